From an optimization exercise on the open Yosys and OpenROAD flow, aimed at small area and few clock cycles; shortcuts taken in it are not production practice. In this exercise RTL edits were held to simulation tests only and were not proved equivalent to the original. Runs are listed by start time; runs that overlapped did not see each other's results, and the first one shown may already differ from the original design. Not every run is shown, and edits may drop behaviour that the tests do not exercise. No driver is modelled on the clock port, so clocking that relies on it looks cheaper here than on a real chip. Power is estimated from default activity; no workload was simulated.

==> design/flow/config.mk <==
export PLATFORM = sky130hd
export DESIGN_NAME = dr1363_encoder
export DESIGN_NICKNAME = dr1363_encoder
export VERILOG_FILES = /design/flow/design.v
export SDC_FILE = /design/flow/constraint.sdc
export NUM_CORES = 4
export LEC_CHECK = 0
export CAP_MARGIN = 20
export CORE_MARGIN = 2
export CORE_UTILIZATION = 40
export PLACE_DENSITY = 0.6
export SLEW_MARGIN = 20
==> design/flow/constraint.sdc <==
create_clock -name core_clock -period 8.0 [get_ports {clk}]
set_input_delay 1.6000 -clock core_clock [delete_from_list [all_inputs] [get_ports {clk}]]
set_output_delay 1.6000 -clock core_clock [all_outputs]
set_load 0.01 [all_outputs]
==> design/flow/design.v <==
module dr1363_encoder (
    input  wire        clk,
    input  wire        rst,         
    input  wire        cmd_valid,
    output wire        cmd_ready,
    input  wire [7:0]  cmd_addr,
    input  wire [7:0]  cmd_cid1,
    input  wire [7:0]  cmd_cid2,
    input  wire [11:0] cmd_len,
    input  wire        info_valid,
    output wire        info_ready,
    input  wire [7:0]  info_data,
    output reg         out_valid,
    input  wire        out_ready,
    output reg  [7:0]  out_data,
    output reg         out_last,
    output reg         res_valid,
    output reg  [7:0]  res_code,
    output reg  [7:0]  res_info
);
    localparam [2:0] S_IDLE  = 3'd0;
    localparam [2:0] S_HDR   = 3'd1;
    localparam [2:0] S_INFO  = 3'd2;
    localparam [2:0] S_CHK   = 3'd3;
    localparam [2:0] S_EOI   = 3'd4;
    localparam [2:0] S_DRAIN = 3'd5;
    localparam [2:0] S_DONE  = 3'd6;
    function [7:0] hexdig;
        input [3:0] v;
        begin
            if (v < 4'd10)
                hexdig = 8'h30 + {4'd0, v};
            else
                hexdig = 8'h37 + {4'd0, v};
        end
    endfunction
    reg [2:0]  state;
    reg [7:0]  addr, cid1, cid2;
    reg [11:0] len;
    reg [11:0] idx;           
    reg [15:0] sum;           
    wire [3:0]  len_s   = len[3:0] + len[7:4] + len[11:8];
    wire [15:0] len_fld = {4'd0 - len_s, len};
    wire [15:0] chk_fld = 16'd0 - sum;
    wire out_free = !out_valid || out_ready;
    assign cmd_ready  = (state == S_IDLE);
    assign info_ready = ((state == S_INFO) && out_free) || (state == S_DRAIN);
    reg [7:0] hdr_ch;
    always @(*) begin
        case (idx[3:0])
            4'd0:  hdr_ch = 8'h7E;
            4'd1:  hdr_ch = 8'h32;
            4'd2:  hdr_ch = 8'h32;
            4'd3:  hdr_ch = hexdig(addr[7:4]);
            4'd4:  hdr_ch = hexdig(addr[3:0]);
            4'd5:  hdr_ch = hexdig(cid1[7:4]);
            4'd6:  hdr_ch = hexdig(cid1[3:0]);
            4'd7:  hdr_ch = hexdig(cid2[7:4]);
            4'd8:  hdr_ch = hexdig(cid2[3:0]);
            4'd9:  hdr_ch = hexdig(len_fld[15:12]);
            4'd10: hdr_ch = hexdig(len_fld[11:8]);
            4'd11: hdr_ch = hexdig(len_fld[7:4]);
            default: hdr_ch = hexdig(len_fld[3:0]);
        endcase
    end
    reg [7:0] chk_ch;
    always @(*) begin
        case (idx[1:0])
            2'd0:    chk_ch = hexdig(chk_fld[15:12]);
            2'd1:    chk_ch = hexdig(chk_fld[11:8]);
            2'd2:    chk_ch = hexdig(chk_fld[7:4]);
            default: chk_ch = hexdig(chk_fld[3:0]);
        endcase
    end
    always @(posedge clk) begin
        if (rst) begin
            state     <= S_IDLE;
            out_valid <= 1'b0;
            out_last  <= 1'b0;
            res_valid <= 1'b0;
            idx       <= 12'd0;
            sum       <= 16'd0;
        end else begin
            res_valid <= 1'b0;
            if (out_valid && out_ready)
                out_valid <= 1'b0;
            case (state)
                S_IDLE: begin
                    if (cmd_valid) begin
                        addr <= cmd_addr;
                        cid1 <= cmd_cid1;
                        cid2 <= cmd_cid2;
                        len  <= cmd_len;
                        idx  <= 12'd0;
                        sum  <= 16'd0;
                        if (cmd_len[0])
                            state <= S_DRAIN;
                        else
                            state <= S_HDR;
                    end
                end
                S_HDR: begin
                    if (out_free) begin
                        out_valid <= 1'b1;
                        out_data  <= hdr_ch;
                        out_last  <= 1'b0;
                        if (idx != 12'd0)
                            sum <= sum + {8'd0, hdr_ch};
                        if (idx == 12'd12) begin
                            idx   <= 12'd0;
                            state <= (len == 12'd0) ? S_CHK : S_INFO;
                        end else begin
                            idx <= idx + 12'd1;
                        end
                    end
                end
                S_INFO: begin
                    if (out_free && info_valid) begin
                        out_valid <= 1'b1;
                        out_data  <= info_data;
                        out_last  <= 1'b0;
                        sum       <= sum + {8'd0, info_data};
                        if (idx == len - 12'd1) begin
                            idx   <= 12'd0;
                            state <= S_CHK;
                        end else begin
                            idx <= idx + 12'd1;
                        end
                    end
                end
                S_CHK: begin
                    if (out_free) begin
                        out_valid <= 1'b1;
                        out_data  <= chk_ch;
                        out_last  <= 1'b0;
                        if (idx == 12'd3) begin
                            idx   <= 12'd0;
                            state <= S_EOI;
                        end else begin
                            idx <= idx + 12'd1;
                        end
                    end
                end
                S_EOI: begin
                    if (out_free) begin
                        out_valid <= 1'b1;
                        out_data  <= 8'h0D;
                        out_last  <= 1'b1;
                        state     <= S_DONE;
                    end
                end
                S_DRAIN: begin
                    if (info_valid) begin
                        if (idx == len - 12'd1) begin
                            idx   <= 12'd0;
                            state <= S_DONE;
                        end else begin
                            idx <= idx + 12'd1;
                        end
                    end
                end
                default: begin  
                    if (!out_valid || out_ready) begin
                        res_valid <= 1'b1;
                        res_code  <= len[0] ? 8'h83 : 8'h00;
                        res_info  <= len[0] ? 8'd1  : 8'd0;
                        state     <= S_IDLE;
                    end
                end
            endcase
        end
    end
endmodule
==> design/flow/run.sh <==
#!/bin/bash
# synth_recipe.tcl (not shown) runs the flow's synth.tcl, then flattens the netlist and writes it again
# the make line also repeats each setting of config.mk as NAME=value (left out here)
make -C /OpenROAD-flow-scripts/flow DESIGN_CONFIG=/design/flow/config.mk WORK_HOME=/design/flow/orfs CLKGATE_MAP_FILE= SYNTH_SCRIPT=/design/flow/synth_recipe.tcl finish
==> metrics.md, run 1 <==
| Metric | Value |
|---|---|
| Total routing resource utilization after global routing | 22.1% |
| Remaining DRCs | 0 |
| Cell area after technology mapping | 6950 µm² |
| Warnings, synthesis | 1 |
| Total overflow reported by the global router | 0 |
| Number of buffers on the longest clock path | 2 |
| Ratio of cells with drive above 1 in the final layout | 5.78% |
| Element type at the critical path start | register |
| Clock edge transition at the registers on the reported setup and hold paths | 0.06 ns |
| Number of filler cells placed in the layout | 1747 |
| Maximum Capacitance Violations | 0 |
| Skew-Pair Late Insertion Delay | 0.35 ns |
| Final hold vios | 0 |
| Register-to-register setup slack | 2.43 ns |
| TNS Setup | 0 ns |
| Worst EP required | 8.22 ns |
| Commonest cells after routing, fill and taps aside | nand2_1, clkdlybuf4s50_1, a21oi_1 |
| Share of the cycle needed by the critical path after routing | 69.6% |
| Antenna violations before repair | 0 |
| Hold-fix buffers, CTS | 0 |
| Initial cell density of the core | 40.6% |
| Flops & latches, synth | 79 |
| Placement Rows | 48 |
| ANT nets after route | 0 |
| Number of buffers and inverters on the critical path | 2 |
| Util after Layout | 46.3% |
| Post-synthesis sequential area ratio | 29.3% |
| Growth of design area from synthesis to finish | 14.0% |
| Worst VDD drop | 0.000303 V |
| Max transition margin | 29.3% |
| FMAX | 0.180 GHz |
| CTS tree | built |
| Most common cell on crit path | a21o_1 |
| Setup bufs post-CTS | 0 |
| Cell family with most CP delay | compound AO/OA/AOI/OAI gates |
| Crit path kind | reg2reg |
| Ordered cell list for the critical path | inv_1, fa_1, ha_1, inv_1, fa_1, xnor2_1, xnor3_1, a221oi_1, o41ai_1, o21ai_0, ha_1, a21o_1, a21o_1, a21o_1, a2111o_1, a31oi_1, or4_1, a21oi_1 |
| Drt total wl | 19600 µm |
| Peak per-stage delay on the critical path | 0.53 ns |
| Unrepaired setup endpoints after global routing | no |
| Height of the die | 136 µm |
| Critical Path Fanout Max | 11 |
| Die area | 18400 µm² |
| First-pass detailed-route iteration total | 6 |
| Wire length of the first global-routing pass | 31600 µm |
| Number of gates resized after CTS | 0 |
| Net count of the finished layout | 968 |
| Final setup viols | 0 |
| Element type at the critical path end | register |
| Final count of pins violating max slew | 0 |
| Root cell of the clock tree | clkbuf_16 |
| Synthesized netlist cell count | 851 |
| Cell Pwr Density | 345 nW/µm² |
| Post-place instance area | 7650 µm² |
| Core area | 17100 µm² |
| Routed len/inst | 17.7 µm |
| Number of enable-type register cells in the synthesized netlist | 45 |
| Static Leakage | 2.97 nW |
| Worst slew pin tran | 1.06 ns |
| Sinks on the clock net | 79 |
| Routed vias | 6346 |
| Most common cell after layout, fill and taps aside | nand2_1 |
| Cell variety after synth | 84 |
| Global placer's final weighted congestion | 0.896 |
| Routed via count divided by cell count | 5.73 |
| Number of global-route vias before repair | 5739 |
| Predominant post-synthesis flop cell | edfxtp_1 |
| Outcome | no timing/DRC/antenna violations |
| PortBufs | 65 |
| Slowest-stage cell, CP | edfxtp_1 |
| Power Total | 0.00273 W |
| Worst min path class | reg2reg |
| Number of antenna repair diodes | 0 |
| Worst clock skew | 0.00787 ns |
| CTS buffer count | 9 |
| Syn Area/Cell | 8.16 µm² |
| Chip Width | 136 µm |
| Maximum number of pins on one net before global-route repair | 37 |
| DP Wirelength | 15000 µm |
| Number of H-tree branching levels | 3 |
| Arrival time of the worst setup path | 5.79 ns |
| Async set-or-reset flop fraction in the synthesized netlist | 0% |
| Tmin final | 5.57 ns |
| Starting DRT DRC Count | 538 |
| Number of I/O pins | 78 |
| Final Cell Area | 7920 µm² |
metrics by stage:
step	setup WS, ns	hold slack (ns)	std cells
after floorplan	2.83	0.470	862
after global placement	2.49	0.518	1093
after detailed placement	2.41	0.524	1093
after CTS	2.40	0.535	1108
after global routing	1.86	0.565	1108
final	2.43	0.535	1108
cell type report:
type | count | area (µm²) | share of cell area [%]
clock buffers | 11 | 233 | 2.94
clock inverters | 4 | 23.8 | 0.300
inverters | 53 | 199 | 2.51
multi-input cells | 666 | 4460 | 56.3
flip-flops and latches | 79 | 2030 | 25.7
well taps | 225 | 282 | 3.56
repair buffers | 70 | 688 | 8.69
metal layers:
| layer | vias up | wire, µm | global-route usage, % |
|---|---|---|---|
| li1 | 3163 | - | - |
| met1 | 2975 | 9530 | 32.5 |
| met2 | 186 | 8770 | 33.6 |
| met3 | 22 | 981 | 3.48 |
| met4 | 0 | 326 | 5.90 |
| met5 | - | 0 | 0 |
registers in the layout, summed over array words and instances (netlist names):
name,cells
sum,16
idx,12
len,12
res_valid,1
res_code,1
cid1,8
cid2,8
out_last,1
state,3
out_valid,1
out_data,8
addr,8
cells in the mapped netlist, drive strengths merged, types with 12 or more instances:
cell	instances	area share (%)
nand2	71	3.8
edfxtp	45	19
o22ai	12	1.1
ha	36	6.5
buf	25	2.4
a21o	12	1.3
nor2	63	3.4
o21ai	49	3.5
nor3	15	1.2
a21oi	62	4.5
nor2b	20	1.8
xor2	20	2.5
dfxtp	34	9.8
xnor2	33	4.2
inv	53	2.9
clkbuf	39	2.1
nand3	29	2.1
a31oi	18	1.6
a211oi	19	2.1
nor4	12	1.4
worst reg2reg max path, cell delays in order (launching register included):
cell and delay, ns:
edfxtp_1 0.53, inv_1 0.15, fa_1 0.50, ha_1 0.29, inv_1 0.05, fa_1 0.42, xnor2_1 0.20, xnor3_1 0.47
a221oi_1 0.33, o41ai_1 0.09, o21ai_0 0.35, ha_1 0.31, a21o_1 0.15, a21o_1 0.19, a21o_1 0.19, a2111o_1 0.45
a31oi_1 0.50, or4_1 0.20, a21oi_1 0.06
cell families after synthesis:
| family | Yosys count | synth area share [%] |
|---|---|---|
| buffers and inverters | 117 | 7.37 |
| XOR/XNOR | 54 | 7.01 |
| flip-flops | 79 | 29.3 |
| AND/OR/NAND/NOR | 304 | 23.8 |
| other | 1 | 0.0540 |
| adder cells (fa/ha/maj) | 40 | 7.64 |
| AO/OA/AOI/OAI | 247 | 23.5 |
| multiplexers | 9 | 1.37 |
where the power goes:
part,leakage [nW],switching (W),internal [W],total [W]
clock network,0.119,0.000168,0.000207,0.000375
registers,0.687,0.0000995,0.000514,0.000614
logic,2.16,0.00102,0.000723,0.00174
path summary, 6_finish.rpt:
path	from	to	depth (start not counted)
max	len[2]$_DFFE_PP_	sum[15]$_SDFFE_PP0P_	18
min reg2reg	idx[8]$_SDFFE_PP0P_	idx[8]$_SDFFE_PP0P_	2
min	idx[8]$_SDFFE_PP0P_	idx[8]$_SDFFE_PP0P_	2
max reg2reg	len[2]$_DFFE_PP_	sum[15]$_SDFFE_PP0P_	18
Testbench counts, summed over its fixed seeds: cycles 181,570.
==> run 2, diff against run 1 <==
==> design/flow/design.v (replaced) <==
module dr1363_encoder (
    input  wire        clk,
    input  wire        rst,         
    input  wire        cmd_valid,
    output wire        cmd_ready,
    input  wire [7:0]  cmd_addr,
    input  wire [7:0]  cmd_cid1,
    input  wire [7:0]  cmd_cid2,
    input  wire [11:0] cmd_len,
    input  wire        info_valid,
    output wire        info_ready,
    input  wire [7:0]  info_data,
    output reg         out_valid,
    input  wire        out_ready,
    output reg  [7:0]  out_data,
    output wire        out_last,
    output reg         res_valid,
    output wire [7:0]  res_code,
    output wire [7:0]  res_info
);
    localparam [1:0] P_HDR   = 2'd0;    
    localparam [1:0] P_INFO  = 2'd1;
    localparam [1:0] P_TAIL  = 2'd2;    
    localparam [1:0] P_DRAIN = 2'd3;    
    reg [1:0]  phase;
    reg [3:0]  pos;
    reg [7:0]  addr, cid1, cid2;
    reg [11:0] len;
    reg [15:0] nsum;          
    reg        res_bad;
    wire out_free = !out_valid || out_ready;
    wire in_hdr   = (phase == P_HDR);
    wire in_info  = (phase == P_INFO);
    wire in_tail  = (phase == P_TAIL);
    wire in_drain = (phase == P_DRAIN);
    wire at_start = in_hdr && (pos == 4'd0);
    assign out_last = at_start;
    assign res_code = {res_bad, 5'b00000, res_bad, res_bad};
    assign res_info = {7'd0, res_bad};
    assign cmd_ready  = at_start && out_free;
    assign info_ready = (in_info && out_free) || in_drain;
    wire [12:0] lb;
    wire [11:0] len_dec;
    assign lb[0] = 1'b1;
    genvar i;
    generate for (i = 0; i < 12; i = i + 1) begin : g_dec
        assign len_dec[i] = len[i] ^ lb[i];
        assign lb[i+1]    = lb[i] & ~len[i];
    end endgenerate
    wire [4:0] pc;
    wire [3:0] pos_inc;
    assign pc[0] = 1'b1;
    generate for (i = 0; i < 4; i = i + 1) begin : g_inc
        assign pos_inc[i] = pos[i] ^ pc[i];
        assign pc[i+1]    = pc[i] & pos[i];
    end endgenerate
    wire [4:0] c1, c2;
    wire [3:0] s1, s2;
    assign c1[0] = 1'b0;
    assign c2[0] = 1'b0;
    generate for (i = 0; i < 4; i = i + 1) begin : g_lchk
        assign s1[i]   = len[i] ^ len[4+i] ^ c1[i];
        assign c1[i+1] = (len[i] & len[4+i]) | (c1[i] & (len[i] ^ len[4+i]));
        assign s2[i]   = s1[i] ^ len[8+i] ^ c2[i];
        assign c2[i+1] = (s1[i] & len[8+i]) | (c2[i] & (s1[i] ^ len[8+i]));
    end endgenerate
    wire [3:0] lchk = ~s2 + 4'd1;
    wire len_zero = (len == 12'd0);
    wire len_one  = (len == 12'd1);
    reg [3:0] nib;
    always @(*) begin
        if (in_tail) begin
            case (len[1:0])
                2'b00:   nib = nsum[15:12];
                2'b11:   nib = nsum[11:8];
                2'b10:   nib = nsum[7:4];
                default: nib = nsum[3:0];
            endcase
        end else begin
            case (pos)
                4'd3:    nib = addr[7:4];
                4'd4:    nib = addr[3:0];
                4'd5:    nib = cid1[7:4];
                4'd6:    nib = cid1[3:0];
                4'd7:    nib = cid2[7:4];
                4'd8:    nib = cid2[3:0];
                4'd9:    nib = lchk;
                4'd10:   nib = len[11:8];
                4'd11:   nib = len[7:4];
                default: nib = len[3:0];
            endcase
        end
    end
    wire       letter = nib[3] & (nib[2] | nib[1]);
    wire [2:0] lo3    = letter ? (nib[2:0] - 3'd1) : nib[2:0];
    wire [7:0] hexch  = {1'b0, letter, ~letter, ~letter, nib[3] & ~letter, lo3};
    reg [7:0] ch;
    always @(*) begin
        if (in_info)
            ch = info_data;
        else if (in_tail && len[2] && !len[0] && !len[1])
            ch = 8'h0D;
        else if (at_start)
            ch = 8'h7E;
        else if (in_hdr && (pos == 4'd1 || pos == 4'd2))
            ch = 8'h32;
        else
            ch = hexch;
    end
    wire [16:0] sc;
    wire [15:0] nsum_sub;
    assign sc[0] = 1'b1;
    generate for (i = 0; i < 16; i = i + 1) begin : g_sum
        wire b = (i < 8) ? ~ch[i] : 1'b1;
        assign nsum_sub[i] = nsum[i] ^ b ^ sc[i];
        assign sc[i+1]     = (nsum[i] & b) | (sc[i] & (nsum[i] ^ b));
    end endgenerate
    always @(posedge clk) begin
        if (rst) begin
            phase     <= P_HDR;
            pos       <= 4'd0;
            out_valid <= 1'b0;
            res_valid <= 1'b0;
            res_bad   <= 1'b0;
        end else begin
            res_valid <= out_valid && out_ready && out_last;
            res_bad   <= 1'b0;
            if (out_valid && out_ready)
                out_valid <= 1'b0;
            case (phase)
                P_HDR: begin
                    if (out_free && (pos != 4'd0 || cmd_valid)) begin
                        if (pos == 4'd0) begin
                            addr <= cmd_addr;
                            cid1 <= cmd_cid1;
                            cid2 <= cmd_cid2;
                            len  <= cmd_len;
                        end
                        if (pos == 4'd0 && cmd_len[0]) begin
                            phase <= P_DRAIN;
                        end else begin
                            out_valid <= 1'b1;
                            out_data  <= ch;
                            nsum      <= (pos == 4'd0) ? 16'd0 : nsum_sub;
                            if (pos == 4'd12) begin
                                pos   <= 4'd0;
                                phase <= len_zero ? P_TAIL : P_INFO;
                            end else begin
                                pos <= pos_inc;
                            end
                        end
                    end
                end
                P_INFO: begin
                    if (out_free && info_valid) begin
                        out_valid <= 1'b1;
                        out_data  <= ch;
                        nsum      <= nsum_sub;
                        len       <= len_dec;
                        if (len_one)
                            phase <= P_TAIL;
                    end
                end
                P_TAIL: begin
                    if (out_free) begin
                        out_valid <= 1'b1;
                        out_data  <= ch;
                        len       <= len_dec;
                        if (len[2] && !len[1] && !len[0])
                            phase <= P_HDR;
                    end
                end
                default: begin  
                    if (info_valid) begin
                        len <= len_dec;
                        if (len_one) begin
                            phase     <= P_HDR;
                            res_valid <= 1'b1;
                            res_bad   <= 1'b1;
                        end
                    end
                end
            endcase
        end
    end
endmodule
==> metrics.md, run 2 <==
| Metric | Value |
|---|---|
| Worst VDD drop | 0.000147 V |
| Global placer's final weighted congestion | 0.855 |
| Net count of the finished layout | 567 |
| Core area | 10800 µm² |
| Non-Filler Instances | 616 |
| Final hold vios | 0 |
| Post-synthesis sequential area ratio | 44.8% |
| TNS Setup | 0 ns |
| PortBufs | 65 |
| Final setup viols | 0 |
| Register with the most flip-flops | nsum |
| Critical Path Sink | nsum[15]$_DFFE_PP_ |
| Predominant post-synthesis flop cell | edfxtp_1 |
| Global routing met1 resource utilization | 23.1% |
| Number of buffers on the longest clock path | 2 |
| Number of antenna repair diodes | 0 |
| ANT nets after route | 0 |
| Cell family with most CP delay | adder cells |
| Area share of xor/xnor cells in the synthesized design | 1.98% |
| Largest family of logic cells by synthesized area | compound AO/OA/AOI/OAI gates |
| Yosys top cell area share | 40.7% |
| Routed vias | 3245 |
| Crit path from | len[4]$_DFFE_PP_ |
| Number of filler cells placed in the layout | 1012 |
| Crit path kind | reg2reg |
| Area share of fa/ha/maj cells after synthesis | 15.1% |
| Static Leakage | 2.24 nW |
| Arrival time of the worst setup path | 7.83 ns |
| Maximum Capacitance Violations | 0 |
| Largest cells by area after synthesis | edfxtp_1, ha_1, fa_1 |
| Worst min path class | reg2reg |
| Worst slew pin tran | 0.857 ns |
| Launch instance of the worst register-to-register path | len[4]$_DFFE_PP_ |
| Endpoint of the worst-slack reg-to-reg timing path | nsum[15]$_DFFE_PP_ |
| Footprint of the multi-input gates | 2210 µm² |
| Number of buffers and inverters on the critical path | 4 |
| DP Wirelength | 7260 µm |
| Async set-or-reset flop fraction in the synthesized netlist | 0% |
| Area taken by flip-flops and latches | 1980 µm² |
| Antenna violations before repair | 0 |
| Clock edge transition at the registers on the reported setup and hold paths | 0.09 ns |
| Cell area after technology mapping | 4430 µm² |
| Final count of pins violating max slew | 0 |
| Largest registers | nsum (16), len (12) |
| Sinks on the clock net | 69 |
| Growth of design area from synthesis to finish | 24.3% |
| Total routing resource utilization after global routing | 17.6% |
| Routed len/inst | 16.0 µm |
| Hold-fix buffers, CTS | 0 |
| Peak per-stage delay on the critical path | 0.47 ns |
| Fraction of synthesized area in multiplexers | 3.65% |
| Tmin final | 7.72 ns |
| Routed via count divided by cell count | 5.27 |
| Power Total | 0.00214 W |
| Max transition margin | 42.8% |
| R2R cell count | 31 |
| Number of H-tree branching levels | 3 |
| Routing usage on met3 | 3.77% |
| Wire length of the first global-routing pass | 15800 µm |
| Worst hold slack across all endpoints | 0.549 ns |
| Height of the die | 109 µm |
| Root cell of the clock tree | clkbuf_8 |
| Max FFs per register | 16 |
| Element type at the critical path start | register |
| Flops & latches, synth | 69 |
| Number of enable-type register cells in the synthesized netlist | 60 |
| Element type at the critical path end | register |
| Busiest layer in global routing | met2 |
| FMAX | 0.130 GHz |
| First-pass detailed-route iteration total | 8 |
| Remaining DRCs | 0 |
| Critical Path Fanout Max | 2 |
| Warnings, synthesis | 1 |
| Simple-gate portion of the synthesized area | 10.9% |
| Number of I/O pins | 78 |
| Placement Rows | 38 |
| Syn Area/Cell | 11.0 µm² |
| Outcome | no timing/DRC/antenna violations |
| Worst clock skew | 0.0165 ns |
| Ratio of cells with drive above 1 in the final layout | 10.7% |
| Maximum number of pins on one net before global-route repair | 27 |
| Placed cell count | 596 |
| Library cell with the highest instance count after synthesis | edfxtp_1 |
| Drt total wl | 9880 µm |
| Skew-Pair Late Insertion Delay | 0.36 ns |
| Chip Width | 109 µm |
| Instance count on the critical path | 31 |
| Commonest cells after routing, fill and taps aside | clkdlybuf4s50_1, edfxtp_1, inv_1 |
| Register-to-register setup slack | 0.28 ns |
| Total overflow reported by the global router | 0 |
| Cell Pwr Density | 389 nW/µm² |
| Routing usage on met2 | 28.6% |
| Share of the cycle needed by the critical path after routing | 96.5% |
| Cell variety after synth | 63 |
| Library cell occupying the most area in the post-synthesis netlist | edfxtp_1 |
| Slowest-stage cell, CP | fa_1 |
| Number of global-route vias before repair | 3225 |
| Most frequent cells after synthesis | edfxtp_1, inv_1, ha_1, nor2_1, nand2_1 |
| Die area | 11900 µm² |
| Synthesized netlist cell count | 402 |
| Starting DRT DRC Count | 203 |
| Most common cell on crit path | ha_1 |
| CTS buffer count | 9 |
| Most common cell after layout, fill and taps aside | clkdlybuf4s50_1 |
| Area fraction in compound gates after synthesis | 15.4% |
| Util after Layout | 50.8% |
| Initial cell density of the core | 40.8% |
| Worst EP required | 8.11 ns |
| CTS tree | built |
[run 2: kinds of logic (layout without fill, tap and decap cells)]
kind of cell	after synthesis	in the layout
simple gates	93	93
compound gates	92	92
buf+inv	78	141
mux	16	16
xor+xnor	6	6
other cells	1	12
fa+ha+maj	47	47
flops	69	69
[run 2: final cells by class]
class / instances / share of cell area [%]
inverter: 47 / 3.21
timing repair buffer: 78 / 13.6
clock buffer: 9 / 2.25
tap: 140 / 3.18
sequential: 69 / 36.0
multi-input combinational: 266 / 40.1
clock inverter: 7 / 1.64
[run 2: worst min path at each step]
stage                                  endpoint  depth (start not counted)  slack (ns)                   from
after floorplan           phase[0]$_SDFFE_PP0P_                          2        0.50  phase[0]$_SDFFE_PP0P_
after global placement    phase[0]$_SDFFE_PP0P_                          2        0.52  phase[0]$_SDFFE_PP0P_
after detailed placement  phase[0]$_SDFFE_PP0P_                          2        0.54  phase[0]$_SDFFE_PP0P_
after CTS                 phase[0]$_SDFFE_PP0P_                          2        0.55  phase[0]$_SDFFE_PP0P_
after global routing      phase[0]$_SDFFE_PP0P_                          2        0.59  phase[0]$_SDFFE_PP0P_
final                     phase[0]$_SDFFE_PP0P_                          2        0.55  phase[0]$_SDFFE_PP0P_
[run 2: tightest hold or removal path, stage by stage, from the launching register on]
cell and delay [ns]:
dfxtp_1 0.36, nand2b_1 0.09, a21oi_1 0.05
[run 2: per-stage QoR]
step	instance area [µm²]	setup WS, ns
4_1_cts	5420	0.0186
3_5_place_dp	5190	-0.109
3_3_place_gp	5190	0.161
5_1_grt	5500	-0.0108
6_report	5500	0.284
2_1_floorplan	4470	0.322
[run 2: per-layer routing]
metal	routed length, µm	share of wire [%]
met5	0	0
met4	143	1.4
met3	508	5.1
met2	4700	48
met1	4530	46
[run 2: power by group]
part	switching (W)	internal (W)
sequential	0.0000678	0.000560
clock	0.000142	0.000174
combinational	0.000636	0.000559
total	0.000845	0.00129
[run 2: what timing repair did]
action                     CTS  global route
setup endpoints to repair    2             3
pin swaps                    1             7
resized for setup            1            12
setup buffers                1             2
Testbench counts for the RTL of run 2, summed over its fixed seeds: cycles 175,333.
==> run 3, diff against run 2 <==
==> design/flow/design.v (replaced) <==
module dr1363_encoder (
    input  wire        clk,
    input  wire        rst,         
    input  wire        cmd_valid,
    output wire        cmd_ready,
    input  wire [7:0]  cmd_addr,
    input  wire [7:0]  cmd_cid1,
    input  wire [7:0]  cmd_cid2,
    input  wire [11:0] cmd_len,
    input  wire        info_valid,
    output wire        info_ready,
    input  wire [7:0]  info_data,
    output wire        out_valid,
    input  wire        out_ready,
    output reg  [7:0]  out_data,
    output wire        out_last,
    output reg         res_valid,
    output wire [7:0]  res_code,
    output wire [7:0]  res_info
);
    localparam [1:0] P_HDR   = 2'd0;    
    localparam [1:0] P_INFO  = 2'd1;    
    localparam [1:0] P_TAIL  = 2'd2;    
    localparam [1:0] P_DRAIN = 2'd3;    
    reg [1:0]  phase;
    reg [3:0]  pos;
    reg [7:0]  addr, cid1, cid2;    
    reg [11:0] len;
    reg [15:0] nsum;                
    reg        res_bad;
    wire in_hdr   = (phase == P_HDR);
    wire in_info  = (phase == P_INFO);
    wire in_tail  = (phase == P_TAIL);
    wire in_drain = (phase == P_DRAIN);
    wire idle     = in_hdr && (pos == 4'd0);
    wire hdr_end  = in_hdr && (pos == 4'd13);
    wire is_cr    = in_tail && len[2] && !len[1] && !len[0];
    assign out_valid = (in_hdr && !idle) || in_tail || (in_info && pos[0]);
    assign out_last  = is_cr;
    assign res_code  = {res_bad, 5'b00000, res_bad, res_bad};
    assign res_info  = {7'd0, res_bad};
    wire take     = out_valid && out_ready;
    wire len_zero = (len == 12'd0);
    wire len_one  = (len == 12'd1);
    assign cmd_ready = idle || (is_cr && out_ready);
    wire   cmd_take  = cmd_ready && cmd_valid;
    wire   info_slot  = ((hdr_end && out_ready) || (in_info && (!pos[0] || out_ready))) && !len_zero;
    assign info_ready = info_slot || in_drain;
    wire   info_take  = info_slot && info_valid;
    genvar i;
    wire [12:0] lb;
    wire [11:0] len_dec;
    assign lb[0] = 1'b1;
    generate for (i = 0; i < 12; i = i + 1) begin : g_dec
        assign len_dec[i] = len[i] ^ lb[i];
        assign lb[i+1]    = lb[i] & ~len[i];
    end endgenerate
    wire [4:0] pc;
    wire [3:0] pos_inc;
    assign pc[0] = 1'b1;
    generate for (i = 0; i < 4; i = i + 1) begin : g_inc
        assign pos_inc[i] = pos[i] ^ pc[i];
        assign pc[i+1]    = pc[i] & pos[i];
    end endgenerate
    wire [4:0] c1, c2;
    wire [3:0] s1, s2;
    assign c1[0] = 1'b0;
    assign c2[0] = 1'b0;
    generate for (i = 0; i < 4; i = i + 1) begin : g_lchk
        assign s1[i]   = len[i] ^ len[4+i] ^ c1[i];
        assign c1[i+1] = (len[i] & len[4+i]) | (c1[i] & (len[i] ^ len[4+i]));
        assign s2[i]   = s1[i] ^ len[8+i] ^ c2[i];
        assign c2[i+1] = (s1[i] & len[8+i]) | (c2[i] & (s1[i] ^ len[8+i]));
    end endgenerate
    wire [3:0] lchk = ~s2 + 4'd1;
    reg [3:0] nib;
    always @(*) begin
        if (in_tail) begin
            case (len[1:0])
                2'b00:   nib = nsum[15:12];
                2'b11:   nib = nsum[11:8];
                2'b10:   nib = nsum[7:4];
                default: nib = nsum[3:0];
            endcase
        end else begin
            case (pos)
                4'd4:    nib = addr[7:4];
                4'd5:    nib = addr[3:0];
                4'd6:    nib = cid1[7:4];
                4'd7:    nib = cid1[3:0];
                4'd8:    nib = cid2[7:4];
                4'd9:    nib = cid2[3:0];
                4'd10:   nib = lchk;
                4'd11:   nib = len[11:8];
                4'd12:   nib = len[7:4];
                default: nib = len[3:0];
            endcase
        end
    end
    wire       letter = nib[3] & (nib[2] | nib[1]);
    wire [2:0] lo3    = letter ? (nib[2:0] - 3'd1) : nib[2:0];
    wire [7:0] hexch  = {1'b0, letter, ~letter, ~letter, nib[3] & ~letter, lo3};
    always @(*) begin
        if (in_info)
            out_data = addr;
        else if (is_cr)
            out_data = 8'h0D;
        else if (in_hdr && pos == 4'd1)
            out_data = 8'h7E;
        else if (in_hdr && (pos == 4'd2 || pos == 4'd3))
            out_data = 8'h32;
        else
            out_data = hexch;
    end
    wire [16:0] sc;
    wire [15:0] nsum_sub;
    assign sc[0] = 1'b1;
    generate for (i = 0; i < 16; i = i + 1) begin : g_sum
        wire b = (i < 8) ? ~out_data[i] : 1'b1;
        assign nsum_sub[i] = nsum[i] ^ b ^ sc[i];
        assign sc[i+1]     = (nsum[i] & b) | (sc[i] & (nsum[i] ^ b));
    end endgenerate
    always @(posedge clk) begin
        if (rst) begin
            phase     <= P_HDR;
            pos       <= 4'd0;
            res_valid <= 1'b0;
            res_bad   <= 1'b0;
        end else begin
            res_valid <= is_cr && out_ready;
            res_bad   <= 1'b0;
            if (cmd_take) begin
                addr <= cmd_addr;
                cid1 <= cmd_cid1;
                cid2 <= cmd_cid2;
            end else if (info_take) begin
                addr <= info_data;
            end
            if (take && !in_tail)
                nsum <= (pos == 4'd1 && in_hdr) ? 16'd0 : nsum_sub;
            if (cmd_take)
                len <= cmd_len;
            else if (info_take || (in_tail && out_ready) || (in_drain && info_valid))
                len <= len_dec;
            case (phase)
                P_HDR: begin
                    if (idle) begin
                        if (cmd_valid) begin
                            if (cmd_len[0])
                                phase <= P_DRAIN;
                            else
                                pos <= 4'd1;
                        end
                    end else if (out_ready) begin
                        if (hdr_end) begin
                            phase <= len_zero ? P_TAIL : P_INFO;
                            pos   <= {3'd0, info_take};
                        end else begin
                            pos <= pos_inc;
                        end
                    end
                end
                P_INFO: begin
                    if (!pos[0] || out_ready) begin
                        pos <= {3'd0, info_take};
                        if (pos[0] && len_zero)
                            phase <= P_TAIL;
                    end
                end
                P_TAIL: begin
                    if (is_cr && out_ready) begin
                        if (cmd_valid && cmd_len[0]) begin
                            phase <= P_DRAIN;
                            pos   <= 4'd0;
                        end else begin
                            phase <= P_HDR;
                            pos   <= {3'd0, cmd_valid};
                        end
                    end
                end
                default: begin  
                    if (info_valid && len_one) begin
                        phase     <= P_HDR;
                        pos       <= 4'd0;
                        res_valid <= 1'b1;
                        res_bad   <= 1'b1;
                    end
                end
            endcase
        end
    end
endmodule
==> metrics.md, run 3 <==
| Metric | Value |
|---|---|
| Worst min path class | reg2reg |
| Placement Rows | 37 |
| Number of I/O pins | 78 |
| Height of the die | 106 µm |
| Sinks on the clock net | 60 |
| Yosys top cell area share | 37.4% |
| Flops & latches, synth | 60 |
| Post-synthesis sequential area ratio | 41.2% |
| Drt total wl | 10100 µm |
| Area fraction in compound gates after synthesis | 16.3% |
| Peak per-stage delay on the critical path | 0.49 ns |
| Growth of design area from synthesis to finish | 21.8% |
| Element type at the critical path end | register |
| Routed len/inst | 16.8 µm |
| Most common cell after layout, fill and taps aside | clkdlybuf4s50_1 |
| Register with the most flip-flops | nsum |
| PortBufs | 65 |
| Remaining DRCs | 0 |
| Largest registers | nsum (16), len (12) |
| Routed vias | 3193 |
| Starting DRT DRC Count | 246 |
| Max transition margin | 41.1% |
| Worst clock skew | 0.0103 ns |
| Commonest cells after routing, fill and taps aside | clkdlybuf4s50_1, edfxtp_1, inv_1 |
| Chip Width | 106 µm |
| ANT nets after route | 0 |
| Fraction of synthesized area in multiplexers | 2.66% |
| Most common cell on crit path | fa_1 |
| Number of antenna repair diodes | 0 |
| Cell Pwr Density | 336 nW/µm² |
| Setup ws final | 0.379 ns |
| CTS buffer count | 9 |
| Area taken by flip-flops and latches | 1720 µm² |
| Post-place instance area | 4890 µm² |
| Number of H-tree branching levels | 3 |
| First-pass detailed-route iteration total | 6 |
| Max FFs per register | 16 |
| Total overflow reported by the global router | 0 |
| Die area | 11300 µm² |
| TNS Setup | 0 ns |
| Skew-Pair Late Insertion Delay | 0.35 ns |
| Worst EP required | 8.08 ns |
| Number of enable-type register cells in the synthesized netlist | 52 |
| Syn Area/Cell | 10.6 µm² |
| Tmin final | 7.62 ns |
| Final hold vios | 0 |
| Warnings, synthesis | 1 |
| Setup bufs post-CTS | 0 |
| Clock edge transition at the registers on the reported setup and hold paths | 0.07 ns |
| Number of filler cells placed in the layout | 956 |
| Predominant post-synthesis flop cell | edfxtp_1 |
| Slowest-stage cell, CP | fa_1 |
| Synthesized netlist cell count | 396 |
| Footprint of the multi-input gates | 2160 µm² |
| Maximum number of pins on one net before global-route repair | 36 |
| Cell family with most CP delay | adder cells |
| Worst slew pin tran | 0.883 ns |
| Number of global-route vias before repair | 3183 |
| Largest family of logic cells by synthesized area | compound AO/OA/AOI/OAI gates |
| Critical Path Fanout Max | 4 |
| Final count of pins violating max slew | 0 |
| Pre-CTS setup slack | 0.307 ns |
| Initial cell density of the core | 40.8% |
| Total routing resource utilization after global routing | 18.6% |
| Routed via count divided by cell count | 5.34 |
| Area share of xor/xnor cells in the synthesized design | 2.16% |
| DP Wirelength | 7540 µm |
| Number of buffers and inverters on the critical path | 6 |
| Arrival time of the worst setup path | 7.70 ns |
| Hold-fix buffers, CTS | 0 |
| Net count of the finished layout | 553 |
| Crit path kind | reg2reg |
| Wire length of the first global-routing pass | 16100 µm |
| Worst VDD drop | 0.000181 V |
| Unrepaired setup endpoints after global routing | no |
| Simple-gate portion of the synthesized area | 13.1% |
| Outcome | no timing/DRC/antenna violations |
| Ratio of cells with drive above 1 in the final layout | 10.4% |
| Number of buffers on the longest clock path | 2 |
| Final setup viols | 0 |
| Cell variety after synth | 68 |
| Async set-or-reset flop fraction in the synthesized netlist | 0% |
| Antenna violations before repair | 0 |
| Share of the cycle needed by the critical path after routing | 95.3% |
| Largest cells by area after synthesis | edfxtp_1, ha_1, fa_1 |
| Final Cell Area | 5090 µm² |
| Global placer's final weighted congestion | 0.862 |
| Element type at the critical path start | register |
| Core area | 10200 µm² |
| FMAX | 0.131 GHz |
| Maximum Capacitance Violations | 0 |
| Library cell with the highest instance count after synthesis | edfxtp_1 |
| Library cell occupying the most area in the post-synthesis netlist | edfxtp_1 |
| Most frequent cells after synthesis | edfxtp_1, inv_1, ha_1, nor2_1 |
| Cell area after technology mapping | 4180 µm² |
| Root cell of the clock tree | clkbuf_8 |
| CTS tree | built |
| Area share of fa/ha/maj cells after synthesis | 16.0% |
| Static Leakage | 2.07 nW |
[run 3: cell count changes in the layout (fill, tap and decap cells not counted), moves of 6 or more]
cell,change
mux2i_1,-14
a21oi_1,+11
nor2_1,+9
buf_4,-8
edfxtp_1,-8
o21ai_0,-8
inv_1,-6
mux2_2,+6
nand3_1,+6
nor2b_1,-6
[run 3: timing repair]
action	CTS	global route
setup endpoints to repair	0	1
gates resized for setup	0	3
endpoints found under the hold margin	0	0
[run 3: final cells by class]
cell class	instances	area share (%)
repair buffers	70	13.5
clock buffers	10	2.51
multi-input cells	273	42.4
clock inverters	6	1.25
flip-flops and latches	60	33.8
inverters	43	3.17
well taps	136	3.34
[run 3: worst paths after layout]
kind / to / cells after the start / startpoint / slack, ns
worst max-delay path: nsum[15]$_SDFFCE_PP0P_ / 34 / len[4]$_DFFE_PP_ / 0.38
worst min-delay path: pos[1]$_SDFFE_PP0P_ / 2 / pos[1]$_SDFFE_PP0P_ / 0.52
worst max register to register: nsum[15]$_SDFFCE_PP0P_ / 34 / len[4]$_DFFE_PP_ / 0.38
worst min register to register: pos[1]$_SDFFE_PP0P_ / 2 / pos[1]$_SDFFE_PP0P_ / 0.52
[run 3: logic make-up after synthesis]
logic type	after synthesis
compound gates	87
xor+xnor	7
fa+ha+maj	47
buf+inv	74
flops	60
mux	10
other cells	1
simple gates	110
[run 3: power by group]
group	total (W)	leakage, nW	internal (W)	switching (W)
clock network	0.000275	0.0927	0.000144	0.000131
logic	0.000926	1.43	0.000443	0.000483
registers	0.000511	0.543	0.000453	0.0000577
total	0.00171	2.07	0.00104	0.000673
[run 3: per-stage QoR]
stage	hold WS, ns	instances	total power (W)	util [%]
6_report	0.519	598	0.00171	49.7
5_1_grt	0.539	598	0.00184	49.7
4_1_cts	0.516	598	0.00172	49.7
3_5_place_dp	0.508	582	0.00143	47.8
3_3_place_gp	0.494	582	0.00141	47.8
2_1_floorplan	0.479	407	0.00115	-
[run 3: layer usage]
layer,vias to the layer above,share of wire [%],global-route usage [%]
li1,1525,-,-
met1,1541,44,24.3
met2,117,48,30.7
met3,10,6.6,4.41
met4,0,0.99,5.64
met5,-,0,0
[run 3: worst reg2reg max path: cells and delay by family, from the launching register on]
family	cells	cell delay [ns]
compound gates	5	1.17
fa+ha+maj	19	4.94
buf+inv	6	0.35
xor+xnor	3	0.44
flops	1	0.40
simple gates	1	0.05
Testbench counts for the RTL of run 3, summed over its fixed seeds: cycles 175,333.
==> run 4, diff against run 3 <==
==> design/flow/flow/run.sh (new file) <==
#!/bin/bash
# The standard layout, with small port buffers and no dummy clock loads.
set -euo pipefail
here=$(pwd)
bash standard.sh finish \
  "BUFFER_PORTS_ARGS=-buffer_cell sky130_fd_sc_hd__buf_1" \
  "CTS_ARGS=-sink_clustering_enable -repair_clock_nets -dont_use_dummy_load" \
  > "$here/flow_make.log" 2>&1
==> design/flow/standard.sh (new file) <==
#!/bin/bash
# synth_recipe.tcl (not shown) runs the flow's synth.tcl, then flattens the netlist and writes it again
# the make line also repeats each setting of config.mk as NAME=value (left out here)
make -C /OpenROAD-flow-scripts/flow DESIGN_CONFIG=/design/flow/config.mk WORK_HOME=/design/flow/orfs CLKGATE_MAP_FILE= SYNTH_SCRIPT=/design/flow/synth_recipe.tcl "${@:-finish}"
removed: design/flow/run.sh
==> metrics.md, run 4 <==
| Metric | Value |
|---|---|
| Die area | 11300 µm² |
| Max transition margin | 30.0% |
| Skew-Pair Late Insertion Delay | 0.34 ns |
| Global placer's final weighted congestion | 0.822 |
| Sinks on the clock net | 60 |
| Launch instance of the worst register-to-register path | len[4]$_DFFE_PP_ |
| Commonest cells after routing, fill and taps aside | buf_1, edfxtp_1, inv_1 |
| Largest cells by area after synthesis | edfxtp_1, ha_1, fa_1 |
| Worst clock skew | 0.0259 ns |
| Async set-or-reset flop fraction in the synthesized netlist | 0% |
| Largest registers | nsum (16), len (12) |
| Number of I/O pins | 78 |
| Cell Pwr Density | 345 nW/µm² |
| Cell area after technology mapping | 4180 µm² |
| Maximum Capacitance Violations | 0 |
| Outcome | no timing/DRC/antenna violations |
| Synthesized netlist cell count | 396 |
| Worst EP required | 8.05 ns |
| Post-synthesis sequential area ratio | 41.2% |
| Flops & latches, synth | 60 |
| Tmin final | 7.55 ns |
| FMAX | 0.132 GHz |
| Number of filler cells placed in the layout | 998 |
| Element type at the critical path start | register |
| Number of buffers on the longest clock path | 2 |
| Net count of the finished layout | 558 |
| Remaining DRCs | 0 |
| R2R cell count | 34 |
| Hold path startpoint | pos[1]$_SDFFE_PP0P_ |
| CTS buffer count | 9 |
| Cell depth of the worst min-delay path | 2 |
| Peak per-stage delay on the critical path | 0.52 ns |
| Syn Area/Cell | 10.6 µm² |
| Worst min path class | reg2reg |
| Most common cell on crit path | ha_1 |
| Routed len/inst | 16.2 µm |
| Total overflow reported by the global router | 0 |
| Routed via count divided by cell count | 5.27 |
| Core area | 10200 µm² |
| Wire length of the first global-routing pass | 15800 µm |
| Root cell of the clock tree | clkbuf_8 |
| Growth of design area from synthesis to finish | 11.6% |
| Warnings, synthesis | 1 |
| Most frequent cells after synthesis | edfxtp_1, inv_1, ha_1, nor2_1 |
| First-pass detailed-route iteration total | 5 |
| Routed vias | 3143 |
| Starting DRT DRC Count | 212 |
| Element type at the critical path end | register |
| Unrepaired setup endpoints after global routing | no |
| Register with the most flip-flops | nsum |
| Footprint of the multi-input gates | 2170 µm² |
| Max FFs per register | 16 |
| Number of antenna repair diodes | 0 |
| Placement Rows | 37 |
| Final setup viols | 0 |
| Most common cell after layout, fill and taps aside | buf_1 |
| Library cell with the highest instance count after synthesis | edfxtp_1 |
| Chip Width | 106 µm |
| Height of the die | 106 µm |
| Number of H-tree branching levels | 3 |
| DP Wirelength | 7320 µm |
| Destination of the worst hold path | pos[1]$_SDFFE_PP0P_ |
| Slowest-stage cell, CP | fa_1 |
| Initial cell density of the core | 40.8% |
| Share of the cycle needed by the critical path after routing | 94.4% |
| Worst slew pin tran | 1.05 ns |
| PortBufs | 65 |
| Area taken by flip-flops and latches | 1720 µm² |
| Yosys top cell area share | 37.4% |
| Total routing resource utilization after global routing | 18.1% |
| Number of global-route vias before repair | 3150 |
| Ratio of cells with drive above 1 in the final layout | 10.9% |
| Critical Path Fanout Max | 3 |
| Final count of pins violating max slew | 0 |
| Util after Layout | 45.6% |
| Crit path kind | reg2reg |
| Endpoint of the worst-slack reg-to-reg timing path | nsum[15]$_SDFFCE_PP0P_ |
| Clock edge transition at the registers on the reported setup and hold paths | 0.07 ns |
| Worst VDD drop | 0.000146 V |
| ANT nets after route | 0 |
| Predominant post-synthesis flop cell | edfxtp_1 |
| Static Leakage | 1.89 nW |
| Number of enable-type register cells in the synthesized netlist | 52 |
| CTS tree | built |
| Drt total wl | 9640 µm |
| TNS Setup | 0 ns |
| Maximum number of pins on one net before global-route repair | 36 |
| Register-to-register setup slack | 0.45 ns |
| Arrival time of the worst setup path | 7.61 ns |
| Final hold vios | 0 |
| Library cell occupying the most area in the post-synthesis netlist | edfxtp_1 |
| Antenna violations before repair | 0 |
| Cell variety after synth | 68 |
run 4: changes by cell type in the layout (fill, tap and decap cells not counted), sizes merged:
cell	change
clkinv	-2
clkinvlp	-2
inv	-1
clkdlybuf4s50	-65
clkbuf	-1
bufinv	-1
buf	+70
run 4: worst max path at each step:
| stage | startpoint | to | slack (ns) | depth (start not counted) |
|---|---|---|---|---|
| after detailed placement | len[1]$_DFFE_PP_ | nsum[15]$_SDFFCE_PP0P_ | 0.31 | 33 |
| after CTS | len[4]$_DFFE_PP_ | nsum[15]$_SDFFCE_PP0P_ | 0.29 | 34 |
| after global routing | len[4]$_DFFE_PP_ | nsum[15]$_SDFFCE_PP0P_ | 0.05 | 34 |
| after global placement | len[4]$_DFFE_PP_ | nsum[15]$_SDFFCE_PP0P_ | 0.51 | 34 |
| after floorplan | len[0]$_DFFE_PP_ | nsum[15]$_SDFFCE_PP0P_ | 0.61 | 34 |
| final | len[4]$_DFFE_PP_ | nsum[15]$_SDFFCE_PP0P_ | 0.45 | 34 |
run 4: kinds of logic (layout without fill, tap and decap cells):
| logic type | count (synthesis) | count (layout) | synth area share, % |
|---|---|---|---|
| other | 1 | 12 | 0.0897 |
| AOI/OAI and AO/OA | 87 | 87 | 16.3 |
| muxes | 10 | 10 | 2.66 |
| DFF | 60 | 60 | 41.2 |
| adders and majority gates | 47 | 47 | 16.0 |
| buffers and inverters | 74 | 127 | 8.50 |
| xor gates and xnor gates | 7 | 7 | 2.16 |
| and+or+nand+nor | 110 | 110 | 13.1 |
run 4: routing by layer:
layer,part of all wire (%),wire (µm),GRT usage (%)
met1,45,4300,24.3
met2,48,4610,29.2
met3,6.6,638,4.54
met4,1.0,96,4.51
met5,0,0,0
run 4: what timing repair did:
item,4_1_cts,5_1_grt
resized for setup,0,6
hold endpoints to repair,0,0
setup buffers,0,5
endpoints found under the setup margin,0,2
hold buffers,0,0
run 4: cell type report:
type                    instances  share of cell area (%)
flip-flops and latches         60                    36.9
well taps                     136                    3.65
clock buffers                   9                    2.66
multi-input cells             273                    46.5
inverters                      43                    3.46
repair buffers                 75                    6.84
run 4: worst max-delay path, delay by kind of cell (launching register included):
kind / cells / cell delay [ns]
flip-flops: 1 / 0.38
AO/OA/AOI/OAI: 5 / 1.15
XOR/XNOR: 3 / 0.42
AND/OR/NAND/NOR: 1 / 0.05
adder cells (fa/ha/maj): 19 / 4.91
buffers and inverters: 6 / 0.34
run 4: report_power, final:
part | leakage [nW] | switching (W) | internal (W)
combinational | 1.28 | 0.000493 | 0.000398
sequential | 0.543 | 0.0000576 | 0.000454
clock | 0.0647 | 0.000104 | 0.0000998
run 4: through the flow:
step | instances | hold slack, ns | worst slack (ns) | power, W | cell area, µm²
floorplan | 407 | 0.479 | 0.614 | 0.00115 | 4220
global placement | 582 | 0.494 | 0.506 | 0.00134 | 4480
detailed placement | 582 | 0.511 | 0.315 | 0.00137 | 4480
CTS | 591 | 0.526 | 0.289 | 0.00158 | 4610
global route | 596 | 0.553 | 0.0481 | 0.00175 | 4660
finish | 596 | 0.526 | 0.447 | 0.00161 | 4660
==> run 5, diff against run 4 <==
==> design/flow/run.sh (new file) <==
#!/bin/bash
# synth_recipe.tcl (not shown) runs the flow's synth.tcl, then flattens the netlist and writes it again
# the make line also repeats each setting of config.mk as NAME=value (left out here)
make -C /OpenROAD-flow-scripts/flow DESIGN_CONFIG=/design/flow/config.mk WORK_HOME=/design/flow/orfs CLKGATE_MAP_FILE= SYNTH_SCRIPT=/design/flow/synth_recipe.tcl finish
--- a/design/flow/config.mk
+++ b/design/flow/config.mk
@@ -8,5 +8,8 @@
 export CAP_MARGIN = 20
 export CORE_MARGIN = 2
 export CORE_UTILIZATION = 40
+export CTS_BUF_LIST = sky130_fd_sc_hd__clkbuf_4
+export CTS_CLUSTER_DIAMETER = 150
+export CTS_CLUSTER_SIZE = 40
 export PLACE_DENSITY = 0.6
 export SLEW_MARGIN = 20
removed: design/flow/flow/run.sh
removed: design/flow/standard.sh
==> metrics.md, run 5 <==
| Metric | Value |
|---|---|
| ANT nets after route | 0 |
| Number of global-route vias before repair | 3162 |
| Maximum number of pins on one net before global-route repair | 36 |
| Slowest-stage cell, CP | fa_1 |
| Power spent charging and discharging nets | 0.000666 W |
| Clock power share | 13.4% |
| Worst clock skew | 0.0164 ns |
| FMAX | 0.131 GHz |
| Global placer's final weighted congestion | 0.862 |
| Starting DRT DRC Count | 252 |
| Height of the die | 106 µm |
| Final count of pins violating max slew | 0 |
| Arrival time of the worst setup path | 7.78 ns |
| PortBufs | 65 |
| Tmin final | 7.64 ns |
| Sequential power share | 30.7% |
| Share of the cycle needed by the critical path after routing | 95.5% |
| Area taken by flip-flops and latches | 1720 µm² |
| Flops & latches, synth | 60 |
| Final hold vios | 0 |
| Cell area after technology mapping | 4180 µm² |
| Max FFs per register | 16 |
| Maximum Capacitance Violations | 0 |
| Largest cells by area after synthesis | edfxtp_1, ha_1, fa_1 |
| CTS buffer count | 9 |
| Largest registers | nsum (16), len (12) |
| Outcome | no timing/DRC/antenna violations |
| Fraction of power spent switching nets | 40.1% |
| Util after Layout | 49.3% |
| Pre-CTS setup slack | 0.307 ns |
| Routed len/inst | 16.8 µm |
| Number of filler cells placed in the layout | 954 |
| Cell variety after synth | 68 |
| CTS tree | built |
| Skew-Pair Late Insertion Delay | 0.41 ns |
| Die area | 11300 µm² |
| Worst hold slack across all endpoints | 0.524 ns |
| Peak per-stage delay on the critical path | 0.55 ns |
| Footprint of the multi-input gates | 2160 µm² |
| Total routing resource utilization after global routing | 18.4% |
| Worst VDD drop | 0.000188 V |
| Pint | 0.000995 W |
| Yosys top cell area share | 37.4% |
| TNS Setup | 0 ns |
| Total overflow reported by the global router | 0 |
| Share of power burned in combinational logic | 56.0% |
| Wire length of the first global-routing pass | 16100 µm |
| Routed vias | 3230 |
| Number of buffers on the longest clock path | 2 |
| Register with the most flip-flops | nsum |
| Number of antenna repair diodes | 0 |
| Element type at the critical path start | register |
| Number of enable-type register cells in the synthesized netlist | 52 |
| Async set-or-reset flop fraction in the synthesized netlist | 0% |
| Final setup viols | 0 |
| Most frequent cells after synthesis | edfxtp_1, inv_1, ha_1, nor2_1 |
| First-pass detailed-route iteration total | 5 |
| Max transition margin | 41.7% |
| Most common cell after layout, fill and taps aside | clkdlybuf4s50_1 |
| Number of I/O pins | 78 |
| Crit path kind | reg2reg |
| Growth of design area from synthesis to finish | 20.7% |
| Initial cell density of the core | 40.8% |
| Antenna violations before repair | 0 |
| Clock edge transition at the registers on the reported setup and hold paths | 0.11 ns |
| Synthesized netlist cell count | 396 |
| Ratio of cells with drive above 1 in the final layout | 10.6% |
| Root cell of the clock tree | clkbuf_4 |
| Cell Pwr Density | 329 nW/µm² |
| Core area | 10200 µm² |
| Predominant post-synthesis flop cell | edfxtp_1 |
| Critical Path Fanout Max | 5 |
| Setup ws final | 0.360 ns |
| Syn Area/Cell | 10.6 µm² |
| Hold-fix buffers, CTS | 0 |
| Worst EP required | 8.14 ns |
| Library cell with the highest instance count after synthesis | edfxtp_1 |
| Post-synthesis sequential area ratio | 41.2% |
| Net count of the finished layout | 554 |
| DP Wirelength | 7540 µm |
| Static Leakage | 2.06 nW |
| Placement Rows | 37 |
| Warnings, synthesis | 1 |
| Routed via count divided by cell count | 5.39 |
| Number of H-tree branching levels | 3 |
| Library cell occupying the most area in the post-synthesis netlist | edfxtp_1 |
| Commonest cells after routing, fill and taps aside | clkdlybuf4s50_1, edfxtp_1, inv_1 |
| Chip Width | 106 µm |
| Element type at the critical path end | register |
| Most common cell on crit path | ha_1 |
| Worst min path class | reg2reg |
| Sinks on the clock net | 60 |
| Remaining DRCs | 0 |
| Drt total wl | 10100 µm |
| Worst slew pin tran | 0.875 ns |
run 5: cell types whose count changed in the layout (fill, tap and decap cells not counted), moves of 2 or more:
cell             previous run  this run
buf_1                      65         0
buf_4                      10         6
clkbuf_4                    0        10
clkbuf_8                    9         0
clkdlybuf4s50_1             0        65
clkinv_2                    0         2
clkinvlp_4                  0         2
fa_1                        9        11
fa_2                        2         0
run 5: final cells by class:
type | count | area share, %
Clock inverter | 6 | 1.27
Multi-Input combinational cell | 273 | 42.7
Clock buffer | 10 | 1.49
Inverter | 43 | 3.20
Sequential cell | 60 | 34.1
Timing Repair Buffer | 71 | 13.8
Tap cell | 136 | 3.37
run 5: worst max-delay path: cells and delay by family (launching register included):
family                     cells  cell delay [ns]
xor gates and xnor gates       2             0.28
AOI/OAI and AO/OA              6             1.32
DFF                            1             0.42
and+or+nand+nor                1             0.05
buffers and inverters          7             0.40
adders and majority gates     19             4.87
run 5: worst paths after layout:
path,start,end,slack (ns),depth (start not counted)
setup reg to reg,len[4]$_DFFE_PP_,nsum[15]$_SDFFCE_PP0P_,0.36,35
setup / recovery,len[4]$_DFFE_PP_,nsum[15]$_SDFFCE_PP0P_,0.36,35
hold reg to reg,pos[1]$_SDFFE_PP0P_,pos[1]$_SDFFE_PP0P_,0.52,2
hold / removal,pos[1]$_SDFFE_PP0P_,pos[1]$_SDFFE_PP0P_,0.52,2
run 5: power groups by stage:
stage | Sequential [W] | Combinational, W | Clock (W)
floorplan | 0.000495 | 0.000653 | 0
detailed placement | 0.000518 | 0.000916 | 0
CTS | 0.000511 | 0.000924 | 0.000228
finish | 0.000509 | 0.000930 | 0.000222
global route | 0.000517 | 0.00103 | 0.000240
global placement | 0.000515 | 0.000893 | 0
run 5: kinds of logic after synthesis:
group           after synthesis  synth area share, %
compound gates               87                 16.3
simple gates                110                 13.1
fa+ha+maj                    47                 16.0
mux                          10                 2.66
xor+xnor                      7                 2.16
flops                        60                 41.2
buf+inv                      74                 8.50
other cells                   1               0.0897
run 5: through the flow:
step / instances / cell area, µm² / power, W
5_1_grt: 599 / 5040 / 0.00179
4_1_cts: 598 / 5030 / 0.00166
6_report: 599 / 5040 / 0.00166
3_5_place_dp: 582 / 4890 / 0.00143
2_1_floorplan: 407 / 4220 / 0.00115
3_3_place_gp: 582 / 4890 / 0.00141
run 5: what timing repair did:
item                       CTS  global route
setup buffers                0             1
gates resized for setup      0             2
setup endpoints to repair    0             1
run 5: layer usage:
layer | wire (µm) | up-vias | GRT usage (%)
met5 | 0 | - | 0
met4 | 102 | 0 | 4.42
met3 | 716 | 11 | 4.23
met2 | 4790 | 141 | 30.5
met1 | 4460 | 1553 | 24.5
li1 | - | 1525 | -
==> run 6, diff against run 5 <==
==> design/flow/flow/run.sh (new file) <==
#!/bin/bash
# Standard synthesis, then the gates between the flip-flops re-mapped for area
# (flip-flops untouched), then the standard layout with small port buffers and
# no dummy clock loads. Each tool's output goes to a log file here.
set -euo pipefail
W=$(pwd)
R=$W/orfs/results/$FLOW_PLATFORM/dr1363_encoder/base
LIB=$FLOW_HOME/platforms/$FLOW_PLATFORM/lib/sky130_fd_sc_hd__tt_025C_1v80.lib
YOSYS=$(dirname "$FLOW_HOME")/tools/install/yosys/bin/yosys

bash standard.sh "$R/1_2_yosys.v" > "$W/flow_synth.log" 2>&1
cp "$R/1_2_yosys.v" "$W/1_2_yosys_standard.v"

# flip-flop cells of the standard netlist
KEEP=$(grep -oE 'sky130_fd_sc_hd__[a-z0-9]*df[a-z0-9]*_[0-9]+' "$W/1_2_yosys_standard.v" | sort -u | tr '\n' ' ')
RS_LIB=$LIB RS_TOP=$FLOW_TOP RS_IN="$W/1_2_yosys_standard.v" RS_OUT="$W/1_2_yosys_resynth.v" \
RS_KEEP="$KEEP" RS_DONTUSE="$(tr '\n' ' ' < "$W/flow/dont_use.txt")" \
RS_SCRIPT="+strash;&get,-n;&deepsyn,-T,60,-S,1;&dch,-f;&nf,-R,1000;&put;topo;dnsize" \
  "$YOSYS" -c "$W/flow/resynth.tcl" > "$W/flow_resynth.log" 2>&1
cp "$W/1_2_yosys_resynth.v" "$R/1_2_yosys.v"
touch "$R/1_2_yosys.v"

bash standard.sh finish \
  "BUFFER_PORTS_ARGS=-buffer_cell sky130_fd_sc_hd__buf_1" \
  "CTS_ARGS=-sink_clustering_enable -repair_clock_nets -dont_use_dummy_load" \
  > "$W/flow_make.log" 2>&1
==> design/flow/flow/dont_use.txt (new file) <==
sky130_fd_sc_hd__lpflow_bleeder_1
sky130_fd_sc_hd__lpflow_clkbufkapwr_1
sky130_fd_sc_hd__lpflow_clkbufkapwr_16
sky130_fd_sc_hd__lpflow_clkbufkapwr_2
sky130_fd_sc_hd__lpflow_clkbufkapwr_4
sky130_fd_sc_hd__lpflow_clkbufkapwr_8
sky130_fd_sc_hd__lpflow_clkinvkapwr_1
sky130_fd_sc_hd__lpflow_clkinvkapwr_16
sky130_fd_sc_hd__lpflow_clkinvkapwr_2
sky130_fd_sc_hd__lpflow_clkinvkapwr_4
sky130_fd_sc_hd__lpflow_clkinvkapwr_8
sky130_fd_sc_hd__lpflow_decapkapwr_12
sky130_fd_sc_hd__lpflow_decapkapwr_3
sky130_fd_sc_hd__lpflow_decapkapwr_4
sky130_fd_sc_hd__lpflow_decapkapwr_6
sky130_fd_sc_hd__lpflow_decapkapwr_8
sky130_fd_sc_hd__lpflow_inputiso0n_1
sky130_fd_sc_hd__lpflow_inputiso0p_1
sky130_fd_sc_hd__lpflow_inputiso1n_1
sky130_fd_sc_hd__lpflow_inputiso1p_1
sky130_fd_sc_hd__lpflow_inputisolatch_1
sky130_fd_sc_hd__lpflow_isobufsrc_1
sky130_fd_sc_hd__lpflow_isobufsrc_16
sky130_fd_sc_hd__lpflow_isobufsrc_2
sky130_fd_sc_hd__lpflow_isobufsrc_4
sky130_fd_sc_hd__lpflow_isobufsrc_8
sky130_fd_sc_hd__lpflow_isobufsrckapwr_16
sky130_fd_sc_hd__lpflow_lsbuf_lh_hl_isowell_tap_1
sky130_fd_sc_hd__lpflow_lsbuf_lh_hl_isowell_tap_2
sky130_fd_sc_hd__lpflow_lsbuf_lh_hl_isowell_tap_4
sky130_fd_sc_hd__lpflow_lsbuf_lh_isowell_4
sky130_fd_sc_hd__lpflow_lsbuf_lh_isowell_tap_1
sky130_fd_sc_hd__lpflow_lsbuf_lh_isowell_tap_2
sky130_fd_sc_hd__lpflow_lsbuf_lh_isowell_tap_4
sky130_fd_sc_hd__probe_p_8
sky130_fd_sc_hd__probec_p_8
==> design/flow/flow/resynth.tcl (new file) <==
# Re-map the combinational logic of the standard synthesis netlist for area.
# The flip-flops are kept as they are (same instances, names and cells); only
# the gates between them are re-mapped by ABC.
set lib $::env(RS_LIB)
yosys read_liberty -overwrite -setattr liberty_cell -ignore_miss_func $lib
yosys read_verilog -overwrite $::env(RS_IN)
yosys hierarchy -top $::env(RS_TOP)
foreach c $::env(RS_KEEP) { yosys blackbox $c }
yosys flatten
yosys opt_clean -purge
yosys opt -fast
set du {}
foreach c $::env(RS_DONTUSE) { lappend du -dont_use $c }
yosys abc -liberty $lib {*}$du -script $::env(RS_SCRIPT)
yosys opt_clean -purge
yosys hilomap -singleton -hicell sky130_fd_sc_hd__conb_1 HI -locell sky130_fd_sc_hd__conb_1 LO
yosys splitnets
yosys insbuf -buf sky130_fd_sc_hd__buf_4 A X
yosys opt_clean -purge
yosys stat -liberty $lib
yosys write_verilog -noattr -noexpr -nohex -nodec $::env(RS_OUT)
==> design/flow/standard.sh (new file) <==
#!/bin/bash
# synth_recipe.tcl (not shown) runs the flow's synth.tcl, then flattens the netlist and writes it again
# the make line also repeats each setting of config.mk as NAME=value (left out here)
make -C /OpenROAD-flow-scripts/flow DESIGN_CONFIG=/design/flow/config.mk WORK_HOME=/design/flow/orfs CLKGATE_MAP_FILE= SYNTH_SCRIPT=/design/flow/synth_recipe.tcl "${@:-finish}"
--- a/design/flow/config.mk
+++ b/design/flow/config.mk
@@ -8,8 +8,5 @@
 export CAP_MARGIN = 20
 export CORE_MARGIN = 2
 export CORE_UTILIZATION = 40
-export CTS_BUF_LIST = sky130_fd_sc_hd__clkbuf_4
-export CTS_CLUSTER_DIAMETER = 150
-export CTS_CLUSTER_SIZE = 40
 export PLACE_DENSITY = 0.6
 export SLEW_MARGIN = 20
removed: design/flow/run.sh
==> metrics.md, run 6 <==
| Metric | Value |
|---|---|
| Number of global-route vias before repair | 2979 |
| Busiest layer in global routing | met1 |
| Remaining DRCs | 0 |
| Total overflow reported by the global router | 0 |
| Routed via count divided by cell count | 5.49 |
| Cell family with most CP delay | simple AND/OR/NAND/NOR gates |
| Share of power burned in combinational logic | 52.5% |
| Clock power share | 12.2% |
| Initial cell density of the core | 41.3% |
| Placed cell count | 571 |
| Drt total wl | 9250 µm |
| Worst min path class | reg2reg |
| Most common cell after layout, fill and taps aside | nor2_1 |
| DP Wirelength | 6970 µm |
| Net count of the finished layout | 525 |
| Outcome | no timing/DRC/antenna violations |
| Largest registers | nsum (16), len (12) |
| Skew-Pair Late Insertion Delay | 0.35 ns |
| Number of I/O pins | 78 |
| Tmin final | 7.21 ns |
| Non-Filler Instances | 582 |
| Wire length of the first global-routing pass | 14900 µm |
| Slowest-stage cell, CP | edfxtp_1 |
| Number of buffers on the longest clock path | 2 |
| Pre-CTS setup slack | 0.480 ns |
| Worst slew pin tran | 0.952 ns |
| Total routing resource utilization after global routing | 19.5% |
| Cell Pwr Density | 408 nW/µm² |
| Final count of pins violating max slew | 0 |
| Commonest cells after routing, fill and taps aside | nor2_1, buf_1, edfxtp_1 |
| Number of H-tree branching levels | 3 |
| Worst VDD drop | 0.000222 V |
| CTS tree | built |
| Syn Area/Cell | 9.07 µm² |
| Critical Path Fanout Max | 6 |
| Worst EP required | 8.18 ns |
| First-pass detailed-route iteration total | 6 |
| Placement Rows | 34 |
| Hold-fix buffers, CTS | 0 |
| Arrival time of the worst setup path | 7.39 ns |
| Clock edge transition at the registers on the reported setup and hold paths | 0.07 ns |
| CTS buffer count | 9 |
| Root cell of the clock tree | clkbuf_8 |
| Max transition margin | 36.4% |
| Share of the cycle needed by the critical path after routing | 90.1% |
| Most common cell on crit path | o21ai_0 |
| Final hold vios | 0 |
| Warnings, synthesis | 1 |
| Power Total | 0.00168 W |
| Power spent charging and discharging nets | 0.000755 W |
| Setup ws final | 0.792 ns |
| Pint | 0.000921 W |
| Growth of design area from synthesis to finish | 13.6% |
| Routing usage on met3 | 4.36% |
| Height of the die | 99.1 µm |
| PortBufs | 65 |
| Global placer's final weighted congestion | 0.904 |
| Max FFs per register | 16 |
| Element type at the critical path start | register |
| Ratio of cells with drive above 1 in the final layout | 4.01% |
| Register with the most flip-flops | nsum |
| Static Leakage | 1.35 nW |
| Starting DRT DRC Count | 259 |
| Core area | 8760 µm² |
| Routing usage on met2 | 28.0% |
| Element type at the critical path end | register |
| Routed vias | 3195 |
| Number of filler cells placed in the layout | 860 |
| Routed len/inst | 15.9 µm |
| Synthesized netlist cell count | 399 |
| Peak per-stage delay on the critical path | 0.47 ns |
| Antenna violations before repair | 0 |
| Worst clock skew | 0.0294 ns |
| Number of buffers and inverters on the critical path | 0 |
| Fraction of power spent switching nets | 45.0% |
| Sinks on the clock net | 60 |
| Global routing met1 resource utilization | 28.6% |
| Sequential power share | 35.2% |
| Die area | 9820 µm² |
| Number of antenna repair diodes | 0 |
| Crit path kind | reg2reg |
| Chip Width | 99.1 µm |
| ANT nets after route | 0 |
| Maximum Capacitance Violations | 0 |
| Cell area after technology mapping | 3620 µm² |
| Util after Layout | 46.9% |
| FMAX | 0.139 GHz |
| Maximum number of pins on one net before global-route repair | 29 |
| Final setup viols | 0 |
[run 6: layout make-up]
class | count | area, µm² | share of cell area, %
Multi-Input combinational cell | 322 | 1800 | 43.7
Clock buffer | 9 | 124 | 3.01
Inverter | 12 | 45.0 | 1.10
Timing Repair Buffer | 71 | 287 | 6.97
Tap cell | 108 | 135 | 3.29
Sequential cell | 60 | 1720 | 41.9
[run 6: worst paths after layout]
kind	startpoint	endpoint	slack, ns	depth (start not counted)
setup / recovery	len[4]$_DFFE_PP_	nsum[15]$_SDFFCE_PP0P_	0.79	35
hold / removal	pos[3]$_SDFFE_PP0P_	pos[3]$_SDFFE_PP0P_	0.56	2
setup reg to reg	len[4]$_DFFE_PP_	nsum[15]$_SDFFCE_PP0P_	0.79	35
hold reg to reg	pos[3]$_SDFFE_PP0P_	pos[3]$_SDFFE_PP0P_	0.56	2
[run 6: repair_timing]
item                                    4_1_cts  5_1_grt
endpoints found under the setup margin        0        4
setup buffers                                 0        2
resized for setup                             0        5
[run 6: metrics by stage]
step | TNS, ns | area [µm²] | hold slack, ns
after CTS | 0 | 4080 | 0.558
final | 0 | 4110 | 0.564
after floorplan | 0 | 3660 | 0.499
after global routing | -0.0359 | 4110 | 0.602
after detailed placement | 0 | 3950 | 0.549
after global placement | 0 | 3950 | 0.542
[run 6: worst reg2reg max path, delay by kind of cell (launching register included)]
| kind | cells | cell delay [ns] |
|---|---|---|
| compound gates | 10 | 1.50 |
| xor+xnor | 4 | 0.66 |
| fa+ha+maj | 4 | 1.65 |
| flops | 1 | 0.47 |
| simple gates | 17 | 2.80 |
[run 6: per-layer routing]
metal / vias up / routed length (µm)
met3: 21 / 728
met2: 154 / 3970
li1: 1587 / -
met4: 0 / 209
met1: 1433 / 4340
met5: - / 0
[run 6: power groups by stage]
stage                     clock (W)  sequential (W)  combinational [W]
after floorplan                   0        0.000560           0.000652
after global placement            0        0.000595           0.000849
after detailed placement          0        0.000596           0.000861
after CTS                  0.000209        0.000590           0.000867
after global routing       0.000222        0.000603            0.00100
final                      0.000205        0.000591           0.000881
==> run 7, diff against run 6 <==
--- a/design/flow/design.v
+++ b/design/flow/design.v
@@ -120,6 +120,17 @@
         assign nsum_sub[i] = nsum[i] ^ b ^ sc[i];
         assign sc[i+1]     = (nsum[i] & b) | (sc[i] & (nsum[i] ^ b));
     end endgenerate
+    wire a_hold = !cmd_ready && !info_take;
+    always @(posedge clk)
+        addr <= ({8{cmd_ready}} & cmd_addr) | ({8{info_take}} & info_data) | ({8{a_hold}} & addr);
+    wire l_dec  = !cmd_ready && (info_take || (in_tail && out_ready) || (in_drain && info_valid));
+    wire l_hold = !cmd_ready && !l_dec;
+    always @(posedge clk)
+        len <= ({12{cmd_ready}} & cmd_len) | ({12{l_dec}} & len_dec) | ({12{l_hold}} & len);
+    wire s_upd = take && !in_tail;
+    wire s_clr = in_hdr && (pos == 4'd1);
+    always @(posedge clk)
+        nsum <= ({16{s_upd && !s_clr}} & nsum_sub) | ({16{!s_upd}} & nsum);
     always @(posedge clk) begin
         if (rst) begin
             phase     <= P_HDR;
@@ -129,19 +140,10 @@
         end else begin
             res_valid <= is_cr && out_ready;
             res_bad   <= 1'b0;
-            if (cmd_take) begin
-                addr <= cmd_addr;
+            if (cmd_ready) begin
                 cid1 <= cmd_cid1;
                 cid2 <= cmd_cid2;
-            end else if (info_take) begin
-                addr <= info_data;
             end
-            if (take && !in_tail)
-                nsum <= (pos == 4'd1 && in_hdr) ? 16'd0 : nsum_sub;
-            if (cmd_take)
-                len <= cmd_len;
-            else if (info_take || (in_tail && out_ready) || (in_drain && info_valid))
-                len <= len_dec;
             case (phase)
                 P_HDR: begin
                     if (idle) begin
--- a/design/flow/flow/run.sh
+++ b/design/flow/flow/run.sh
@@ -22,5 +22,5 @@
 
 bash standard.sh finish \
   "BUFFER_PORTS_ARGS=-buffer_cell sky130_fd_sc_hd__buf_1" \
-  "CTS_ARGS=-sink_clustering_enable -repair_clock_nets -dont_use_dummy_load" \
+  "CTS_ARGS=-sink_clustering_enable -repair_clock_nets -dont_use_dummy_load -sink_clustering_size 30 -sink_clustering_max_diameter 100" \
   > "$W/flow_make.log" 2>&1
==> metrics.md, run 7 <==
| Metric | Value |
|---|---|
| Outcome | no timing/DRC/antenna violations |
| Launch instance of the worst register-to-register path | len[0]$_DFF_P_ |
| Endpoint of the worst-slack reg-to-reg timing path | nsum[15]$_DFF_P_ |
| Worst slew pin tran | 0.726 ns |
| Hold path startpoint | nsum[10]$_DFF_P_ |
| Growth of design area from synthesis to finish | 12.9% |
| Number of filler cells placed in the layout | 835 |
| Setup bufs post-CTS | 0 |
| TNS Setup | 0 ns |
| Number of I/O pins | 78 |
| Post-place instance area | 3640 µm² |
| Unrepaired setup endpoints after global routing | no |
| First-pass detailed-route iteration total | 4 |
| Peak per-stage delay on the critical path | 0.63 ns |
| Worst min path class | reg2reg |
| Syn Area/Cell | 8.35 µm² |
| Number of antenna repair diodes | 0 |
| Routed len/inst | 15.7 µm |
| Tmin final | 6.28 ns |
| Setup ws final | 1.72 ns |
| Maximum number of pins on one net before global-route repair | 25 |
| Number of H-tree branching levels | 3 |
| Warnings, synthesis | 1 |
| Arrival time of the worst setup path | 6.50 ns |
| Worst clock skew | 0.0160 ns |
| Number of global-route vias before repair | 2983 |
| Number of gates resized after CTS | 0 |
| Element type at the critical path start | register |
| Share of power burned in combinational logic | 57.9% |
| Slowest-stage cell, CP | dfxtp_1 |
| Max FFs per register | 16 |
| Maximum Capacitance Violations | 0 |
| Worst VDD drop | 0.000183 V |
| CTS buffer count | 9 |
| ANT nets after route | 0 |
| Pre-CTS setup slack | 1.82 ns |
| Wire length of the first global-routing pass | 14500 µm |
| Clock power share | 10.6% |
| Sequential power share | 31.5% |
| Hold-fix buffers, CTS | 0 |
| Cell Pwr Density | 519 nW/µm² |
| Commonest cells after routing, fill and taps aside | buf_1, nor2_1, nand2_1, dfxtp_1, a21oi_1 |
| Destination of the worst hold path | nsum[10]$_DFF_P_ |
| Net count of the finished layout | 521 |
| Remaining DRCs | 0 |
| Final Cell Area | 3770 µm² |
| Final setup viols | 0 |
| Pint | 0.00101 W |
| Placement Rows | 33 |
| Placed cell count | 566 |
| FMAX | 0.159 GHz |
| Height of the die | 95.4 µm |
| Global placer's final weighted congestion | 0.886 |
| Core area | 8130 µm² |
| Cell depth of the worst min-delay path | 2 |
| Skew-Pair Late Insertion Delay | 0.35 ns |
| Final hold vios | 0 |
| Register-to-register setup slack | 1.72 ns |
| Most common cell on crit path | nand2_1 |
| Antenna violations before repair | 0 |
| Total overflow reported by the global router | 0 |
| Fraction of power spent switching nets | 48.5% |
| CTS tree | built |
| Largest registers | nsum (16), len (12) |
| Total routing resource utilization after global routing | 21.0% |
| PortBufs | 65 |
| Routed vias | 3162 |
| Drt total wl | 9060 µm |
| Sinks on the clock net | 60 |
| Crit path kind | reg2reg |
| Routed via count divided by cell count | 5.50 |
| Register with the most flip-flops | nsum |
| Ratio of cells with drive above 1 in the final layout | 2.34% |
| Final count of pins violating max slew | 0 |
| Number of buffers on the longest clock path | 2 |
| Static Leakage | 1.36 nW |
| Initial cell density of the core | 41.0% |
| Synthesized netlist cell count | 400 |
| Cell area after technology mapping | 3340 µm² |
| Root cell of the clock tree | clkbuf_8 |
| R2R cell count | 31 |
| DP Wirelength | 6910 µm |
| Starting DRT DRC Count | 265 |
| Chip Width | 95.4 µm |
| Critical Path Fanout Max | 16 |
| Clock edge transition at the registers on the reported setup and hold paths | 0.06 ns |
| Max transition margin | 51.5% |
| Non-Filler Instances | 575 |
| Share of the cycle needed by the critical path after routing | 78.5% |
| Most common cell after layout, fill and taps aside | buf_1 |
| Worst EP required | 8.21 ns |
| Power spent charging and discharging nets | 0.000949 W |
| Element type at the critical path end | register |
| Die area | 9090 µm² |
## run 7: routing by layer
metal	vias to the layer above	global-route usage, %	wire length, µm
met2	92	33.4	4220
met1	1471	26.6	4080
met5	-	0	0
li1	1575	-	-
met3	24	4.98	460
met4	0	10.3	296
## run 7: worst max-delay path by stage
| stage | from | endpoint | slack (ns) |
|---|---|---|---|
| CTS | len[0]$_DFF_P_ | nsum[15]$_DFF_P_ | 1.75 |
| global route | len[0]$_DFF_P_ | nsum[15]$_DFF_P_ | 0.86 |
| detailed placement | len[0]$_DFF_P_ | nsum[15]$_DFF_P_ | 1.82 |
| global placement | len[0]$_DFF_P_ | nsum[15]$_DFF_P_ | 2.27 |
| finish | len[0]$_DFF_P_ | nsum[15]$_DFF_P_ | 1.72 |
| floorplan | len[0]$_DFF_P_ | nsum[15]$_DFF_P_ | 2.65 |
## run 7: cell type report
type / count / area (µm²) / share of cell area, %
Tap cell: 105 / 131 / 3.49
Sequential cell: 60 / 1360 / 36.1
Timing Repair Buffer: 66 / 251 / 6.67
Multi-Input combinational cell: 322 / 1850 / 49.1
Inverter: 13 / 48.8 / 1.29
Clock buffer: 9 / 124 / 3.29
## run 7: critical path, delay by kind of cell (launching register included)
| family | cells | cell delay (ns) |
|---|---|---|
| AOI/OAI and AO/OA | 7 | 1.18 |
| and+or+nand+nor | 17 | 3.07 |
| adders and majority gates | 2 | 0.57 |
| xor gates and xnor gates | 4 | 0.62 |
| buffers and inverters | 1 | 0.07 |
| DFF | 1 | 0.63 |
## run 7: per-stage QoR
stage                     hold slack [ns]  power (W)  util, %
after floorplan                     0.458    0.00143        -
after global placement              0.496    0.00171     44.8
after detailed placement            0.496    0.00174     44.8
after CTS                           0.507    0.00195     46.3
after global routing                0.538    0.00213     46.3
final                               0.511    0.00196     46.3
## run 7: power groups by stage
stage | clock, W | sequential (W) | combinational, W
floorplan | 0 | 0.000553 | 0.000874
global placement | 0 | 0.000616 | 0.00109
detailed placement | 0 | 0.000618 | 0.00113
CTS | 0.000209 | 0.000613 | 0.00113
global route | 0.000223 | 0.000635 | 0.00127
finish | 0.000207 | 0.000616 | 0.00113
Testbench counts for the RTL of run 7, summed over its fixed seeds: cycles 175,333.
==> run 8, diff against run 7 <==
==> design/flow/flow/run.sh (replaced) <==
#!/bin/bash
# Standard synthesis, then the gates between the flip-flops re-mapped for area
# (flip-flops untouched); the standard layout with small port buffers, except
# that the clock tree is built by flow/cts.tcl (root buffer + four leaf
# buffers). Each tool's output goes to a log file here.
set -euo pipefail
W=$(pwd)
R=$W/orfs/results/$FLOW_PLATFORM/dr1363_encoder/base
LIB=$FLOW_HOME/platforms/$FLOW_PLATFORM/lib/sky130_fd_sc_hd__tt_025C_1v80.lib
YOSYS=$(dirname "$FLOW_HOME")/tools/install/yosys/bin/yosys
OPENROAD=$(dirname "$FLOW_HOME")/tools/install/OpenROAD/bin/openroad
[ -x "$OPENROAD" ] || OPENROAD=$(command -v openroad)
VARS=("BUFFER_PORTS_ARGS=-buffer_cell sky130_fd_sc_hd__buf_1")

bash standard.sh "$R/1_2_yosys.v" > "$W/flow_synth.log" 2>&1
cp "$R/1_2_yosys.v" "$W/1_2_yosys_standard.v"

# flip-flop cells of the standard netlist
KEEP=$(grep -oE 'sky130_fd_sc_hd__[a-z0-9]*df[a-z0-9]*_[0-9]+' "$W/1_2_yosys_standard.v" | sort -u | tr '\n' ' ')
RS_LIB=$LIB RS_TOP=$FLOW_TOP RS_IN="$W/1_2_yosys_standard.v" RS_OUT="$W/1_2_yosys_resynth.v" \
RS_KEEP="$KEEP" RS_DONTUSE="$(tr '\n' ' ' < "$W/flow/dont_use.txt")" \
RS_SCRIPT="+strash;&get,-n;&deepsyn,-T,180,-S,1;&dch,-f;&nf,-R,1000;&put;topo;dnsize" \
  "$YOSYS" -c "$W/flow/resynth.tcl" > "$W/flow_resynth.log" 2>&1
cp "$W/1_2_yosys_resynth.v" "$R/1_2_yosys.v"
touch "$R/1_2_yosys.v"

bash standard.sh "$R/3_place.odb" "$R/3_place.sdc" "${VARS[@]}" > "$W/flow_place.log" 2>&1

RES=$R "$OPENROAD" -no_init -exit "$W/flow/cts.tcl" > "$W/flow_cts.log" 2>&1

bash standard.sh finish "${VARS[@]}" > "$W/flow_make.log" 2>&1
==> design/flow/flow/cts.tcl (new file) <==
# A small clock tree in place of ORFS's CTS step: the register clock pins are
# split into four groups by position (median cuts), each group gets one
# clkbuf_8 at its centroid, and one root clkbuf_4 on the clock port drives the
# four. Every register sees the same two buffer levels.
set pdir $::env(FLOW_HOME)/platforms/$::env(FLOW_PLATFORM)
set R $::env(RES)
read_lef $pdir/lef/sky130_fd_sc_hd.tlef
read_lef $pdir/lef/sky130_fd_sc_hd_merged.lef
read_liberty $pdir/lib/sky130_fd_sc_hd__tt_025C_1v80.lib
read_db $R/3_place.odb
read_sdc $R/3_place.sdc
source $pdir/setRC.tcl

proc mycts_build {leaf_cell root_cell nl} {
  set block [ord::get_db_block]
  set dbu [$block getDbUnitsPerMicron]
  set pts {}
  foreach it [[$block findNet clk] getITerms] {
    set inst [$it getInst]
    set bb [$inst getBBox]
    lappend pts [list [expr {([$bb xMin] + [$bb xMax]) / 2}] [expr {([$bb yMin] + [$bb yMax]) / 2}] "[$inst getName]/[[$it getMTerm] getName]"]
  }
  set groups [list $pts]
  set dir 0
  while {[llength $groups] < $nl} {
    set ng {}
    foreach g $groups {
      set s [lsort -integer -index $dir $g]
      set h [expr {[llength $s] / 2}]
      lappend ng [lrange $s 0 [expr {$h - 1}]] [lrange $s $h end]
    }
    set groups $ng
    set dir [expr {1 - $dir}]
  }
  set k 0
  set cxs 0
  set cys 0
  foreach g $groups {
    set xs 0
    set ys 0
    set pins {}
    foreach p $g {
      set xs [expr {$xs + [lindex $p 0]}]
      set ys [expr {$ys + [lindex $p 1]}]
      lappend pins [get_pins [lindex $p 2]]
    }
    set cx [expr {double($xs) / [llength $g] / $dbu}]
    set cy [expr {double($ys) / [llength $g] / $dbu}]
    set cxs [expr {$cxs + $cx}]
    set cys [expr {$cys + $cy}]
    insert_buffer -buffer_cell $leaf_cell -net clk -load_pins $pins -location [list $cx $cy] \
      -buffer_name clkbuf_leaf_$k -net_name clknet_leaf_$k
    incr k
  }
  insert_buffer -buffer_cell $root_cell -net clk -location [list [expr {$cxs / $k}] [expr {$cys / $k}]] \
    -buffer_name clkbuf_root -net_name clknet_root
}

mycts_build sky130_fd_sc_hd__clkbuf_8 sky130_fd_sc_hd__clkbuf_4 4
# the nets of the tree are clock nets
foreach inst [[ord::get_db_block] getInsts] {
  if {![string match clkbuf_leaf_* [$inst getName]] && ![string match clkbuf_root* [$inst getName]]} { continue }
  foreach it [$inst getITerms] {
    set n [$it getNet]
    if {$n ne "NULL"} { $n setSigType CLOCK }
  }
}
detailed_placement
check_placement -verbose
set_propagated_clock [all_clocks]
estimate_parasitics -placement
report_clock_skew
report_worst_slack -min
report_worst_slack -max
write_db $R/4_1_cts.odb
write_sdc -no_timestamp $R/4_cts.sdc
==> metrics.md, run 8 <==
| Metric | Value |
|---|---|
| Worst EP required | 8.26 ns |
| Number of global-route vias before repair | 2944 |
| Static Leakage | 1.33 nW |
| Final setup viols | 0 |
| First-pass detailed-route iteration total | 4 |
| Max FFs per register | 16 |
| ANT nets after route | 0 |
| Arrival time of the worst setup path | 6.56 ns |
| Routed via count divided by cell count | 5.47 |
| Global placer's final weighted congestion | 0.886 |
| Chip Width | 95.4 µm |
| Commonest cells after routing, fill and taps aside | buf_1, nor2_1, nand2_1, dfxtp_1, a21oi_1 |
| Starting DRT DRC Count | 191 |
| Growth of design area from synthesis to finish | 11.1% |
| Drt total wl | 8940 µm |
| Initial cell density of the core | 41.0% |
| Number of antenna repair diodes | 0 |
| FMAX | 0.159 GHz |
| Worst slew pin tran | 0.727 ns |
| Die area | 9090 µm² |
| Critical Path Fanout Max | 16 |
| Crit path kind | reg2reg |
| Worst VDD drop | 0.000182 V |
| Net count of the finished layout | 517 |
| Routed vias | 3121 |
| Ratio of cells with drive above 1 in the final layout | 1.50% |
| Cell area after technology mapping | 3340 µm² |
| Wire length of the first global-routing pass | 14300 µm |
| Warnings, synthesis | 1 |
| Total routing resource utilization after global routing | 19.6% |
| Pint | 0.000958 W |
| Outcome | no timing/DRC/antenna violations |
| TNS Setup | 0 ns |
| Placement Rows | 33 |
| Final hold vios | 0 |
| Routed len/inst | 15.7 µm |
| Share of the cycle needed by the critical path after routing | 78.8% |
| Worst clock skew | 0.0115 ns |
| PortBufs | 65 |
| Antenna violations before repair | 0 |
| Worst min path class | reg2reg |
| Remaining DRCs | 0 |
| Clock power share | 7.7% |
| Max transition margin | 51.5% |
| Clock edge transition at the registers on the reported setup and hold paths | 0.09 ns |
| Final count of pins violating max slew | 0 |
| Element type at the critical path end | register |
| Sequential power share | 32.4% |
| Non-Filler Instances | 571 |
| Largest registers | nsum (16), len (12) |
| Power spent charging and discharging nets | 0.000938 W |
| Height of the die | 95.4 µm |
| Maximum Capacitance Violations | 0 |
| Total overflow reported by the global router | 0 |
| Slowest-stage cell, CP | dfxtp_1 |
| Core area | 8130 µm² |
| Util after Layout | 45.6% |
| Most common cell after layout, fill and taps aside | buf_1 |
| Tmin final | 6.30 ns |
| Synthesized netlist cell count | 400 |
| Unrepaired setup endpoints after global routing | no |
| Cell Pwr Density | 511 nW/µm² |
| Peak per-stage delay on the critical path | 0.63 ns |
| Fraction of power spent switching nets | 49.5% |
| Share of power burned in combinational logic | 59.9% |
| DP Wirelength | 6910 µm |
| Number of I/O pins | 78 |
| Register with the most flip-flops | nsum |
| Syn Area/Cell | 8.35 µm² |
| Skew-Pair Late Insertion Delay | 0.39 ns |
| Element type at the critical path start | register |
| Maximum number of pins on one net before global-route repair | 25 |
| Placed cell count | 566 |
-- run 8: layout make-up --
type                            count  area (µm²)
Clock buffer                        5        62.6
Sequential cell                    60        1360
Tap cell                          105         131
Inverter                           13        48.8
Multi-Input combinational cell    322        1850
Fill cell                         845        4430
Timing Repair Buffer               66         251
-- run 8: metal layers --
layer  global-route usage, %  wire length [µm]
met1                    26.3              4050
met2                    33.6              4240
met3                    2.06               416
met4                    4.95               236
met5                       0                 0
-- run 8: critical path, delay by kind of cell (launching register included) --
family          cells  cell delay [ns]
compound gates      8             1.31
xor+xnor            4             0.63
fa+ha+maj           2             0.57
buf+inv             1             0.07
flops               1             0.63
simple gates       17             2.98
-- run 8: final timing paths --
check                                 startpoint                to  slack (ns)  depth (start not counted)
worst min-delay path            nsum[10]$_DFF_P_  nsum[10]$_DFF_P_        0.51                          2
worst max register to register    len[0]$_DFF_P_  nsum[15]$_DFF_P_        1.70                         32
worst min register to register  nsum[10]$_DFF_P_  nsum[10]$_DFF_P_        0.51                          2
worst max-delay path              len[0]$_DFF_P_  nsum[15]$_DFF_P_        1.70                         32
-- run 8: per-stage QoR --
stage	power [W]	instance area [µm²]	hold WS, ns	setup slack (ns)
2_1_floorplan	0.00143	3380	0.458	2.65
3_3_place_gp	0.00171	3640	0.496	2.27
3_5_place_dp	0.00174	3640	0.496	1.82
5_1_grt	0.00206	3710	0.544	0.890
6_report	0.00190	3710	0.515	1.70
-- run 8: power groups by stage --
stage          clock network, W  registers (W)  logic (W)
2_1_floorplan                 0       0.000553   0.000874
5_1_grt                0.000161       0.000634    0.00127
3_5_place_dp                  0       0.000618    0.00113
6_report               0.000145       0.000615    0.00114
3_3_place_gp                  0       0.000616    0.00109
==> run 9, diff against run 8 <==
--- a/design/flow/flow/run.sh
+++ b/design/flow/flow/run.sh
@@ -10,7 +10,7 @@
 YOSYS=$(dirname "$FLOW_HOME")/tools/install/yosys/bin/yosys
 OPENROAD=$(dirname "$FLOW_HOME")/tools/install/OpenROAD/bin/openroad
 [ -x "$OPENROAD" ] || OPENROAD=$(command -v openroad)
-VARS=("BUFFER_PORTS_ARGS=-buffer_cell sky130_fd_sc_hd__buf_1")
+VARS=("BUFFER_PORTS_ARGS=-buffer_cell sky130_fd_sc_hd__buf_1" "SKIP_REPAIR_TIE_FANOUT=1")
 
 bash standard.sh "$R/1_2_yosys.v" > "$W/flow_synth.log" 2>&1
 cp "$R/1_2_yosys.v" "$W/1_2_yosys_standard.v"
--- a/design/flow/config.mk
+++ b/design/flow/config.mk
@@ -7,6 +7,6 @@
 export LEC_CHECK = 0
 export CAP_MARGIN = 20
 export CORE_MARGIN = 2
-export CORE_UTILIZATION = 40
+export CORE_UTILIZATION = 55
 export PLACE_DENSITY = 0.6
 export SLEW_MARGIN = 20
==> metrics.md, run 9 <==
| Metric | Value |
|---|---|
| ANT nets after route | 0 |
| Starting DRT DRC Count | 236 |
| Critical Path Fanout Max | 16 |
| Most common cell on crit path | nand2_1 |
| Element type at the critical path start | register |
| Register with the most flip-flops | nsum |
| Worst VDD drop | 0.000305 V |
| Worst min path class | reg2reg |
| Warnings, synthesis | 1 |
| Worst EP required | 8.26 ns |
| First-pass detailed-route iteration total | 5 |
| Antenna violations before repair | 0 |
| Number of global-route vias before repair | 2670 |
| PortBufs | 65 |
| Placed cell count | 527 |
| Worst hold slack across all endpoints | 0.507 ns |
| Worst clock skew | 0.0112 ns |
| Share of power burned in combinational logic | 60.5% |
| Routed vias | 3109 |
| Final count of pins violating max slew | 0 |
| Element type at the critical path end | register |
| Pint | 0.000966 W |
| Final setup viols | 0 |
| Power spent charging and discharging nets | 0.000923 W |
| Synthesized netlist cell count | 400 |
| Footprint of the multi-input gates | 1810 µm² |
| Slowest-stage cell, CP | dfxtp_1 |
| Max transition margin | 60.4% |
| Number of antenna repair diodes | 0 |
| Setup ws final | 1.88 ns |
| Total overflow reported by the global router | 0 |
| Wire length of the first global-routing pass | 13700 µm |
| Number of filler cells placed in the layout | 543 |
| Total routing resource utilization after global routing | 25.9% |
| Initial cell density of the core | 56.7% |
| Pre-CTS setup slack | 2.01 ns |
| Global placer's final weighted congestion | 0.960 |
| Growth of design area from synthesis to finish | 9.07% |
| Core area | 5890 µm² |
| Share of the cycle needed by the critical path after routing | 76.5% |
| Worst slew pin tran | 0.594 ns |
| Peak per-stage delay on the critical path | 0.64 ns |
| TNS Setup | 0 ns |
| Static Leakage | 1.30 nW |
| Ratio of cells with drive above 1 in the final layout | 1.75% |
| Commonest cells after routing, fill and taps aside | buf_1, nor2_1, nand2_1, dfxtp_1, a21oi_1 |
| Sequential power share | 32.0% |
| Arrival time of the worst setup path | 6.38 ns |
| Clock power share | 7.6% |
| Die area | 6710 µm² |
| Syn Area/Cell | 8.35 µm² |
| Maximum number of pins on one net before global-route repair | 24 |
| Tmin final | 6.12 ns |
| Clock edge transition at the registers on the reported setup and hold paths | 0.10 ns |
| Maximum Capacitance Violations | 0 |
| Routed len/inst | 16.1 µm |
| Unrepaired setup endpoints after global routing | no |
| Drt total wl | 8550 µm |
| Max FFs per register | 16 |
| Remaining DRCs | 0 |
| Most common cell after layout, fill and taps aside | buf_1 |
| Final hold vios | 0 |
| Routed via count divided by cell count | 5.84 |
| Number of I/O pins | 78 |
| Area taken by flip-flops and latches | 1360 µm² |
| Non-Filler Instances | 532 |
| Skew-Pair Late Insertion Delay | 0.37 ns |
| DP Wirelength | 6440 µm |
| Net count of the finished layout | 508 |
| Crit path kind | reg2reg |
| Height of the die | 81.9 µm |
| Chip Width | 81.9 µm |
| Cell area after technology mapping | 3340 µm² |
| Placement Rows | 28 |
| Largest registers | nsum (16), len (12) |
| FMAX | 0.163 GHz |
| Outcome | no timing/DRC/antenna violations |
| Cell Pwr Density | 519 nW/µm² |
| Fraction of power spent switching nets | 48.8% |
-- run 9: power groups by stage --
stage	Combinational (W)	Sequential, W	Clock [W]
3_5_place_dp	0.00112	0.000607	0
3_3_place_gp	0.00112	0.000605	0
6_report	0.00114	0.000604	0.000143
5_1_grt	0.00129	0.000623	0.000158
2_1_floorplan	0.000874	0.000553	0
-- run 9: final cells by class --
| cell class | instances | share of cell area, % |
|---|---|---|
| Inverter | 13 | 1.34 |
| Clock buffer | 5 | 1.72 |
| Tap cell | 75 | 2.58 |
| Multi-Input combinational cell | 311 | 49.7 |
| Sequential cell | 60 | 37.4 |
| Timing Repair Buffer | 68 | 7.32 |
-- run 9: final timing paths --
path                                    endpoint  cells after the start  slack (ns)             start
worst max-delay path            nsum[15]$_DFF_P_                     31        1.88    len[0]$_DFF_P_
worst min-delay path            nsum[10]$_DFF_P_                      2        0.51  nsum[10]$_DFF_P_
worst max register to register  nsum[15]$_DFF_P_                     31        1.88    len[0]$_DFF_P_
worst min register to register  nsum[10]$_DFF_P_                      2        0.51  nsum[10]$_DFF_P_
-- run 9: per-stage QoR --
| stage | instance area [µm²] | total power (W) | utilization (%) |
|---|---|---|---|
| global route | 3640 | 0.00207 | 61.9 |
| detailed placement | 3580 | 0.00173 | 60.8 |
| floorplan | 3340 | 0.00143 | - |
| finish | 3640 | 0.00189 | 61.9 |
| global placement | 3580 | 0.00172 | 60.8 |
-- run 9: per-layer routing --
metal	track usage, %	share of wire [%]	up-vias
met4	5.33	2.5	0
met3	1.43	7.0	20
met5	0	0	-
met2	39.3	41	142
li1	-	-	1566
met1	40.6	49	1381
-- run 9: critical path, delay by kind of cell (launching register included) --
kind,cells,cell delay [ns]
fa+ha+maj,2,0.56
flops,1,0.64
simple gates,17,3.03
buf+inv,1,0.06
compound gates,7,1.15
xor+xnor,4,0.63
==> run 10, diff against run 9 <==
--- a/design/flow/flow/run.sh
+++ b/design/flow/flow/run.sh
@@ -10,7 +10,7 @@
 YOSYS=$(dirname "$FLOW_HOME")/tools/install/yosys/bin/yosys
 OPENROAD=$(dirname "$FLOW_HOME")/tools/install/OpenROAD/bin/openroad
 [ -x "$OPENROAD" ] || OPENROAD=$(command -v openroad)
-VARS=("BUFFER_PORTS_ARGS=-buffer_cell sky130_fd_sc_hd__buf_1" "SKIP_REPAIR_TIE_FANOUT=1")
+VARS=("BUFFER_PORTS_ARGS=-buffer_cell sky130_fd_sc_hd__buf_1" "SKIP_REPAIR_TIE_FANOUT=1" "GPL_TIMING_DRIVEN=0" "REMOVE_ABC_BUFFERS=1")
 
 bash standard.sh "$R/1_2_yosys.v" > "$W/flow_synth.log" 2>&1
 cp "$R/1_2_yosys.v" "$W/1_2_yosys_standard.v"
==> metrics.md, run 10 <==
| Metric | Value |
|---|---|
| Total routing resource utilization after global routing | 25.3% |
| Maximum number of pins on one net before global-route repair | 25 |
| Slowest-stage cell, CP | dfxtp_1 |
| Placement Rows | 28 |
| Crit path kind | reg2reg |
| Peak per-stage delay on the critical path | 0.63 ns |
| Max FFs per register | 16 |
| Hold path startpoint | nsum[10]$_DFF_P_ |
| Antenna violations before repair | 0 |
| Pint | 0.000954 W |
| Total overflow reported by the global router | 0 |
| Share of power burned in combinational logic | 59.6% |
| Worst min path class | reg2reg |
| Tmin final | 6.31 ns |
| Max transition margin | 48.1% |
| Register with the most flip-flops | nsum |
| Number of I/O pins | 78 |
| Routed len/inst | 15.9 µm |
| Clock power share | 7.8% |
| Share of the cycle needed by the critical path after routing | 78.9% |
| Syn Area/Cell | 8.35 µm² |
| Cell Pwr Density | 516 nW/µm² |
| Starting DRT DRC Count | 206 |
| Synthesized netlist cell count | 400 |
| Core area | 5890 µm² |
| Ratio of cells with drive above 1 in the final layout | 1.54% |
| Skew-Pair Late Insertion Delay | 0.39 ns |
| First-pass detailed-route iteration total | 6 |
| Unrepaired setup endpoints after global routing | no |
| Chip Width | 81.9 µm |
| Worst clock skew | 0.0168 ns |
| Clock edge transition at the registers on the reported setup and hold paths | 0.10 ns |
| Number of global-route vias before repair | 2701 |
| Routed vias | 3119 |
| Register-to-register setup slack | 1.69 ns |
| Maximum Capacitance Violations | 0 |
| Launch instance of the worst register-to-register path | len[0]$_DFF_P_ |
| Worst slew pin tran | 0.772 ns |
| Cell depth of the worst min-delay path | 2 |
| Most common cell on crit path | nand2_1 |
| Worst EP required | 8.27 ns |
| Growth of design area from synthesis to finish | 8.66% |
| Die area | 6710 µm² |
| R2R cell count | 31 |
| DP Wirelength | 6380 µm |
| Crit path from | len[0]$_DFF_P_ |
| Drt total wl | 8430 µm |
| Net count of the finished layout | 505 |
| Element type at the critical path start | register |
| Cell area after technology mapping | 3340 µm² |
| Sequential power share | 32.6% |
| Wire length of the first global-routing pass | 13400 µm |
| Most common cell after layout, fill and taps aside | buf_1 |
| Element type at the critical path end | register |
| Largest registers | nsum (16), len (12) |
| Warnings, synthesis | 1 |
| Worst VDD drop | 0.000269 V |
| Fraction of power spent switching nets | 49.0% |
| Initial cell density of the core | 56.7% |
| Height of the die | 81.9 µm |
| Endpoint of the worst-slack reg-to-reg timing path | nsum[15]$_DFF_P_ |
| Final hold vios | 0 |
| PortBufs | 65 |
| Number of antenna repair diodes | 0 |
| Setup ws final | 1.69 ns |
| TNS Setup | 0 ns |
| Pre-CTS setup slack | 1.82 ns |
| ANT nets after route | 0 |
| Final setup viols | 0 |
| Commonest cells after routing, fill and taps aside | buf_1, nor2_1, nand2_1, dfxtp_1, a21oi_1 |
| Outcome | no timing/DRC/antenna violations |
| Final count of pins violating max slew | 0 |
| Static Leakage | 1.29 nW |
| Arrival time of the worst setup path | 6.59 ns |
| Global placer's final weighted congestion | 0.900 |
| Remaining DRCs | 0 |
| Critical Path Fanout Max | 16 |
| Power spent charging and discharging nets | 0.000917 W |
| FMAX | 0.158 GHz |
| Destination of the worst hold path | nsum[10]$_DFF_P_ |
| Routed via count divided by cell count | 5.90 |
[run 10: changes by cell type in the layout (fill, tap and decap cells not counted)]
cell    delta
nor4_1     -1
buf_4      -3
nor4_2     +1
nor2_1     -1
nor2_2     +1
[run 10: cell type report]
| cell class | instances | area [µm²] |
|---|---|---|
| clock buffer | 5 | 62.6 |
| fill | 568 | 2260 |
| inverter | 13 | 48.8 |
| multi-input combinational | 311 | 1820 |
| sequential | 60 | 1360 |
| tap | 75 | 93.8 |
| timing repair buffer | 65 | 244 |
[run 10: critical path: cells and delay by family, from the launching register on]
kind / cells / cell delay (ns)
simple gates: 16 / 2.84
flops: 1 / 0.63
compound gates: 8 / 1.47
xor+xnor: 4 / 0.63
buf+inv: 1 / 0.06
fa+ha+maj: 2 / 0.56
[run 10: metal layers]
layer	GRT usage [%]	routed length, µm
met5	0	0
met4	7.33	234
met3	2.20	655
met2	38.0	3450
met1	38.5	4090
[run 10: per-stage QoR]
stage	instances	power [W]	util, %	hold WS (ns)	area, µm²
floorplan	384	0.00142	-	0.458	3220
global placement	524	0.00169	60.4	0.488	3560
detailed placement	524	0.00171	60.5	0.490	3560
global route	529	0.00204	61.6	0.550	3630
finish	529	0.00187	61.6	0.511	3630
[run 10: worst max-delay path by stage]
stage	end	slack (ns)	cells past startpoint
finish	nsum[15]$_DFF_P_	1.69	31
global route	nsum[15]$_DFF_P_	0.81	31
detailed placement	nsum[15]$_DFF_P_	1.82	32
global placement	nsum[15]$_DFF_P_	1.94	32
floorplan	nsum[15]$_DFF_P_	2.65	32
[run 10: power by group through the flow]
stage	combinational (W)	clock [W]	sequential, W
6_report	0.00112	0.000145	0.000611
5_1_grt	0.00125	0.000157	0.000632
3_5_place_dp	0.00110	0	0.000611
3_3_place_gp	0.00108	0	0.000611
2_1_floorplan	0.000870	0	0.000553
==> run 11, diff against run 10 <==
--- a/design/flow/flow/run.sh
+++ b/design/flow/flow/run.sh
@@ -19,7 +19,7 @@
 KEEP=$(grep -oE 'sky130_fd_sc_hd__[a-z0-9]*df[a-z0-9]*_[0-9]+' "$W/1_2_yosys_standard.v" | sort -u | tr '\n' ' ')
 RS_LIB=$LIB RS_TOP=$FLOW_TOP RS_IN="$W/1_2_yosys_standard.v" RS_OUT="$W/1_2_yosys_resynth.v" \
 RS_KEEP="$KEEP" RS_DONTUSE="$(tr '\n' ' ' < "$W/flow/dont_use.txt")" \
-RS_SCRIPT="+strash;&get,-n;&deepsyn,-T,180,-S,1;&dch,-f;&nf,-R,1000;&put;topo;dnsize" \
+RS_SCRIPT="+strash;&get,-n;&deepsyn,-T,300,-S,1;&dch,-f;&nf,-R,1000;&put;topo;dnsize" \
   "$YOSYS" -c "$W/flow/resynth.tcl" > "$W/flow_resynth.log" 2>&1
 cp "$W/1_2_yosys_resynth.v" "$R/1_2_yosys.v"
 touch "$R/1_2_yosys.v"
==> metrics.md, run 11 <==
| Metric | Value |
|---|---|
| Clock edge transition at the registers on the reported setup and hold paths | 0.10 ns |
| Routed vias | 3115 |
| Die area | 6660 µm² |
| Worst clock skew | 0.0128 ns |
| Worst min path class | reg2reg |
| Cell area after technology mapping | 3310 µm² |
| Util after Layout | 61.3% |
| Worst slew pin tran | 0.884 ns |
| DP Wirelength | 6140 µm |
| First-pass detailed-route iteration total | 6 |
| Height of the die | 81.6 µm |
| PortBufs | 65 |
| ANT nets after route | 0 |
| Tmin final | 7.35 ns |
| Maximum number of pins on one net before global-route repair | 27 |
| Share of the cycle needed by the critical path after routing | 91.9% |
| Growth of design area from synthesis to finish | 8.95% |
| Starting DRT DRC Count | 293 |
| Element type at the critical path start | register |
| Number of filler cells placed in the layout | 565 |
| Peak per-stage delay on the critical path | 0.50 ns |
| Placement Rows | 28 |
| Number of antenna repair diodes | 0 |
| Wire length of the first global-routing pass | 13300 µm |
| Power Total | 0.00167 W |
| TNS Setup | 0 ns |
| Routed via count divided by cell count | 5.78 |
| Most common cell after layout, fill and taps aside | buf_1 |
| Initial cell density of the core | 56.3% |
| Number of global-route vias before repair | 2714 |
| Skew-Pair Late Insertion Delay | 0.37 ns |
| Cell Pwr Density | 461 nW/µm² |
| Chip Width | 81.6 µm |
| Static Leakage | 1.29 nW |
| Unrepaired setup endpoints after global routing | no |
| Core area | 5890 µm² |
| Drt total wl | 8210 µm |
| Max transition margin | 41.1% |
| Warnings, synthesis | 1 |
| Final setup viols | 0 |
| Final hold vios | 0 |
| Worst EP required | 8.31 ns |
| Routed len/inst | 15.2 µm |
| Remaining DRCs | 0 |
| Number of I/O pins | 78 |
| Net count of the finished layout | 515 |
| Global placer's final weighted congestion | 0.872 |
| Arrival time of the worst setup path | 7.66 ns |
| Largest registers | nsum (16), len (12) |
| Total overflow reported by the global router | 0 |
| Most common cell on crit path | maj3_1 |
| Antenna violations before repair | 0 |
| Syn Area/Cell | 8.10 µm² |
| Max FFs per register | 16 |
| Maximum Capacitance Violations | 0 |
| Crit path kind | reg2reg |
| Slowest-stage cell, CP | dfxtp_1 |
| Register with the most flip-flops | nsum |
| Final count of pins violating max slew | 0 |
| Outcome | no timing/DRC/antenna violations |
| Total routing resource utilization after global routing | 25.2% |
| Commonest cells after routing, fill and taps aside | buf_1, nand2_1, dfxtp_1 |
| Synthesized netlist cell count | 409 |
| Ratio of cells with drive above 1 in the final layout | 1.94% |
| Critical Path Fanout Max | 8 |
| FMAX | 0.136 GHz |
| Element type at the critical path end | register |
| Worst VDD drop | 0.000288 V |
[run 11: cell types whose count changed in the layout (fill, tap and decap cells not counted), moves of 4 or more]
cell | before | now
o21ai_0 | 21 | 27
nand3_1 | 5 | 12
nor2_1 | 49 | 42
o21a_1 | 4 | 15
a21oi_1 | 27 | 35
xnor2_1 | 17 | 8
a31oi_1 | 9 | 5
nand2_1 | 44 | 57
and3_1 | 9 | 4
and2_0 | 11 | 0
[run 11: where the power goes]
part / leakage, nW / switching [W] / internal (W)
Combinational: 0.735 / 0.000550 / 0.000365
Clock: 0.0334 / 0.0000917 / 0.0000512
Sequential: 0.518 / 0.000160 / 0.000447
Total: 1.29 / 0.000802 / 0.000863
[run 11: cell type report]
cell class	count	area, µm²	area share, %
Clock buffer	5	62.6	1.73
Inverter	15	56.3	1.56
Multi-Input combinational cell	318	1780	49.4
Sequential cell	60	1360	37.7
Tap cell	75	93.8	2.60
Timing Repair Buffer	66	251	6.97
[run 11: worst paths after layout]
path / cells past startpoint / to / startpoint / slack (ns)
max: 31 / nsum[15]$_DFF_P_ / len[8]$_DFF_P_ / 0.65
min: 2 / nsum[8]$_DFF_P_ / nsum[8]$_DFF_P_ / 0.48
max reg2reg: 31 / nsum[15]$_DFF_P_ / len[8]$_DFF_P_ / 0.65
min reg2reg: 2 / nsum[8]$_DFF_P_ / nsum[8]$_DFF_P_ / 0.48
[run 11: worst max-delay path, delay by kind of cell (launching register included)]
kind | cells | cell delay (ns)
adder cells (fa/ha/maj) | 6 | 2.38
XOR/XNOR | 3 | 0.53
flip-flops | 1 | 0.50
AND/OR/NAND/NOR | 13 | 2.36
AO/OA/AOI/OAI | 9 | 1.52
[run 11: stage by stage]
stage,setup WS [ns],hold slack [ns],cells,area [µm²]
floorplan,1.31,0.445,393,3190
global placement,0.663,0.463,533,3530
finish,0.647,0.484,539,3610
global route,0.0815,0.498,539,3610
detailed placement,0.609,0.465,534,3550
[run 11: layer usage]
layer | global-route usage [%] | part of all wire [%]
met4 | 4.83 | 1.9
met5 | 0 | 0
met3 | 2.31 | 8.1
met1 | 38.9 | 48
met2 | 38.6 | 42
==> run 12, diff against run 11 <==
--- a/design/flow/design.v
+++ b/design/flow/design.v
@@ -27,25 +27,25 @@
     reg [7:0]  addr, cid1, cid2;    
     reg [11:0] len;
     reg [15:0] nsum;                
-    reg        res_bad;
+    wire len_zero = (len == 12'd0);
     wire in_hdr   = (phase == P_HDR);
     wire in_info  = (phase == P_INFO);
     wire in_tail  = (phase == P_TAIL);
     wire in_drain = (phase == P_DRAIN);
-    wire idle     = in_hdr && (pos == 4'd0);
+    wire idle     = (in_hdr && (pos == 4'd0)) || (in_drain && len_zero);
     wire hdr_end  = in_hdr && (pos == 4'd13);
     wire is_cr    = in_tail && len[2] && !len[1] && !len[0];
     assign out_valid = (in_hdr && !idle) || in_tail || (in_info && pos[0]);
     assign out_last  = is_cr;
+    wire   res_bad   = in_drain && len_zero;
     assign res_code  = {res_bad, 5'b00000, res_bad, res_bad};
     assign res_info  = {7'd0, res_bad};
     wire take     = out_valid && out_ready;
-    wire len_zero = (len == 12'd0);
     wire len_one  = (len == 12'd1);
     assign cmd_ready = idle || (is_cr && out_ready);
     wire   cmd_take  = cmd_ready && cmd_valid;
     wire   info_slot  = ((hdr_end && out_ready) || (in_info && (!pos[0] || out_ready))) && !len_zero;
-    assign info_ready = info_slot || in_drain;
+    assign info_ready = info_slot || (in_drain && !len_zero);
     wire   info_take  = info_slot && info_valid;
     genvar i;
     wire [12:0] lb;
@@ -123,72 +123,67 @@
     wire a_hold = !cmd_ready && !info_take;
     always @(posedge clk)
         addr <= ({8{cmd_ready}} & cmd_addr) | ({8{info_take}} & info_data) | ({8{a_hold}} & addr);
+    wire l_load = cmd_ready && cmd_valid;
     wire l_dec  = !cmd_ready && (info_take || (in_tail && out_ready) || (in_drain && info_valid));
-    wire l_hold = !cmd_ready && !l_dec;
+    wire l_hold = !l_load && !l_dec;
     always @(posedge clk)
-        len <= ({12{cmd_ready}} & cmd_len) | ({12{l_dec}} & len_dec) | ({12{l_hold}} & len);
-    wire s_upd = take && !in_tail;
-    wire s_clr = in_hdr && (pos == 4'd1);
+        len <= ({12{l_load}} & cmd_len) | ({12{l_dec}} & len_dec) | ({12{l_hold}} & len);
+    wire s_upd  = take && !in_tail;
+    wire s_hold = !cmd_ready && !s_upd;
     always @(posedge clk)
-        nsum <= ({16{s_upd && !s_clr}} & nsum_sub) | ({16{!s_upd}} & nsum);
+        nsum <= ({16{cmd_ready}} & 16'h007E) | ({16{s_upd}} & nsum_sub) | ({16{s_hold}} & nsum);
     always @(posedge clk) begin
         if (rst) begin
             phase     <= P_HDR;
             pos       <= 4'd0;
             res_valid <= 1'b0;
-            res_bad   <= 1'b0;
         end else begin
             res_valid <= is_cr && out_ready;
-            res_bad   <= 1'b0;
             if (cmd_ready) begin
                 cid1 <= cmd_cid1;
                 cid2 <= cmd_cid2;
             end
-            case (phase)
-                P_HDR: begin
-                    if (idle) begin
-                        if (cmd_valid) begin
-                            if (cmd_len[0])
-                                phase <= P_DRAIN;
-                            else
-                                pos <= 4'd1;
-                        end
-                    end else if (out_ready) begin
-                        if (hdr_end) begin
-                            phase <= len_zero ? P_TAIL : P_INFO;
-                            pos   <= {3'd0, info_take};
-                        end else begin
-                            pos <= pos_inc;
+            if (cmd_ready && !out_valid) begin
+                if (cmd_valid) begin
+                    phase <= cmd_len[0] ? P_DRAIN : P_HDR;
+                    pos   <= {3'd0, !cmd_len[0]};
+                end
+            end else begin
+                case (phase)
+                    P_HDR: begin
+                        if (out_ready) begin
+                            if (hdr_end) begin
+                                phase <= len_zero ? P_TAIL : P_INFO;
+                                pos   <= {3'd0, info_take};
+                            end else begin
+                                pos <= pos_inc;
+                            end
                         end
                     end
-                end
-                P_INFO: begin
-                    if (!pos[0] || out_ready) begin
-                        pos <= {3'd0, info_take};
-                        if (pos[0] && len_zero)
-                            phase <= P_TAIL;
-                    end
-                end
-                P_TAIL: begin
-                    if (is_cr && out_ready) begin
-                        if (cmd_valid && cmd_len[0]) begin
-                            phase <= P_DRAIN;
-                            pos   <= 4'd0;
-                        end else begin
-                            phase <= P_HDR;
-                            pos   <= {3'd0, cmd_valid};
+                    P_INFO: begin
+                        if (!pos[0] || out_ready) begin
+                            pos <= {3'd0, info_take};
+                            if (pos[0] && len_zero)
+                                phase <= P_TAIL;
                         end
                     end
-                end
-                default: begin  
-                    if (info_valid && len_one) begin
-                        phase     <= P_HDR;
-                        pos       <= 4'd0;
-                        res_valid <= 1'b1;
-                        res_bad   <= 1'b1;
+                    P_TAIL: begin
+                        if (is_cr && out_ready) begin
+                            if (cmd_valid && cmd_len[0]) begin
+                                phase <= P_DRAIN;
+                                pos   <= 4'd0;
+                            end else begin
+                                phase <= P_HDR;
+                                pos   <= {3'd0, cmd_valid};
+                            end
+                        end
                     end
-                end
-            endcase
+                    default: begin  
+                        if (info_valid && len_one)
+                            res_valid <= 1'b1;
+                    end
+                endcase
+            end
         end
     end
 endmodule
--- a/design/flow/flow/run.sh
+++ b/design/flow/flow/run.sh
@@ -19,7 +19,7 @@
 KEEP=$(grep -oE 'sky130_fd_sc_hd__[a-z0-9]*df[a-z0-9]*_[0-9]+' "$W/1_2_yosys_standard.v" | sort -u | tr '\n' ' ')
 RS_LIB=$LIB RS_TOP=$FLOW_TOP RS_IN="$W/1_2_yosys_standard.v" RS_OUT="$W/1_2_yosys_resynth.v" \
 RS_KEEP="$KEEP" RS_DONTUSE="$(tr '\n' ' ' < "$W/flow/dont_use.txt")" \
-RS_SCRIPT="+strash;&get,-n;&deepsyn,-T,300,-S,1;&dch,-f;&nf,-R,1000;&put;topo;dnsize" \
+RS_SCRIPT="+strash;&get,-n;&deepsyn,-J,1000,-S,1,-T,900;&dch,-f;&nf,-R,1000;&put;topo;dnsize" \
   "$YOSYS" -c "$W/flow/resynth.tcl" > "$W/flow_resynth.log" 2>&1
 cp "$W/1_2_yosys_resynth.v" "$R/1_2_yosys.v"
 touch "$R/1_2_yosys.v"
==> metrics.md, run 12 <==
| Metric | Value |
|---|---|
| Register with the most flip-flops | nsum |
| Final count of pins violating max slew | 0 |
| Critical Path Fanout Max | 17 |
| Global placer's final weighted congestion | 0.848 |
| Worst slew pin tran | 0.937 ns |
| Clock edge transition at the registers on the reported setup and hold paths | 0.10 ns |
| TNS Setup | 0 ns |
| Drt total wl | 8200 µm |
| Max transition margin | 37.2% |
| Number of antenna repair diodes | 0 |
| Crit path kind | reg2reg |
| Arrival time of the worst setup path | 7.51 ns |
| Cell area after technology mapping | 3270 µm² |
| Ratio of cells with drive above 1 in the final layout | 1.51% |
| Tmin final | 7.19 ns |
| Endpoint of the worst-slack reg-to-reg timing path | nsum[15]$_DFF_P_ |
| Worst min path class | reg2reg |
| Total overflow reported by the global router | 0 |
| Height of the die | 81.1 µm |
| Core area | 5820 µm² |
| Outcome | no timing/DRC/antenna violations |
| Wire length of the first global-routing pass | 12800 µm |
| DP Wirelength | 6260 µm |
| Worst VDD drop | 0.000205 V |
| Number of I/O pins | 78 |
| Maximum Capacitance Violations | 0 |
| Chip Width | 81.1 µm |
| ANT nets after route | 0 |
| R2R cell count | 33 |
| Unrepaired setup endpoints after global routing | no |
| Number of global-route vias before repair | 2740 |
| Final hold vios | 0 |
| Commonest cells after routing, fill and taps aside | nand2_1, buf_1, nor2_1 |
| Synthesized netlist cell count | 410 |
| Routed len/inst | 15.2 µm |
| Destination of the worst hold path | addr[7]$_DFF_P_ |
| PortBufs | 65 |
| Warnings, synthesis | 1 |
| Initial cell density of the core | 56.2% |
| Remaining DRCs | 0 |
| Element type at the critical path start | register |
| Cell depth of the worst min-delay path | 2 |
| Element type at the critical path end | register |
| Static Leakage | 1.24 nW |
| Util after Layout | 61.2% |
| Final setup viols | 0 |
| Peak per-stage delay on the critical path | 0.52 ns |
| Cell Pwr Density | 444 nW/µm² |
| Largest registers | nsum (16), len (12) |
| Starting DRT DRC Count | 178 |
| Slowest-stage cell, CP | or4_1 |
| Antenna violations before repair | 0 |
| Share of the cycle needed by the critical path after routing | 89.9% |
| Skew-Pair Late Insertion Delay | 0.39 ns |
| Max FFs per register | 16 |
| Hold path startpoint | addr[7]$_DFF_P_ |
| Worst hold slack across all endpoints | 0.478 ns |
| Maximum number of pins on one net before global-route repair | 18 |
| Launch instance of the worst register-to-register path | len[0]$_DFF_P_ |
| Routed vias | 3122 |
| Growth of design area from synthesis to finish | 9.04% |
| Worst EP required | 8.32 ns |
| Placement Rows | 28 |
| Total routing resource utilization after global routing | 24.6% |
| Most common cell after layout, fill and taps aside | nand2_1 |
| Register-to-register setup slack | 0.81 ns |
| Routed via count divided by cell count | 5.78 |
| Most common cell on crit path | a21oi_1 |
| First-pass detailed-route iteration total | 5 |
| FMAX | 0.139 GHz |
| Die area | 6570 µm² |
| Worst clock skew | 0.0138 ns |
| Syn Area/Cell | 7.96 µm² |
| Net count of the finished layout | 516 |
run 12: per-layer routing:
| metal | track usage, % | vias up | share of wire, % |
|---|---|---|---|
| li1 | - | 1591 | - |
| met1 | 33.0 | 1417 | 45 |
| met2 | 43.6 | 100 | 48 |
| met3 | 1.67 | 14 | 5.5 |
| met4 | 5.25 | 0 | 2.0 |
| met5 | 0 | - | 0 |
run 12: metrics by stage:
step	instance area (µm²)	worst slack, ns	power (W)	cells
2_1_floorplan	3150	1.85	0.00119	395
3_3_place_gp	3490	1.02	0.00141	535
3_5_place_dp	3500	0.925	0.00144	535
5_1_grt	3560	0.171	0.00171	540
6_report	3560	0.808	0.00158	540
run 12: how the worst max path moves through the flow:
stage | startpoint | slack (ns) | endpoint
final | len[0]$_DFF_P_ | 0.81 | nsum[15]$_DFF_P_
after floorplan | len[0]$_DFF_P_ | 1.85 | nsum[15]$_DFF_P_
after global placement | len[0]$_DFF_P_ | 1.02 | nsum[15]$_DFF_P_
after global routing | len[0]$_DFF_P_ | 0.17 | nsum[15]$_DFF_P_
after detailed placement | len[0]$_DFF_P_ | 0.92 | nsum[15]$_DFF_P_
run 12: layout make-up:
class | count | area, µm²
Multi-Input combinational cell | 325 | 1780
Timing Repair Buffer | 65 | 244
Inverter | 11 | 41.3
Tap cell | 75 | 93.8
Clock buffer | 5 | 62.6
Sequential cell | 59 | 1340
Fill cell | 543 | 2250
run 12: report_power, final:
part	internal (W)	leakage (nW)	total [W]	switching, W
Clock	0.0000511	0.0334	0.000144	0.0000934
Sequential	0.000418	0.507	0.000562	0.000144
Combinational	0.000341	0.700	0.000874	0.000533
run 12: worst max-delay path, delay by kind of cell (launching register included):
kind	cells	cell delay (ns)
compound gates	16	2.63
xor+xnor	2	0.43
flops	1	0.48
fa+ha+maj	1	0.40
simple gates	14	3.17
Testbench counts for the RTL of run 12, summed over its fixed seeds: cycles 175,333.
==> run 13, diff against run 12 <==
--- a/design/flow/flow/run.sh
+++ b/design/flow/flow/run.sh
@@ -1,7 +1,7 @@
 #!/bin/bash
 # Standard synthesis, then the gates between the flip-flops re-mapped for area
 # (flip-flops untouched); the standard layout with small port buffers, except
-# that the clock tree is built by flow/cts.tcl (root buffer + four leaf
+# that the clock tree is built by flow/cts.tcl (four leaf
 # buffers). Each tool's output goes to a log file here.
 set -euo pipefail
 W=$(pwd)
--- a/design/flow/flow/cts.tcl
+++ b/design/flow/flow/cts.tcl
@@ -1,7 +1,7 @@
 # A small clock tree in place of ORFS's CTS step: the register clock pins are
 # split into four groups by position (median cuts), each group gets one
-# clkbuf_8 at its centroid, and one root clkbuf_4 on the clock port drives the
-# four. Every register sees the same two buffer levels.
+# clkbuf_8 at its centroid, and the clock port drives the four (the port feeds
+# four cell pins). Every register sees the same one buffer level.
 set pdir $::env(FLOW_HOME)/platforms/$::env(FLOW_PLATFORM)
 set R $::env(RES)
 read_lef $pdir/lef/sky130_fd_sc_hd.tlef
@@ -52,11 +52,13 @@
       -buffer_name clkbuf_leaf_$k -net_name clknet_leaf_$k
     incr k
   }
-  insert_buffer -buffer_cell $root_cell -net clk -location [list [expr {$cxs / $k}] [expr {$cys / $k}]] \
-    -buffer_name clkbuf_root -net_name clknet_root
+  if {$root_cell ne ""} {
+    insert_buffer -buffer_cell $root_cell -net clk -location [list [expr {$cxs / $k}] [expr {$cys / $k}]] \
+      -buffer_name clkbuf_root -net_name clknet_root
+  }
 }
 
-mycts_build sky130_fd_sc_hd__clkbuf_8 sky130_fd_sc_hd__clkbuf_4 4
+mycts_build sky130_fd_sc_hd__clkbuf_8 "" 4
 # the nets of the tree are clock nets
 foreach inst [[ord::get_db_block] getInsts] {
   if {![string match clkbuf_leaf_* [$inst getName]] && ![string match clkbuf_root* [$inst getName]]} { continue }
==> metrics.md, run 13 <==
| Metric | Value |
|---|---|
| Worst EP required | 8.09 ns |
| DP Wirelength | 6260 µm |
| ANT nets after route | 0 |
| First-pass detailed-route iteration total | 5 |
| Syn Area/Cell | 7.96 µm² |
| Worst hold slack across all endpoints | 0.482 ns |
| Static Leakage | 1.24 nW |
| Drt total wl | 8170 µm |
| Final setup viols | 0 |
| Growth of design area from synthesis to finish | 8.81% |
| Peak per-stage delay on the critical path | 0.52 ns |
| Crit path kind | reg2reg |
| Number of global-route vias before repair | 2723 |
| TNS Setup | 0 ns |
| Most common cell on crit path | a21oi_1 |
| Final hold vios | 0 |
| Net count of the finished layout | 515 |
| Core area | 5820 µm² |
| Max FFs per register | 16 |
| Final count of pins violating max slew | 0 |
| Pre-CTS setup slack | 0.925 ns |
| Clock edge transition at the registers on the reported setup and hold paths | 0.09 ns |
| Outcome | no timing/DRC/antenna violations |
| Setup ws final | 0.800 ns |
| PortBufs | 65 |
| Footprint of the multi-input gates | 1780 µm² |
| Height of the die | 81.1 µm |
| Register with the most flip-flops | nsum |
| Die area | 6570 µm² |
| Worst VDD drop | 0.000207 V |
| Non-Filler Instances | 539 |
| Arrival time of the worst setup path | 7.29 ns |
| Total routing resource utilization after global routing | 24.5% |
| R2R cell count | 33 |
| Max transition margin | 37.2% |
| Maximum number of pins on one net before global-route repair | 18 |
| Routed via count divided by cell count | 5.78 |
| Placed cell count | 535 |
| Cell depth of the worst min-delay path | 2 |
| Starting DRT DRC Count | 201 |
| Critical Path Fanout Max | 17 |
| Worst min path class | reg2reg |
| Ratio of cells with drive above 1 in the final layout | 1.29% |
| Cell area after technology mapping | 3270 µm² |
| Element type at the critical path end | register |
| Warnings, synthesis | 1 |
| Skew-Pair Late Insertion Delay | 0.16 ns |
| Chip Width | 81.1 µm |
| Largest registers | nsum (16), len (12) |
| Routed vias | 3115 |
| Synthesized netlist cell count | 410 |
| Number of I/O pins | 78 |
| Initial cell density of the core | 56.2% |
| Worst clock skew | 0.0130 ns |
| Total overflow reported by the global router | 0 |
| Area taken by flip-flops and latches | 1340 µm² |
| Remaining DRCs | 0 |
| Worst slew pin tran | 0.937 ns |
| Tmin final | 7.20 ns |
| Slowest-stage cell, CP | or4_1 |
| Commonest cells after routing, fill and taps aside | nand2_1, buf_1, nor2_1 |
| Number of filler cells placed in the layout | 543 |
| Placement Rows | 28 |
| Routed len/inst | 15.2 µm |
| Maximum Capacitance Violations | 0 |
| Wire length of the first global-routing pass | 12800 µm |
| Global placer's final weighted congestion | 0.848 |
| Cell Pwr Density | 439 nW/µm² |
| Element type at the critical path start | register |
| Most common cell after layout, fill and taps aside | nand2_1 |
| Share of the cycle needed by the critical path after routing | 90.0% |
| Antenna violations before repair | 0 |
| FMAX | 0.139 GHz |
| Unrepaired setup endpoints after global routing | no |
| Number of antenna repair diodes | 0 |
## run 13: cell type report
| class | count | area share (%) |
|---|---|---|
| Timing Repair Buffer | 65 | 6.87 |
| Sequential cell | 59 | 37.7 |
| Tap cell | 75 | 2.64 |
| Clock buffer | 4 | 1.55 |
| Multi-Input combinational cell | 325 | 50.0 |
| Inverter | 11 | 1.16 |
## run 13: report_power, final
part           leakage (nW)  switching (W)  internal, W
sequential            0.507       0.000144     0.000418
combinational         0.700       0.000534     0.000341
clock                0.0288      0.0000776    0.0000463
## run 13: per-layer routing
| metal | GRT usage, % | share of wire, % | vias to the layer above | routed length, µm |
|---|---|---|---|---|
| met5 | 0 | 0 | - | 0 |
| met2 | 43.6 | 48 | 92 | 3910 |
| met3 | 1.33 | 4.6 | 12 | 374 |
| met1 | 33.0 | 46 | 1422 | 3730 |
| met4 | 5.08 | 1.9 | 0 | 154 |
| li1 | - | - | 1589 | - |
## run 13: worst paths after layout
check / end / startpoint / slack (ns)
max: nsum[15]$_DFF_P_ / len[0]$_DFF_P_ / 0.80
min: addr[2]$_DFF_P_ / addr[2]$_DFF_P_ / 0.48
max reg2reg: nsum[15]$_DFF_P_ / len[0]$_DFF_P_ / 0.80
min reg2reg: addr[2]$_DFF_P_ / addr[2]$_DFF_P_ / 0.48
## run 13: stage by stage
stage               total power, W  util, %  cell area [µm²]
floorplan                  0.00119        -             3150
global placement           0.00141     60.0             3490
detailed placement         0.00144     60.2             3500
global route               0.00169     61.1             3550
finish                     0.00156     61.1             3550
## run 13: critical path, delay by kind of cell, from the launching register on
| kind | cells | cell delay, ns |
|---|---|---|
| adders and majority gates | 1 | 0.40 |
| AOI/OAI and AO/OA | 16 | 2.63 |
| DFF | 1 | 0.48 |
| and+or+nand+nor | 14 | 3.18 |
| xor gates and xnor gates | 2 | 0.43 |

afterwards: timing with drivers on the ports:
The results above use ideal ports. As a check the final layouts listed here were re-extracted and re-timed, cells and wires unchanged. Step 1 sets driving cells, clkbuf_16 on the clock port and buf_2 on the other inputs (assumed; they add their load-dependent delay and slew). Step 2 also shifts input and output timing later by t, the mid clock arrival at the registers, as if the neighbouring blocks saw the same clock. Slacks: ideal / step 1 / step 2; pairs: ideal / step 1.
| run | t (ns) | slack for setup (ns) | clock arrival spread, ns |
|---|---|---|---|
| run 1 | 0.387 | 2.431 / 2.431 / 2.431 | 0.008 / 0.008 |
| run 2 | 0.387 | 0.284 / 0.284 / 0.284 | 0.016 / 0.016 |
| run 3 | 0.379 | 0.379 / 0.379 / 0.379 | 0.010 / 0.010 |
| run 4 | 0.365 | 0.447 / 0.447 / 0.447 | 0.026 / 0.025 |
| run 5 | 0.437 | 0.360 / 0.360 / 0.360 | 0.016 / 0.016 |
| run 6 | 0.366 | 0.792 / 0.792 / 0.792 | 0.030 / 0.029 |
| run 7 | 0.373 | 1.718 / 1.718 / 1.718 | 0.016 / 0.016 |
| run 8 | 0.409 | 1.698 / 1.698 / 1.698 | 0.012 / 0.011 |
| run 9 | 0.396 | 1.878 / 1.878 / 1.878 | 0.011 / 0.011 |
| run 10 | 0.414 | 1.686 / 1.686 / 1.686 | 0.017 / 0.017 |
| run 11 | 0.392 | 0.647 / 0.647 / 0.647 | 0.013 / 0.014 |
| run 12 | 0.406 | 0.808 / 0.808 / 0.808 | 0.013 / 0.013 |
| run 13 | 0.216 | 0.800 / 0.800 / 0.800 | 0.013 / 0.013 |
After both steps every run listed still meets setup and hold.
